From an optimization exercise on the open Yosys and OpenROAD flow, aimed at a short achievable clock period and few clock cycles; shortcuts taken in it are not production practice. Where RTL was checked, it was by simulation tests only, not by an equivalence proof against the original. The runs stand in the order in which they began. Some may have run side by side, so a run need not build on the results above it, and the first need not be the original design. Some runs may be left out. An edit can pass the tests and still lose a function that they never use. Function not checked in runs 3 and 4: the RTL went through the layout flow alone.

==> flow/design.v <==
module trc3_alu (
    input  wire [4:0] op,
    input  wire [7:0] a,
    input  wire [7:0] b,
    output reg  [7:0] result,
    output reg        carry,
    output wire       zero
);
    localparam OP_ADD = 5'd2;
    localparam OP_SUB = 5'd4;
    localparam OP_XOR = 5'd5;
    localparam OP_XNO = 5'd6;
    localparam OP_IOR = 5'd7;
    localparam OP_NOR = 5'd8;
    localparam OP_AND = 5'd9;
    localparam OP_NAN = 5'd10;
    localparam OP_RSH = 5'd11;
    wire [8:0] sum  = {1'b0, a} + {1'b0, b};
    wire [8:0] diff = {1'b0, a} + {1'b0, ~b} + 9'd1;
    always @* begin
        case (op)
            OP_ADD: begin result = sum[7:0];       carry = sum[8];  end
            OP_SUB: begin result = diff[7:0];      carry = diff[8]; end
            OP_XOR: begin result = a ^ b;          carry = (a > b); end
            OP_XNO: begin result = ~(a ^ b);       carry = sum[8];  end
            OP_IOR: begin result = a | b;          carry = 1'b0;    end
            OP_NOR: begin result = ~(a | b);       carry = 1'b0;    end
            OP_AND: begin result = a & b;          carry = 1'b0;    end
            OP_NAN: begin result = (~a) & (~b);    carry = 1'b0;    end
            OP_RSH: begin result = {1'b0, sum[7:1]}; carry = sum[8]; end
            default: begin result = 8'd0;          carry = 1'b0;    end
        endcase
    end
    assign zero = (result == 8'd0);
endmodule
module trc3_stack (
    input  wire       clk,
    input  wire       rst,
    input  wire       push,
    input  wire       pop,
    input  wire [9:0] push_data,
    output wire [9:0] top,
    output wire       empty
);
    reg [9:0] s [0:15];
    integer i;
    always @(posedge clk) begin
        if (rst) begin
            for (i = 0; i < 16; i = i + 1)
                s[i] <= 10'd0;
        end else if (push) begin
            for (i = 15; i > 0; i = i - 1)
                s[i] <= s[i-1];
            s[0] <= push_data;
        end else if (pop) begin
            for (i = 0; i < 15; i = i + 1)
                s[i] <= s[i+1];
            s[15] <= 10'd0;
        end
    end
    reg any_set;
    always @* begin
        any_set = 1'b0;
        for (i = 0; i < 16; i = i + 1)
            any_set = any_set | (|s[i]);
    end
    assign top   = s[0];
    assign empty = ~any_set;
endmodule
module trc3_regfile (
    input  wire       clk,
    input  wire       rst,
    input  wire [2:0] ra,
    input  wire [2:0] rb,
    input  wire [2:0] rc,
    output wire [7:0] da,
    output wire [7:0] db,
    output wire [7:0] dc,
    input  wire       we,
    input  wire [2:0] wa,
    input  wire [7:0] wd
);
    reg [7:0] x [1:7];
    integer i;
    always @(posedge clk) begin
        if (rst) begin
            for (i = 1; i < 8; i = i + 1)
                x[i] <= 8'd0;
        end else if (we && wa != 3'd0) begin
            x[wa] <= wd;
        end
    end
    assign da = (ra == 3'd0) ? 8'd0 : x[ra];
    assign db = (rb == 3'd0) ? 8'd0 : x[rb];
    assign dc = (rc == 3'd0) ? 8'd0 : x[rc];
endmodule
module trc3_core (
    input  wire        clk,
    input  wire        rst,
    output reg         mem_req,
    output reg         mem_we,
    output reg  [10:0] mem_addr,
    output reg  [7:0]  mem_wdata,
    input  wire        mem_ready,
    input  wire [7:0]  mem_rdata,
    output wire        gpi_req,
    output wire [2:0]  gpi_port,
    input  wire        gpi_valid,
    input  wire [7:0]  gpi_data,
    output wire        gpo_valid,
    output wire [2:0]  gpo_port,
    output wire [7:0]  gpo_data,
    output wire        bell,
    output wire        halted,
    output wire        faulted,
    output wire [2:0]  fault_code,
    output wire [10:0] pc_out
);
    localparam OP_NOP = 5'd0,  OP_HLT = 5'd1,  OP_ADD = 5'd2,  OP_ADI = 5'd3;
    localparam OP_SUB = 5'd4,  OP_XOR = 5'd5,  OP_XNO = 5'd6,  OP_IOR = 5'd7;
    localparam OP_NOR = 5'd8,  OP_AND = 5'd9,  OP_NAN = 5'd10, OP_RSH = 5'd11;
    localparam OP_LDI = 5'd12, OP_JMP = 5'd13, OP_BEQ = 5'd14, OP_BNE = 5'd15;
    localparam OP_BGT = 5'd16, OP_BLT = 5'd17, OP_CAL = 5'd18, OP_RET = 5'd19;
    localparam OP_REA = 5'd20, OP_STO = 5'd21, OP_GPI = 5'd22, OP_GPO = 5'd23;
    localparam OP_BEL = 5'd24, OP_PAS = 5'd25, OP_PAG = 5'd26;
    localparam F_NONE     = 3'd0;
    localparam F_ILLEGAL  = 3'd1;
    localparam F_RESERVED = 3'd2;
    localparam F_DATAADDR = 3'd3;
    localparam F_PAGE     = 3'd4;
    localparam S_FETCH0 = 3'd0;
    localparam S_FETCH1 = 3'd1;
    localparam S_EXEC   = 3'd2;
    localparam S_MEM    = 3'd3;
    localparam S_GPI    = 3'd4;
    localparam S_HALT   = 3'd5;
    localparam S_FAULT  = 3'd6;
    reg [2:0]  state;
    reg [10:0] pc;
    reg [15:0] ir;
    reg        flag_c, flag_z;
    reg [2:0]  page;
    reg [2:0]  fcode;
    reg [10:0] daddr;       
    wire [4:0] op    = ir[15:11];
    wire [2:0] fa    = ir[8:6];
    wire [2:0] fb    = ir[5:3];
    wire [2:0] fc    = ir[2:0];
    wire [7:0] imm8  = ir[10:3];
    wire [9:0] imm10 = ir[10:1];
    wire [2:0] imm3_lo = ir[5:3];     
    wire [2:0] imm3_hi = ir[10:8];    
    reg [10:0] rsv_mask;
    always @* begin
        case (op)
            OP_NOP, OP_HLT, OP_RET, OP_BEL:                 rsv_mask = 11'h7FF;
            OP_ADD, OP_SUB, OP_XOR, OP_XNO, OP_IOR, OP_NOR,
            OP_AND, OP_NAN, OP_RSH, OP_REA, OP_STO:         rsv_mask = 11'h600;
            OP_ADI, OP_LDI:                                 rsv_mask = 11'h000;
            OP_JMP, OP_BEQ, OP_BNE, OP_BGT, OP_BLT, OP_CAL: rsv_mask = 11'h001;
            OP_GPI:                                         rsv_mask = 11'h7C0;
            OP_GPO:                                         rsv_mask = 11'h607;
            OP_PAS:                                         rsv_mask = 11'h0C7;
            OP_PAG:                                         rsv_mask = 11'h7F8;
            default:                                        rsv_mask = 11'h000;
        endcase
    end
    wire illegal  = (op > 5'd26);
    wire reserved = |(ir[10:0] & rsv_mask);
    wire is_alu = (op == OP_ADD) || (op >= OP_SUB && op <= OP_RSH);
    wire [7:0] xa, xb, xc;
    reg        rf_we;
    reg  [7:0] rf_wd;
    trc3_regfile u_rf (
        .clk(clk), .rst(rst),
        .ra(fa), .rb(fb), .rc(fc),
        .da(xa), .db(xb), .dc(xc),
        .we(rf_we), .wa(fc), .wd(rf_wd)
    );
    wire [7:0] alu_r;
    wire       alu_c, alu_z;
    trc3_alu u_alu (
        .op(op), .a(xa), .b(xb),
        .result(alu_r), .carry(alu_c), .zero(alu_z)
    );
    reg        st_push, st_pop;
    wire [9:0] st_top;
    wire       st_empty;
    wire [10:0] pc_inc = pc + 11'd1;
    trc3_stack u_stack (
        .clk(clk), .rst(rst),
        .push(st_push), .pop(st_pop), .push_data(pc_inc[9:0]),
        .top(st_top), .empty(st_empty)
    );
    wire [8:0] offset  = {1'b0, xa} + {6'd0, imm3_lo};
    wire [7:0] pas_val = xb | {5'd0, imm3_hi};
    reg [2:0] exec_fault;
    always @* begin
        if (illegal)
            exec_fault = F_ILLEGAL;
        else if (reserved)
            exec_fault = F_RESERVED;
        else if ((op == OP_REA || op == OP_STO) && offset[8])
            exec_fault = F_DATAADDR;
        else if (op == OP_PAS && pas_val[7:3] != 5'd0)
            exec_fault = F_PAGE;
        else
            exec_fault = F_NONE;
    end
    wire exec_ok = (state == S_EXEC) && (exec_fault == F_NONE);
    reg taken;
    always @* begin
        case (op)
            OP_JMP, OP_CAL: taken = 1'b1;
            OP_BEQ:         taken = flag_z;
            OP_BNE:         taken = ~flag_z;
            OP_BGT:         taken = flag_c;
            OP_BLT:         taken = ~flag_c;
            default:        taken = 1'b0;
        endcase
    end
    always @* begin
        rf_we   = 1'b0;
        rf_wd   = 8'd0;
        st_push = 1'b0;
        st_pop  = 1'b0;
        if (exec_ok) begin
            if (is_alu) begin
                rf_we = 1'b1;
                rf_wd = alu_r;
            end else if (op == OP_ADI) begin
                rf_we = 1'b1;
                rf_wd = xc + imm8;
            end else if (op == OP_LDI) begin
                rf_we = 1'b1;
                rf_wd = imm8;
            end else if (op == OP_PAG) begin
                rf_we = 1'b1;
                rf_wd = {5'd0, page};
            end
            st_push = (op == OP_CAL);
            st_pop  = (op == OP_RET) && !st_empty;
        end else if (state == S_MEM && mem_ready && op == OP_REA) begin
            rf_we = 1'b1;
            rf_wd = mem_rdata;
        end else if (state == S_GPI && gpi_valid) begin
            rf_we = 1'b1;
            rf_wd = gpi_data;
        end
    end
    always @* begin
        mem_req   = 1'b0;
        mem_we    = 1'b0;
        mem_addr  = 11'd0;
        mem_wdata = 8'd0;
        case (state)
            S_FETCH0: begin
                mem_req  = 1'b1;
                mem_addr = {pc[9:0], 1'b0};
            end
            S_FETCH1: begin
                mem_req  = 1'b1;
                mem_addr = {pc[9:0], 1'b1};
            end
            S_MEM: begin
                mem_req   = 1'b1;
                mem_we    = (op == OP_STO);
                mem_addr  = daddr;
                mem_wdata = xc;
            end
            default: ;
        endcase
    end
    assign gpi_req   = (state == S_GPI);
    assign gpi_port  = imm3_lo;
    assign gpo_valid = exec_ok && (op == OP_GPO);
    assign gpo_port  = imm3_lo;
    assign gpo_data  = xa;
    assign bell      = exec_ok && (op == OP_BEL);
    assign halted     = (state == S_HALT);
    assign faulted    = (state == S_FAULT);
    assign fault_code = fcode;
    assign pc_out     = pc;
    task advance;
        begin
            pc <= pc_inc;
            state <= (pc_inc == 11'd1024) ? S_HALT : S_FETCH0;
        end
    endtask
    always @(posedge clk) begin
        if (rst) begin
            state  <= S_FETCH0;
            pc     <= 11'd0;
            flag_c <= 1'b0;
            flag_z <= 1'b0;
            page   <= 3'd0;
            fcode  <= F_NONE;
            daddr  <= 11'd0;
        end else begin
            case (state)
                S_FETCH0: if (mem_ready) begin
                    ir[7:0] <= mem_rdata;
                    state   <= S_FETCH1;
                end
                S_FETCH1: if (mem_ready) begin
                    ir[15:8] <= mem_rdata;
                    state    <= S_EXEC;
                end
                S_EXEC: begin
                    if (exec_fault != F_NONE) begin
                        fcode <= exec_fault;
                        state <= S_FAULT;
                    end else begin
                        if (is_alu) begin
                            flag_c <= alu_c;
                            flag_z <= alu_z;
                        end
                        if (op == OP_PAS)
                            page <= pas_val[2:0];
                        case (op)
                            OP_HLT:
                                state <= S_HALT;
                            OP_JMP, OP_BEQ, OP_BNE, OP_BGT, OP_BLT, OP_CAL:
                                if (taken) begin
                                    pc    <= {1'b0, imm10};
                                    state <= S_FETCH0;
                                end else begin
                                    advance;
                                end
                            OP_RET:
                                if (!st_empty) begin
                                    pc    <= {1'b0, st_top};
                                    state <= S_FETCH0;
                                end else begin
                                    advance;
                                end
                            OP_REA, OP_STO: begin
                                daddr <= {page, offset[7:0]};
                                state <= S_MEM;
                            end
                            OP_GPI:
                                state <= S_GPI;
                            default:
                                advance;
                        endcase
                    end
                end
                S_MEM: if (mem_ready) advance;
                S_GPI: if (gpi_valid) advance;
                default: ;    
            endcase
        end
    end
endmodule
==> flow/run.sh <==
#!/bin/bash
# synth_recipe.tcl (not shown) runs the flow's synth.tcl, then flattens the netlist and writes it again
# the make line also repeats each setting of config.mk as NAME=value (left out here)
make -C /OpenROAD-flow-scripts/flow DESIGN_CONFIG=/design/flow/config.mk WORK_HOME=/design/flow/orfs CLKGATE_MAP_FILE= SYNTH_SCRIPT=/design/flow/synth_recipe.tcl finish
==> flow/config.mk <==
export PLATFORM = sky130hd
export DESIGN_NAME = trc3_core
export DESIGN_NICKNAME = trc3_core
export VERILOG_FILES = /design/flow/design.v
export SDC_FILE = /design/flow/constraint.sdc
export NUM_CORES = 4
export LEC_CHECK = 0
export CAP_MARGIN = 20
export CORE_MARGIN = 2
export CORE_UTILIZATION = 40
export PLACE_DENSITY = 0.6
export SLEW_MARGIN = 20
==> flow/constraint.sdc <==
create_clock -name core_clock -period 7.0 [get_ports {clk}]
set_input_delay 1.4000 -clock core_clock [delete_from_list [all_inputs] [get_ports {clk}]]
set_output_delay 1.4000 -clock core_clock [all_outputs]
set_load 0.01 [all_outputs]
==> flow_metrics.tcl, run 1 <==
set metrics [dict create \
    status "finished clean" \
    clk-insertion-delay-late_ns 0.55 \
    yosys_warnings 5 \
    synth_commonest_cells "nor2_1, dfxtp_1, nor3_1" \
    slowest_stage "edfxtp_1" \
    setup_viol_count_final 0 \
    yosys_register_bits 285 \
    relSlewSlack_pct 24.8 \
    drive_gt1_share_pct 8.55 \
    clock.fmax_mhz 158 \
    cts_buffers 34 \
    ios 74 \
    gp_congestion 0.956 \
    synth_top_area_cell "dfxtp_1" \
    coreArea_sq_mm 0.0388 \
    wl_per_cell_um 22.3 \
    path_cells "mux4_2, nand2_1, o21a_1, inv_1, ha_1, inv_1, fa_1, nor2b_1, o21bai_1, or4_4, o21ai_4, or4_1, nor4_1, clkdlybuf4s50_1" \
    finalSetupTns_ns 0 \
    synth_edf_count 80 \
    path_common_cell "inv_1" \
    grt-ovfl-total 0 \
    tightest_slew_ns 1.12 \
    cts.sinks 285 \
    cap_violations 0 \
    num_vias 14532 \
    n_antenna_cell 0 \
    cts.root.buffer_cell "clkbuf_16" \
    vias_per_cell 6.20 \
    io_buffers 73 \
    drtIter0Drc 1507 \
    track_usage_pct 25.2 \
    synthCells 1797 \
    ys_top_cells_by_area "dfxtp_1, edfxtp_1, nor2_1" \
    grt_max_degree 108 \
    met1_length_mm 23.7 \
    ctsLongestPathBuffers 3 \
    dieArea_sq_mm 0.0411 \
    synth_top_cell_area_share_pct 26.0 \
    htree_levels 2 \
    initial_core_util_pct 40.6 \
    dr.pass1.iters 8 \
    synthArstFlopShare_pct 0 \
    grt_pass1_wl_mm 81.5 \
    crit_fanout 19 \
    cp.required_ns 5.60 \
    dpl.hpwl_mm 37.2 \
    grt_pass1_vias 13631 \
    die_w_um 203 \
    cts_tree "built" \
    ys_seq_area_share_pct 41.2 \
    clock_skew_ns 0.0286 \
    fin_util_pct 46.0 \
    syn_avg_cell_area_sq_um 8.78 \
    fp.dieH_um 203 \
    hold_viol 0 \
    drt_drc_violations_left 0 \
    ctsResizeCount 0 \
    slowest_delay_ns 0.95 \
    drt_wl_total_mm 52.3 \
    syn_to_final_growth_pct 13.1 \
    synth_most_common_cell "nor2_1" \
    drtAntennaViolNets 0 \
    antenna_found_initial 0 \
    final_nets 1858 \
    rsz0062_at_grt "no" \
    top_layer_used "met4" \
    crit_type "flop to output port" \
    slew_viol_final 0 \
    ys_types 83 \
    post-route-min-period_ns 6.34 \
    dr_wl_met2_mm 22.6 \
    rows 72 \
    critPathLaunchType "flop" \
    cp-end-kind "output port" \
    cts_setup_buffers 0 \
    holdCritPathClass "flop to flop" \
    syn_area_sq_mm 0.0158 \
    hold_buffers 0 \
    synthFlopType "dfxtp_1" \
    dr_wl_met3_mm 4.87 \
    critPathArrivalTime_ns 4.94 \
    clk_pin_slew_ns 0.06 \
    finalCritPeriodShare_pct 90.6 \
]
routing by layer:
layer / vias to the layer above / GRT usage [%]
met5: - / 0
met3: 73 / 4.80
li1: 6713 / -
met2: 660 / 37.4
met1: 7086 / 37.2
met4: 0 / 6.91
through the flow:
step / area (sq um) / hold WS [ns] / setup WS, ns / std cells
floorplan: 15800 / 0.450 / 2.09 / 1804
global placement: 16700 / 0.474 / 1.32 / 2277
detailed placement: 16800 / 0.483 / 1.21 / 2279
CTS: 17800 / 0.498 / 0.616 / 2341
global route: 17800 / 0.525 / 0.313 / 2343
finish: 17800 / 0.497 / 0.659 / 2343
worst paths after layout:
kind	start	to	slack, ns	depth (start not counted)
hold / removal	daddr[8]	daddr[8]	0.50	2
setup reg to reg	ir[6]	u_rf.x[5][5]	1.74	13
hold reg to reg	daddr[8]	daddr[8]	0.50	2
setup / recovery	ir[6]	gpo_valid	0.66	14
logic make-up after synthesis:
kind of cell    Yosys count  share of synthesized area [%]
fa+ha+maj                40                           3.35
xor+xnor                 22                           1.22
buf+inv                 194                           5.38
mux                      80                           8.37
compound gates          423                           17.9
simple gates            752                           22.6
other cells               1                         0.0238
flops                   285                           41.2
worst max-delay path: cells and delay by family (launching register included):
kind / cells / cell delay (ns)
compound gates: 3 / 0.40
mux: 1 / 0.60
buf+inv: 3 / 0.78
flops: 1 / 0.95
fa+ha+maj: 2 / 0.40
simple gates: 5 / 1.28
area by class of cell:
type	count	area, sq um
Fill cell	3778	21000
Multi-Input combinational cell	1325	8480
Sequential cell	285	6510
Clock buffer	48	975
Timing Repair Buffer	101	945
Tap cell	518	648
Inverter	52	195
Clock inverter	14	93.8
sequential cells by signal, summed over array words and instances (netlist names), named ones only:
| register | cells |
|---|---|
| pc | 11 |
| u_stack.s | 160 |
| flag_c | 1 |
| ir | 16 |
| state | 3 |
| page | 3 |
| flag_z | 1 |
| fcode | 3 |
| daddr | 11 |
| u_rf.x | 64 |
| rsv_mask | 6 |
cells in the final DEF, fill, tap and decap left out, types with 23 or more instances in the layout:
cell	instances
inv_1	51
a22oi_1	37
mux4_2	41
clkbuf_16	35
nor4_1	50
nand2b_1	25
o22ai_1	142
nor2_1	281
o21ai_0	36
nand2_1	108
nor3_1	160
buf_4	23
a21oi_1	84
mux2i_1	34
ha_1	35
nand3_1	33
edfxtp_1	80
clkdlybuf4s50_1	72
dfxtp_1	204
Testbench counts, summed over its fixed seeds: cycles 306,642.
Power of run 1 is not shown: the default activity estimate is doubtful for this run.
==> run 2: changes to the inputs <==
==> flow/design.v (replaced) <==
module trc3_alu (
    input  wire [4:0] op,
    input  wire [7:0] a,
    input  wire [7:0] b,
    output reg  [7:0] result,
    output reg        carry,
    output reg        zero
);
    localparam OP_ADD = 5'd2;
    localparam OP_SUB = 5'd4;
    localparam OP_XOR = 5'd5;
    localparam OP_XNO = 5'd6;
    localparam OP_IOR = 5'd7;
    localparam OP_NOR = 5'd8;
    localparam OP_AND = 5'd9;
    localparam OP_NAN = 5'd10;
    localparam OP_RSH = 5'd11;
    wire [8:0] sum  = {1'b0, a} + {1'b0, b};
    wire [8:0] diff = {1'b0, a} + {1'b0, ~b} + 9'd1;
    wire [7:0] x    = a ^ b;
    wire [7:0] o    = a | b;
    wire       eq   = (x == 8'd0);
    wire [7:0] zs_bit = {x[7:1] ~^ o[6:0], ~x[0]};
    wire       z_add  = &zs_bit;
    wire       z_rsh  = (&(x[7:2] ~^ o[6:1])) & (x[1] == (a[0] & b[0]));
    always @* begin
        case (op)
            OP_ADD: begin result = sum[7:0];         carry = sum[8];     zero = z_add;          end
            OP_SUB: begin result = diff[7:0];        carry = diff[8];    zero = eq;             end
            OP_XOR: begin result = x;                carry = (a > b);    zero = eq;             end
            OP_XNO: begin result = ~x;               carry = sum[8];     zero = (x == 8'hFF);   end
            OP_IOR: begin result = o;                carry = 1'b0;       zero = (o == 8'd0);    end
            OP_NOR: begin result = ~o;               carry = 1'b0;       zero = (o == 8'hFF);   end
            OP_AND: begin result = a & b;            carry = 1'b0;       zero = ((a & b) == 8'd0); end
            OP_NAN: begin result = ~o;               carry = 1'b0;       zero = (o == 8'hFF);   end
            OP_RSH: begin result = {1'b0, sum[7:1]}; carry = sum[8];     zero = z_rsh;          end
            default: begin result = 8'd0;            carry = 1'b0;       zero = 1'b1;           end
        endcase
    end
endmodule
module trc3_stack (
    input  wire       clk,
    input  wire       rst,
    input  wire       push,
    input  wire       pop,
    input  wire [9:0] push_data,
    output wire [9:0] top,
    output wire       empty
);
    reg [9:0]  s [0:15];
    reg [15:0] nz;
    integer i;
    always @(posedge clk) begin
        if (rst) begin
            for (i = 0; i < 16; i = i + 1)
                s[i] <= 10'd0;
            nz <= 16'd0;
        end else if (push) begin
            for (i = 15; i > 0; i = i - 1)
                s[i] <= s[i-1];
            s[0] <= push_data;
            nz   <= {nz[14:0], |push_data};
        end else if (pop) begin
            for (i = 0; i < 15; i = i + 1)
                s[i] <= s[i+1];
            s[15] <= 10'd0;
            nz    <= {1'b0, nz[15:1]};
        end
    end
    assign top   = s[0];
    assign empty = ~|nz;
endmodule
module trc3_regfile (
    input  wire       clk,
    input  wire       rst,
    input  wire [2:0] ra,
    input  wire [2:0] rb,
    input  wire [2:0] rc,
    output wire [7:0] da,
    output wire [7:0] db,
    output wire [7:0] dc,
    input  wire       we,
    input  wire [2:0] wa,
    input  wire [7:0] wd
);
    reg [7:0] x [1:7];
    integer i;
    always @(posedge clk) begin
        if (rst) begin
            for (i = 1; i < 8; i = i + 1)
                x[i] <= 8'd0;
        end else if (we && wa != 3'd0) begin
            x[wa] <= wd;
        end
    end
    assign da = (ra == 3'd0) ? 8'd0 : x[ra];
    assign db = (rb == 3'd0) ? 8'd0 : x[rb];
    assign dc = (rc == 3'd0) ? 8'd0 : x[rc];
endmodule
module trc3_core (
    input  wire        clk,
    input  wire        rst,
    output reg         mem_req,
    output reg         mem_we,
    output reg  [10:0] mem_addr,
    output reg  [7:0]  mem_wdata,
    input  wire        mem_ready,
    input  wire [7:0]  mem_rdata,
    output wire        gpi_req,
    output wire [2:0]  gpi_port,
    input  wire        gpi_valid,
    input  wire [7:0]  gpi_data,
    output wire        gpo_valid,
    output wire [2:0]  gpo_port,
    output wire [7:0]  gpo_data,
    output wire        bell,
    output wire        halted,
    output wire        faulted,
    output wire [2:0]  fault_code,
    output wire [10:0] pc_out
);
    localparam OP_NOP = 5'd0,  OP_HLT = 5'd1,  OP_ADD = 5'd2,  OP_ADI = 5'd3;
    localparam OP_SUB = 5'd4,  OP_XOR = 5'd5,  OP_XNO = 5'd6,  OP_IOR = 5'd7;
    localparam OP_NOR = 5'd8,  OP_AND = 5'd9,  OP_NAN = 5'd10, OP_RSH = 5'd11;
    localparam OP_LDI = 5'd12, OP_JMP = 5'd13, OP_BEQ = 5'd14, OP_BNE = 5'd15;
    localparam OP_BGT = 5'd16, OP_BLT = 5'd17, OP_CAL = 5'd18, OP_RET = 5'd19;
    localparam OP_REA = 5'd20, OP_STO = 5'd21, OP_GPI = 5'd22, OP_GPO = 5'd23;
    localparam OP_BEL = 5'd24, OP_PAS = 5'd25, OP_PAG = 5'd26;
    localparam F_NONE     = 3'd0;
    localparam F_ILLEGAL  = 3'd1;
    localparam F_RESERVED = 3'd2;
    localparam F_DATAADDR = 3'd3;
    localparam F_PAGE     = 3'd4;
    reg [15:0] c_data [0:31];
    reg [4:0]  c_tag  [0:31];
    reg [31:0] c_val;
    reg [10:0] pc_d;        
    reg [10:0] pcp1_d;      
    reg [15:0] ir;
    reg        ir_v;        
    reg        fill_hi;     
    reg [7:0]  fill_lo;
    reg        e_valid;
    reg [10:0] e_pc;
    reg [7:0]  e_a, e_b, e_c;   
    reg [4:0]  e_op;            
    reg [2:0]  e_dst;
    reg        e_wr;            
    reg        e_flg;           
    reg        e_rea, e_sto, e_gpi, e_gpo, e_bel, e_pas, e_pag, e_hlt;
    reg [2:0]  e_fpre;          
    reg [2:0]  e_off;           
    reg [2:0]  e_phi;           
    reg        flag_c, flag_z;
    reg [2:0]  page;
    reg        fault_r;
    reg [2:0]  fcode;
    reg [10:0] f_pc;
    wire e_act  = e_valid && !fault_r;
    wire e_mem  = e_rea || e_sto;
    wire [7:0] alu_r;
    wire       alu_c, alu_z;
    trc3_alu u_alu (
        .op(e_op), .a(e_a), .b(e_b),
        .result(alu_r), .carry(alu_c), .zero(alu_z)
    );
    wire [8:0] e_sum   = {1'b0, e_a} + {6'd0, e_off};
    wire       e_dflt  = e_mem && e_sum[8];
    wire       e_pflt  = e_pas && (e_b[7:3] != 5'd0);
    wire       e_fault = (e_fpre != F_NONE) || e_dflt || e_pflt;
    wire e_stall = e_act && ((e_mem && !mem_ready) || (e_gpi && !gpi_valid));
    wire e_halt  = e_valid && e_hlt && !fault_r;
    wire e_ok    = e_act && !e_stall && !e_fault;
    wire [7:0] e_res = e_rea ? mem_rdata :
                       e_gpi ? gpi_data :
                       e_pag ? {5'd0, page} : alu_r;
    wire [10:0] st_addr = {page, e_sum[7:0]};
    wire        st_go   = e_act && e_sto;    
    wire       d_end   = pc_d[10];
    wire       d_valid = ir_v || d_end;
    wire [4:0] op      = ir[15:11];
    wire [2:0] fa      = ir[8:6];
    wire [2:0] fb      = ir[5:3];
    wire [2:0] fc      = ir[2:0];
    wire [7:0] imm8    = ir[10:3];
    wire [9:0] tgt     = ir[10:1];
    reg [10:0] rsv_mask;
    always @* begin
        case (op)
            OP_NOP, OP_HLT, OP_RET, OP_BEL:                 rsv_mask = 11'h7FF;
            OP_ADD, OP_SUB, OP_XOR, OP_XNO, OP_IOR, OP_NOR,
            OP_AND, OP_NAN, OP_RSH, OP_REA, OP_STO:         rsv_mask = 11'h600;
            OP_ADI, OP_LDI:                                 rsv_mask = 11'h000;
            OP_JMP, OP_BEQ, OP_BNE, OP_BGT, OP_BLT, OP_CAL: rsv_mask = 11'h001;
            OP_GPI:                                         rsv_mask = 11'h7C0;
            OP_GPO:                                         rsv_mask = 11'h607;
            OP_PAS:                                         rsv_mask = 11'h0C7;
            OP_PAG:                                         rsv_mask = 11'h7F8;
            default:                                        rsv_mask = 11'h000;
        endcase
    end
    wire       d_illegal  = !d_end && (op > 5'd26);
    wire       d_reserved = !d_end && |(ir[10:0] & rsv_mask);
    wire [2:0] d_fpre     = d_illegal ? F_ILLEGAL : d_reserved ? F_RESERVED : F_NONE;
    wire       d_ok       = !d_end && !d_illegal && !d_reserved;
    wire d_is_alu = (op == OP_ADD) || (op >= OP_SUB && op <= OP_RSH);
    wire d_wr_op  = d_is_alu || op == OP_ADI || op == OP_LDI || op == OP_PAG ||
                    op == OP_GPI || op == OP_REA;
    wire [2:0] d_ra = (op == OP_ADI) ? fc : fa;
    wire [7:0] rf_a, rf_b, rf_c;
    wire       rf_we = e_ok && e_wr;
    trc3_regfile u_rf (
        .clk(clk), .rst(rst),
        .ra(d_ra), .rb(fb), .rc(fc),
        .da(rf_a), .db(rf_b), .dc(rf_c),
        .we(rf_we), .wa(e_dst), .wd(e_res)
    );
    wire fwd_en = e_act && e_wr;
    wire [7:0] xa = (fwd_en && e_dst == d_ra) ? e_res : rf_a;
    wire [7:0] xb = (fwd_en && e_dst == fb)   ? e_res : rf_b;
    wire [7:0] xc = (fwd_en && e_dst == fc)   ? e_res : rf_c;
    wire [7:0] d_opa = (op == OP_LDI) ? 8'd0 : xa;
    wire [7:0] d_opb = (op == OP_ADI || op == OP_LDI) ? imm8 : xb;
    wire [4:0] d_aluop = (op == OP_ADI) ? OP_ADD : (op == OP_LDI) ? OP_IOR : op;
    wire fz = (e_act && e_flg) ? alu_z : flag_z;
    wire fcy = (e_act && e_flg) ? alu_c : flag_c;
    reg  cond;
    always @* begin
        case (op)
            OP_BEQ:  cond = fz;
            OP_BNE:  cond = ~fz;
            OP_BGT:  cond = fcy;
            OP_BLT:  cond = ~fcy;
            default: cond = 1'b0;
        endcase
    end
    wire d_jmp = !d_end && (op == OP_JMP || op == OP_CAL);
    wire d_bcc = !d_end && (op == OP_BEQ || op == OP_BNE || op == OP_BGT || op == OP_BLT);
    wire d_ret = !d_end && (op == OP_RET);
    wire d_cal = !d_end && (op == OP_CAL);
    wire [9:0] st_top;
    wire       st_empty;
    wire sel_t = d_jmp || (d_bcc && cond);
    wire sel_r = !sel_t && d_ret && !st_empty;
    wire [4:0] i0 = pcp1_d[4:0];
    wire [4:0] i1 = tgt[4:0];
    wire [4:0] i2 = st_top[4:0];
    wire [15:0] w0 = c_data[i0];
    wire [15:0] w1 = c_data[i1];
    wire [15:0] w2 = c_data[i2];
    wire h0 = c_val[i0] && (c_tag[i0] == pcp1_d[9:5]);
    wire h1 = c_val[i1] && (c_tag[i1] == tgt[9:5]);
    wire h2 = c_val[i2] && (c_tag[i2] == st_top[9:5]);
    wire flush_cur  = st_go && (page == pc_d[9:7]);
    wire flush_next = st_go && (page == pcp1_d[9:7] || page == tgt[9:7] || page == st_top[9:7]);
    wire ended = fault_r || e_halt;
    wire d_adv = d_valid && !e_stall && !ended && !flush_cur;
    wire [10:0] n_pc   = sel_t ? {1'b0, tgt} : sel_r ? {1'b0, st_top} : pcp1_d;
    wire [10:0] n_pcp1 = sel_t ? {1'b0, tgt} + 11'd1 : sel_r ? {1'b0, st_top} + 11'd1 : pcp1_d + 11'd1;
    wire [15:0] n_ir   = sel_t ? w1 : sel_r ? w2 : w0;
    wire        n_hit  = sel_t ? h1 : sel_r ? h2 : h0;
    trc3_stack u_stack (
        .clk(clk), .rst(rst),
        .push(d_adv && d_cal), .pop(d_adv && sel_r), .push_data(pcp1_d[9:0]),
        .top(st_top), .empty(st_empty)
    );
    wire fill_go = !d_valid && !ended && !(e_act && e_mem);
    always @* begin
        mem_req   = 1'b0;
        mem_we    = 1'b0;
        mem_addr  = {pc_d[9:0], fill_hi};
        mem_wdata = e_c;
        if (e_act && e_mem) begin
            mem_req  = 1'b1;
            mem_we   = e_sto && !e_sum[8];
            mem_addr = st_addr;
        end else if (fill_go) begin
            mem_req  = 1'b1;
        end
    end
    assign gpi_req   = e_act && e_gpi;
    assign gpi_port  = e_off;
    assign gpo_valid = e_act && e_gpo;
    assign gpo_port  = e_off;
    assign gpo_data  = e_a;
    assign bell      = e_act && e_bel;
    assign halted     = e_halt;
    assign faulted    = fault_r;
    assign fault_code = fcode;
    assign pc_out     = fault_r ? f_pc : e_pc;
    integer k;
    always @(posedge clk) begin
        if (rst) begin
            c_val   <= 32'd0;
            pc_d    <= 11'd0;
            pcp1_d  <= 11'd1;
            ir_v    <= 1'b0;
            fill_hi <= 1'b0;
            e_valid <= 1'b0;
            flag_c  <= 1'b0;
            flag_z  <= 1'b0;
            page    <= 3'd0;
            fault_r <= 1'b0;
            fcode   <= F_NONE;
            f_pc    <= 11'd0;
        end else begin
            if (e_act && !e_stall && e_fault) begin
                fault_r <= 1'b1;
                fcode   <= (e_fpre != F_NONE) ? e_fpre : e_dflt ? F_DATAADDR : F_PAGE;
                f_pc    <= e_pc;
            end
            if (e_ok && e_flg) begin
                flag_c <= alu_c;
                flag_z <= alu_z;
            end
            if (e_ok && e_pas)
                page <= e_phi | e_b[2:0];
            if (e_ok && e_sto && c_tag[st_addr[5:1]] == st_addr[10:6])
                c_val[st_addr[5:1]] <= 1'b0;
            if (!e_stall && !ended) begin
                e_valid <= d_adv;
                if (d_adv) begin
                    e_pc  <= pc_d;
                    e_a   <= d_opa;
                    e_b   <= d_opb;
                    e_c   <= xc;
                    e_op  <= d_aluop;
                    e_dst <= fc;
                    e_wr  <= d_ok && d_wr_op && fc != 3'd0;
                    e_flg <= d_ok && d_is_alu;
                    e_rea <= d_ok && op == OP_REA;
                    e_sto <= d_ok && op == OP_STO;
                    e_gpi <= d_ok && op == OP_GPI;
                    e_gpo <= d_ok && op == OP_GPO;
                    e_bel <= d_ok && op == OP_BEL;
                    e_pas <= d_ok && op == OP_PAS;
                    e_pag <= d_ok && op == OP_PAG;
                    e_hlt <= d_end || (d_ok && op == OP_HLT);
                    e_fpre <= d_fpre;
                    e_off <= fb;
                    e_phi <= ir[10:8];
                end
            end
            if (d_adv) begin
                pc_d   <= n_pc;
                pcp1_d <= n_pcp1;
                ir     <= n_ir;
                ir_v   <= n_hit && !flush_next;
            end else if (flush_cur) begin
                ir_v   <= 1'b0;
            end else if (fill_go && mem_ready) begin
                if (!fill_hi) begin
                    fill_lo <= mem_rdata;
                    fill_hi <= 1'b1;
                end else begin
                    fill_hi <= 1'b0;
                    ir      <= {mem_rdata, fill_lo};
                    ir_v    <= 1'b1;
                    c_data[pc_d[4:0]] <= {mem_rdata, fill_lo};
                    c_tag[pc_d[4:0]]  <= pc_d[9:5];
                    c_val[pc_d[4:0]]  <= 1'b1;
                end
            end
        end
    end
endmodule
==> run 2 against run 1 <==
  * Core utilization down 0.94 points
  * Final cell count rose to 2.8 times the previous value
  * Routed wire length rose to 3.9 times the previous value
  * Register-to-register slack lost 0.42 ns
  * Area after synthesis grew to 3.9 times the previous value
  * Maximum frequency is 9.7% higher
  * First-iteration DRC count grew to 4.0 times the previous value
  * Design area rose to 3.8 times the previous value
  * Critical path type unchanged
==> flow_metrics.tcl, run 2 <==
set metrics [dict create \
    final_common_cell "edfxtp_1" \
    path_cells "ha_1, a21o_1, a21oi_2, nor4_1, xnor2_1, a21oi_1, clkdlybuf4s50_1" \
    grt_pass1_vias 42154 \
    gp_congestion 0.924 \
    cts_setup_buffers 0 \
    num_vias 44057 \
    coreArea_sq_mm 0.152 \
    drt_wl_total_mm 203 \
    crit_fanout 19 \
    io_buffers 73 \
    syn_avg_cell_area_sq_um 13.3 \
    clock.fmax_mhz 173 \
    cp.required_ns 5.60 \
    ctsResizeCount 0 \
    place_inst 6418 \
    critPathLaunchType "flop" \
    grt_max_degree 164 \
    fin_util_pct 45.0 \
    drt_drc_violations_left 0 \
    htree_levels 3 \
    cts.root.buffer_cell "clkbuf_16" \
    synth_commonest_cells "edfxtp_1, mux4_2, nand2_1" \
    grt-ovfl-total 0 \
    cap_violations 0 \
    die_w_um 395 \
    synth_top_cell_area_share_pct 40.4 \
    ctsLongestPathBuffers 3 \
    fp.dieH_um 395 \
    holdCritPathClass "flop to flop" \
    yosys_warnings 5 \
    crit_type "flop to output port" \
    rows 143 \
    fillerInstances 13540 \
    ios 74 \
    clk-insertion-delay-late_ns 0.77 \
    cts.sinks 1096 \
    clk_pin_slew_ns 0.07 \
    cts_buffers 117 \
    finalCritPeriodShare_pct 82.6 \
    slowest_stage "a21oi_2" \
    dpl.hpwl_mm 132 \
    initial_core_util_pct 40.3 \
    layout_common_cells "edfxtp_1, mux4_2, nand2_1, nor2_1, dfxtp_1" \
    cts_tree "built" \
    synth_most_common_cell "edfxtp_1" \
    clock_skew_ns 0.0779 \
    final_nets 4570 \
    wl_per_cell_um 30.5 \
    tightest_slew_ns 1.16 \
    post-route-min-period_ns 5.78 \
    synth_top_area_cell "edfxtp_1" \
    ys_types 90 \
    syn_to_final_growth_pct 11.8 \
    critPathArrivalTime_ns 4.38 \
    n_antenna_cell 0 \
    hold_buffers 0 \
    slowest_delay_ns 0.82 \
    antenna_found_initial 7 \
    drtIter0Drc 6066 \
    synth_edf_count 821 \
    status "finished clean" \
    slew_viol_final 0 \
    syn_area_sq_mm 0.0611 \
    yosys_register_bits 1096 \
    drive_gt1_share_pct 24.6 \
    synthCells 4583 \
    ys_seq_area_share_pct 49.4 \
    finalSetupTns_ns 0 \
    cp-end-kind "output port" \
    drtAntennaViolNets 0 \
    ys_top_cells_by_area "edfxtp_1, mux4_2, dfxtp_1" \
    finalNonFillerCells 6640 \
    synthFlopType "edfxtp_1" \
    hold_viol 0 \
    dieArea_sq_mm 0.156 \
    synthArstFlopShare_pct 0 \
    dr.pass1.iters 6 \
    track_usage_pct 25.5 \
    setup_viol_count_final 0 \
    rsz0062_at_grt "no" \
    relSlewSlack_pct 22.4 \
    grt_pass1_wl_mm 295 \
    largest_register_ff_count 512 \
    vias_per_cell 6.64 \
]
run 2: cell type report:
cell class | count | area (sq um) | area share [%]
clock buffers | 151 | 3130 | 4.58
clock inverters | 66 | 739 | 1.08
inverters | 51 | 191 | 0.280
multi-input cells | 3024 | 29400 | 43.1
flip-flops and latches | 1096 | 30200 | 44.2
well taps | 2030 | 2540 | 3.72
repair buffers | 222 | 2060 | 3.02
run 2: cell families after synthesis:
kind of cell               after synthesis  synth area share, %
muxes                                  816                 27.4
and+or+nand+nor                       1268                 9.17
AOI/OAI and AO/OA                      816                 8.98
buffers and inverters                  470                 3.11
DFF                                   1096                 49.4
other                                    1              0.00614
adders and majority gates               39                0.832
xor gates and xnor gates                77                 1.10
run 2: worst max-delay path, delay by kind of cell, from the launching register on:
kind	cells	cell delay, ns
xor gates and xnor gates	1	0.79
and+or+nand+nor	1	0.14
DFF	1	0.58
buffers and inverters	1	0.53
adders and majority gates	1	0.36
AOI/OAI and AO/OA	3	1.24
run 2: routing by layer:
layer / wire, um / track usage [%]
met1: 79400 / 35.0
met2: 90500 / 38.4
met3: 24700 / 7.61
met4: 7980 / 9.20
met5: 90 / 0
run 2: path summary, 6_finish.rpt:
check,startpoint,to,slack [ns],cells after the start
worst max-delay path,e_a[1],mem_addr[7],1.22,7
worst min-delay path,u_stack.s[4][0],u_stack.s[3][0],0.48,2
worst max register to register,e_a[3],pcp1_d[10],1.32,17
worst min register to register,u_stack.s[4][0],u_stack.s[3][0],0.48,2
run 2: stage by stage:
| stage | setup slack [ns] | hold WS [ns] | area, sq um |
|---|---|---|---|
| 5_1_grt | 0.974 | 0.501 | 68300 |
| 3_5_place_dp | 1.43 | 0.468 | 64300 |
| 3_3_place_gp | 1.47 | 0.463 | 64300 |
| 6_report | 1.22 | 0.476 | 68300 |
| 2_1_floorplan | 1.41 | 0.424 | 61100 |
| 4_1_cts | 1.20 | 0.470 | 68200 |
Testbench counts for the RTL of run 2, summed over its fixed seeds: cycles 102,021.
Power of run 2 is not shown: the default activity estimate is doubtful for this run.
==> run 3: changes to the inputs <==
--- a/flow/design.v
+++ b/flow/design.v
@@ -151,6 +151,10 @@
     reg [2:0]  e_fpre;          
     reg [2:0]  e_off;           
     reg [2:0]  e_phi;           
+    reg [7:0]  e_addr;          
+    reg        e_dflt;          
+    reg        we_r;            
+    reg [10:0] maddr_r;         
     reg        flag_c, flag_z;
     reg [2:0]  page;
     reg        fault_r;
@@ -164,17 +168,16 @@
         .op(e_op), .a(e_a), .b(e_b),
         .result(alu_r), .carry(alu_c), .zero(alu_z)
     );
-    wire [8:0] e_sum   = {1'b0, e_a} + {6'd0, e_off};
-    wire       e_dflt  = e_mem && e_sum[8];
     wire       e_pflt  = e_pas && (e_b[7:3] != 5'd0);
-    wire       e_fault = (e_fpre != F_NONE) || e_dflt || e_pflt;
+    wire       e_dfl   = e_mem && e_dflt;
+    wire       e_fault = (e_fpre != F_NONE) || e_dfl || e_pflt;
     wire e_stall = e_act && ((e_mem && !mem_ready) || (e_gpi && !gpi_valid));
     wire e_halt  = e_valid && e_hlt && !fault_r;
     wire e_ok    = e_act && !e_stall && !e_fault;
     wire [7:0] e_res = e_rea ? mem_rdata :
                        e_gpi ? gpi_data :
                        e_pag ? {5'd0, page} : alu_r;
-    wire [10:0] st_addr = {page, e_sum[7:0]};
+    wire [10:0] st_addr = {page, e_addr};
     wire        st_go   = e_act && e_sto;    
     wire       d_end   = pc_d[10];
     wire       d_valid = ir_v || d_end;
@@ -220,6 +223,9 @@
     wire [7:0] xb = (fwd_en && e_dst == fb)   ? e_res : rf_b;
     wire [7:0] xc = (fwd_en && e_dst == fc)   ? e_res : rf_c;
     wire [7:0] d_opa = (op == OP_LDI) ? 8'd0 : xa;
+    wire [8:0] d_sum = (fwd_en && e_dst == d_ra) ? {1'b0, e_res} + {6'd0, fb}
+                                                 : {1'b0, rf_a} + {6'd0, fb};
+    wire       d_mem = d_ok && (op == OP_REA || op == OP_STO);
     wire [7:0] d_opb = (op == OP_ADI || op == OP_LDI) ? imm8 : xb;
     wire [4:0] d_aluop = (op == OP_ADI) ? OP_ADD : (op == OP_LDI) ? OP_IOR : op;
     wire fz = (e_act && e_flg) ? alu_z : flag_z;
@@ -266,17 +272,10 @@
     );
     wire fill_go = !d_valid && !ended && !(e_act && e_mem);
     always @* begin
-        mem_req   = 1'b0;
-        mem_we    = 1'b0;
-        mem_addr  = {pc_d[9:0], fill_hi};
+        mem_req   = 1'b1;
+        mem_we    = we_r;
+        mem_addr  = maddr_r;
         mem_wdata = e_c;
-        if (e_act && e_mem) begin
-            mem_req  = 1'b1;
-            mem_we   = e_sto && !e_sum[8];
-            mem_addr = st_addr;
-        end else if (fill_go) begin
-            mem_req  = 1'b1;
-        end
     end
     assign gpi_req   = e_act && e_gpi;
     assign gpi_port  = e_off;
@@ -301,12 +300,14 @@
             flag_z  <= 1'b0;
             page    <= 3'd0;
             fault_r <= 1'b0;
+            we_r    <= 1'b0;
+            maddr_r <= 11'd0;
             fcode   <= F_NONE;
             f_pc    <= 11'd0;
         end else begin
             if (e_act && !e_stall && e_fault) begin
                 fault_r <= 1'b1;
-                fcode   <= (e_fpre != F_NONE) ? e_fpre : e_dflt ? F_DATAADDR : F_PAGE;
+                fcode   <= (e_fpre != F_NONE) ? e_fpre : e_dfl ? F_DATAADDR : F_PAGE;
                 f_pc    <= e_pc;
             end
             if (e_ok && e_flg) begin
@@ -339,8 +340,26 @@
                     e_fpre <= d_fpre;
                     e_off <= fb;
                     e_phi <= ir[10:8];
+                    e_addr <= d_sum[7:0];
+                    e_dflt <= d_sum[8];
                 end
             end
+            if (e_stall && e_mem) begin
+            end else if (ended || (e_act && e_fault)) begin
+                we_r    <= 1'b0;
+                maddr_r <= {pc_d[9:0], 1'b0};
+            end else if (d_adv && d_mem) begin
+                we_r    <= op == OP_STO && !d_sum[8];
+                maddr_r <= {(e_ok && e_pas) ? (e_phi | e_b[2:0]) : page, d_sum[7:0]};
+            end else begin
+                we_r    <= 1'b0;
+                if (d_adv)
+                    maddr_r <= {n_pc[9:0], 1'b0};
+                else if (fill_go && mem_ready)
+                    maddr_r <= {pc_d[9:0], ~fill_hi};
+                else
+                    maddr_r <= {pc_d[9:0], fill_hi};
+            end
             if (d_adv) begin
                 pc_d   <= n_pc;
                 pcp1_d <= n_pcp1;
--- a/flow/config.mk
+++ b/flow/config.mk
@@ -5,8 +5,10 @@
 export SDC_FILE = /design/flow/constraint.sdc
 export NUM_CORES = 4
 export LEC_CHECK = 0
+export ABC_CLOCK_PERIOD_IN_PS = 2500
 export CAP_MARGIN = 20
 export CORE_MARGIN = 2
 export CORE_UTILIZATION = 40
 export PLACE_DENSITY = 0.6
+export SETUP_SLACK_MARGIN = 4.0
 export SLEW_MARGIN = 20
==> run 3 against run 2 <==
  * Routed wire length increased by 3.8%
  * Register-to-register slack gained 1.4 ns
  * Still clean on timing, DRC and antenna
  * Area after synthesis is 0.78% higher
  * Clock skew shrank 0.025 ns
  * Highest routed layer unchanged
  * Maximum frequency up 34%
  * Global-route usage increased by 0.19 points
  * Core utilization rose by 4.7 points
  * First-iteration DRC count grew 0.81%
  * Synthesized cell count fell by 7.8%
==> flow_metrics.tcl, run 3 <==
set metrics [dict create \
    status "finished clean" \
    regArea_sq_mm 0.0308 \
    post-route-min-period_ns 4.32 \
    r2r_setup_slack_ns 2.68 \
    syn_avg_cell_area_sq_um 14.6 \
    finalNonFillerCells 6661 \
    synthCells 4227 \
    cts.root.buffer_cell "clkbuf_16" \
    synth_top_cell_area_share_pct 40.4 \
    critPathLaunchType "flop" \
    syn_to_final_growth_pct 23.2 \
    hold_viol 0 \
    rr_startpoint "e_b[0]" \
    htree_levels 3 \
    drive_gt1_share_pct 41.7 \
    setup_viol_count_final 0 \
    critPathArrivalTime_ns 4.99 \
    clock_skew_ns 0.0525 \
    final_nets 4589 \
    relSlewSlack_pct 8.16 \
    ios 74 \
    ys_seq_area_share_pct 49.9 \
    antenna_found_initial 2 \
    syn_area_sq_mm 0.0616 \
    slew_viol_final 0 \
    cts.sinks 1121 \
    largest_register_ff_count 512 \
    layout_common_cells "edfxtp_1, mux4_2, nor2_1, dfxtp_1, mux2i_1" \
    path_cells "buf_4, ha_4, inv_1, fa_2, nor3b_2, o31a_1, o31ai_4, o2111ai_4, a221oi_4, a211oi_4, buf_4, buf_12, a211oi_4, o31a_1, nand2b_4, a211oi_2, a211o_1" \
    ys_types 97 \
    cp-end-kind "flop" \
    io_buffers 72 \
    ys_top_cells_by_area "edfxtp_1, mux4_2, dfxtp_1" \
    place_inst 6092 \
    crit_type "flop to flop" \
    yosys_register_bits 1121 \
    finalSetupTns_ns 0 \
    worst_r2r_path_depth 17 \
    slowest_delay_ns 0.44 \
    grt_max_degree 96 \
    vias_per_cell 6.54 \
    dieArea_sq_mm 0.157 \
    tightest_slew_ns 1.37 \
    drtAntennaViolNets 0 \
    slowest_stage "edfxtp_1" \
    dr.pass1.iters 6 \
    cts_buffers 117 \
    cp.required_ns 7.66 \
    finalCritPeriodShare_pct 61.7 \
    r2r-end "rsv_mask[0]" \
    grt-ovfl-total 0 \
    fillerInstances 12697 \
    synthArstFlopShare_pct 0 \
    grt_pass1_wl_mm 296 \
    dpl.hpwl_mm 119 \
    wl_per_cell_um 31.6 \
    initial_core_util_pct 40.4 \
    hold_buffers 0 \
    synthFlopType "edfxtp_1" \
    cap_violations 0 \
    ctsLongestPathBuffers 3 \
    die_w_um 396 \
    num_vias 43537 \
    coreArea_sq_mm 0.152 \
    fp.dieH_um 396 \
    cts_tree "built" \
    synth_most_common_cell "edfxtp_1" \
    clock.fmax_mhz 231 \
    drt_drc_violations_left 0 \
    drtIter0Drc 6115 \
    drt_wl_total_mm 210 \
    gp_congestion 0.927 \
    multi_input_area_sq_mm 0.0321 \
    clk_pin_slew_ns 0.07 \
    synth_top_area_cell "edfxtp_1" \
    yosys_warnings 5 \
    track_usage_pct 25.7 \
    clk-insertion-delay-late_ns 0.77 \
    hold_slack_ns 0.467 \
    worstSetupEndpoint "rsv_mask[0]" \
    synth_edf_count 829 \
    synth_commonest_cells "edfxtp_1, mux4_2, nor2_1" \
    critPathLaunch "e_b[0]" \
    crit_fanout 8 \
    holdCritPathClass "flop to flop" \
    rsz0062_at_grt "yes" \
    rows 143 \
    final_common_cell "edfxtp_1" \
    grt_pass1_vias 41933 \
]
==> run 3: per-stage QoR <==
step	setup slack [ns]	util [%]	cell area, sq um
final	2.68	49.7	75800
after global routing	2.58	49.7	75800
after CTS	2.75	47.7	72700
after detailed placement	1.87	42.6	65000
after global placement	1.90	42.6	65000
after floorplan	2.95	-	62700
==> run 3: worst max-delay path: cells and delay by family (launching register included) <==
kind | cells | cell delay (ns)
fa+ha+maj | 2 | 0.49
compound gates | 9 | 2.34
flops | 1 | 0.44
simple gates | 2 | 0.40
buf+inv | 4 | 0.52
==> run 3: cells by family after synthesis <==
group / after synthesis / share of synthesized area (%)
xor gates and xnor gates: 73 / 1.04
buffers and inverters: 433 / 2.87
other: 2 / 0.0122
DFF: 1121 / 49.9
AOI/OAI and AO/OA: 615 / 6.79
and+or+nand+nor: 913 / 6.77
muxes: 1030 / 31.7
adders and majority gates: 40 / 0.849
==> run 3: worst min path at each step <==
stage	slack [ns]	to	start	cells after the start
after floorplan	0.42	e_dst[1]	ir[1]	0
after global placement	0.46	maddr_r[8]	maddr_r[8]	2
after detailed placement	0.46	maddr_r[10]	maddr_r[10]	2
after CTS	0.47	maddr_r[10]	maddr_r[10]	2
after global routing	0.49	maddr_r[9]	maddr_r[9]	2
final	0.47	maddr_r[8]	maddr_r[8]	2
==> run 3: layout make-up <==
class | count | share of cell area, %
multi-input cells | 2691 | 42.3
flip-flops and latches | 1121 | 40.6
repair buffers | 533 | 8.24
clock buffers | 154 | 4.39
well taps | 2030 | 3.35
clock inverters | 66 | 0.703
inverters | 64 | 0.355
repair inverters | 1 | 0.0396
diodes | 1 | 0.00330
==> run 3: what timing repair did <==
action	4_1_cts	5_1_grt
setup buffers	179	100
resized for setup	571	335
cloned	25	39
pin swaps	154	111
setup endpoints to repair	1259	1056
==> run 3: per-layer routing <==
metal	vias up	global-route usage [%]	wire length [um]
met2	2688	39.5	96400
met5	-	0	20
li1	17779	-	-
met3	565	6.26	23900
met1	22503	35.5	80700
met4	2	9.51	9300
Power of run 3 is not shown: the default activity estimate is doubtful for this run.
==> run 4: changes to the inputs <==
==> flow/design.v (replaced) <==
module trc3_alu (
    input  wire [7:0] fn,
    input  wire [7:0] a,
    input  wire [7:0] b,
    output wire [7:0] result,
    output wire       carry,
    output wire       zero
);
    wire f_add = fn[0], f_sub = fn[1], f_xor = fn[2], f_xno = fn[3];
    wire f_ior = fn[4], f_nor = fn[5], f_and = fn[6], f_rsh = fn[7];
    wire [8:0] sum  = {1'b0, a} + {1'b0, b};
    wire [8:0] diff = {1'b0, a} + {1'b0, ~b} + 9'd1;
    wire [7:0] x    = a ^ b;
    wire [7:0] o    = a | b;
    wire [7:0] n    = a & b;
    wire       eq   = (x == 8'd0);
    wire       z_add = (&(x[7:1] ~^ o[6:0])) & ~x[0];
    wire       z_rsh = (&(x[7:2] ~^ o[6:1])) & (x[1] == (a[0] & b[0]));
    assign result = ({8{f_add}} & sum[7:0])
                  | ({8{f_sub}} & diff[7:0])
                  | ({8{f_xor}} & x)
                  | ({8{f_xno}} & ~x)
                  | ({8{f_ior}} & o)
                  | ({8{f_nor}} & ~o)
                  | ({8{f_and}} & n)
                  | ({8{f_rsh}} & {1'b0, sum[7:1]});
    assign carry  = ((f_add | f_xno | f_rsh) & sum[8])
                  | (f_sub & diff[8])
                  | (f_xor & diff[8] & ~eq);
    assign zero   = (f_add & z_add)
                  | ((f_sub | f_xor) & eq)
                  | (f_xno & (x == 8'hFF))
                  | (f_ior & (o == 8'd0))
                  | (f_nor & (o == 8'hFF))
                  | (f_and & (n == 8'd0))
                  | (f_rsh & z_rsh);
endmodule
module trc3_stack (
    input  wire        clk,
    input  wire        rst,
    input  wire        push,
    input  wire        pop,
    input  wire        kill,
    input  wire [9:0]  push_addr,
    input  wire [31:0] push_oh,      
    input  wire [15:0] push_word,
    input  wire        push_wv,
    output wire [9:0]  top,
    output wire [15:0] top_word,
    output wire        top_wv,
    output reg  [31:0] top_oh,
    output wire        empty
);
    reg [9:0]  s [0:15];
    reg [15:0] w [0:15];
    reg [15:0] wv;
    reg [15:0] nz;
    integer i;
    always @(posedge clk) begin
        if (rst) begin
            for (i = 0; i < 16; i = i + 1)
                s[i] <= 10'd0;
            nz     <= 16'd0;
            wv     <= 16'd0;
            top_oh <= 32'd1;
        end else if (kill) begin
            wv     <= 16'd0;
        end else if (push) begin
            for (i = 15; i > 0; i = i - 1) begin
                s[i] <= s[i-1];
                w[i] <= w[i-1];
            end
            s[0]   <= push_addr;
            w[0]   <= push_word;
            nz     <= {nz[14:0], |push_addr};
            wv     <= {wv[14:0], push_wv};
            top_oh <= push_oh;
        end else if (pop) begin
            for (i = 0; i < 15; i = i + 1) begin
                s[i] <= s[i+1];
                w[i] <= w[i+1];
            end
            s[15]  <= 10'd0;
            nz     <= {1'b0, nz[15:1]};
            wv     <= {1'b0, wv[15:1]};
            top_oh <= 32'd1 << s[1][4:0];
        end
    end
    assign top      = s[0];
    assign top_word = w[0];
    assign top_wv   = wv[0];
    assign empty    = ~|nz;
endmodule
module trc3_regfile (
    input  wire       clk,
    input  wire       rst,
    input  wire [2:0] ra,
    input  wire [2:0] rb,
    input  wire [2:0] rc,
    output wire [7:0] da,
    output wire [7:0] db,
    output wire [7:0] dc,
    input  wire       we,
    input  wire [2:0] wa,
    input  wire [7:0] wd
);
    reg [7:0] x [1:7];
    integer i;
    always @(posedge clk) begin
        if (rst) begin
            for (i = 1; i < 8; i = i + 1)
                x[i] <= 8'd0;
        end else if (we && wa != 3'd0) begin
            x[wa] <= wd;
        end
    end
    assign da = (ra == 3'd0) ? 8'd0 : x[ra];
    assign db = (rb == 3'd0) ? 8'd0 : x[rb];
    assign dc = (rc == 3'd0) ? 8'd0 : x[rc];
endmodule
module trc3_core (
    input  wire        clk,
    input  wire        rst,
    output reg         mem_req,
    output reg         mem_we,
    output reg  [10:0] mem_addr,
    output reg  [7:0]  mem_wdata,
    input  wire        mem_ready,
    input  wire [7:0]  mem_rdata,
    output wire        gpi_req,
    output wire [2:0]  gpi_port,
    input  wire        gpi_valid,
    input  wire [7:0]  gpi_data,
    output wire        gpo_valid,
    output wire [2:0]  gpo_port,
    output wire [7:0]  gpo_data,
    output wire        bell,
    output wire        halted,
    output wire        faulted,
    output wire [2:0]  fault_code,
    output wire [10:0] pc_out
);
    localparam OP_NOP = 5'd0,  OP_HLT = 5'd1,  OP_ADD = 5'd2,  OP_ADI = 5'd3;
    localparam OP_SUB = 5'd4,  OP_XOR = 5'd5,  OP_XNO = 5'd6,  OP_IOR = 5'd7;
    localparam OP_NOR = 5'd8,  OP_AND = 5'd9,  OP_NAN = 5'd10, OP_RSH = 5'd11;
    localparam OP_LDI = 5'd12, OP_JMP = 5'd13, OP_BEQ = 5'd14, OP_BNE = 5'd15;
    localparam OP_BGT = 5'd16, OP_BLT = 5'd17, OP_CAL = 5'd18, OP_RET = 5'd19;
    localparam OP_REA = 5'd20, OP_STO = 5'd21, OP_GPI = 5'd22, OP_GPO = 5'd23;
    localparam OP_BEL = 5'd24, OP_PAS = 5'd25, OP_PAG = 5'd26;
    localparam F_NONE     = 3'd0;
    localparam F_ILLEGAL  = 3'd1;
    localparam F_RESERVED = 3'd2;
    localparam F_DATAADDR = 3'd3;
    localparam F_PAGE     = 3'd4;
    function [31:0] onehot;
        input [4:0] i;
        onehot = 32'd1 << i;
    endfunction
    function [31:0] rotl1;
        input [31:0] v;
        rotl1 = {v[30:0], v[31]};
    endfunction
    function [31:0] rotl2;
        input [31:0] v;
        rotl2 = {v[29:0], v[31:30]};
    endfunction
    reg [15:0] c_data [0:31];
    reg [4:0]  c_tag  [0:31];
    reg [31:0] c_val;
    reg [31:0] c_fold;          
    reg [1:0]  c_cnt  [0:31];   
    reg [15:0] c_tw   [0:31];   
    reg [31:0] c_tv;            
    reg [7:0]  code_pg;         
    reg [10:0] pc_d;        
    reg [31:0] oh1;         
    reg [15:0] ir;
    reg [31:0] oht;         
    reg        ir_v;        
    reg        ir_main;     
    reg        f_act;
    reg [9:0]  f_pc;
    reg        f_hi;        
    reg [7:0]  f_lo;
    reg [2:0]  f_n;
    reg        pend;
    reg [3:0]  pend_m;      
    reg [4:0]  pend_bi;     
    reg        pend_bad;    
    reg        pend_dir_r;  
    reg [10:0] alt_pc;
    reg [31:0] alt_oh1, alt_oht;
    reg [15:0] alt_w;
    reg        alt_v, alt_main;
    reg        upd_v;
    reg [4:0]  upd_bi;
    reg        upd_t;
    reg        e_valid;
    reg [10:0] e_pc;
    reg [7:0]  e_a, e_b, e_c;   
    reg [7:0]  e_fn;            
    reg [2:0]  e_dst;
    reg        e_wr;            
    reg        e_flg;           
    reg        e_rea, e_sto, e_gpi, e_gpo, e_bel, e_pas, e_pag, e_hlt;
    reg [2:0]  e_fpre;          
    reg [2:0]  e_off;           
    reg [2:0]  e_phi;           
    reg [7:0]  e_addr;          
    reg        e_dflt;          
    reg        we_r;            
    reg [10:0] maddr_r;         
    reg        flag_c, flag_z;
    reg [2:0]  page;
    reg        fault_r;
    reg [2:0]  fcode;
    wire e_act  = e_valid && !fault_r;
    wire e_mem  = e_rea || e_sto;
    wire [7:0] alu_r;
    wire       alu_c, alu_z;
    trc3_alu u_alu (
        .fn(e_fn), .a(e_a), .b(e_b),
        .result(alu_r), .carry(alu_c), .zero(alu_z)
    );
    wire       e_pflt  = e_pas && (e_b[7:3] != 5'd0);
    wire       e_dfl   = e_mem && e_dflt;
    wire       e_fault = (e_fpre != F_NONE) || e_dfl || e_pflt;
    wire e_stall = e_act && ((e_mem && !mem_ready) || (e_gpi && !gpi_valid));
    wire e_halt  = e_hlt;
    wire e_ok    = e_act && !e_stall && !e_fault;
    wire [7:0] e_res = ({8{e_rea}} & mem_rdata)
                     | ({8{e_gpi}} & gpi_data)
                     | ({8{e_pag}} & {5'd0, page})
                     | alu_r;
    wire [10:0] st_addr  = {page, e_addr};
    wire        conflict = e_act && e_sto && code_pg[page];
    wire       d_end   = pc_d[10];
    wire       d_valid = ir_v || d_end;
    wire [4:0] op      = ir[15:11];
    wire [2:0] fa      = ir[8:6];
    wire [2:0] fb      = ir[5:3];
    wire [2:0] fc      = ir[2:0];
    wire [7:0] imm8    = ir[10:3];
    wire [9:0] tgt     = ir[10:1];
    reg [10:0] rsv_mask;
    always @* begin
        case (op)
            OP_NOP, OP_HLT, OP_RET, OP_BEL:                 rsv_mask = 11'h7FF;
            OP_ADD, OP_SUB, OP_XOR, OP_XNO, OP_IOR, OP_NOR,
            OP_AND, OP_NAN, OP_RSH, OP_REA, OP_STO:         rsv_mask = 11'h600;
            OP_ADI, OP_LDI:                                 rsv_mask = 11'h000;
            OP_JMP, OP_BEQ, OP_BNE, OP_BGT, OP_BLT, OP_CAL: rsv_mask = 11'h001;
            OP_GPI:                                         rsv_mask = 11'h7C0;
            OP_GPO:                                         rsv_mask = 11'h607;
            OP_PAS:                                         rsv_mask = 11'h0C7;
            OP_PAG:                                         rsv_mask = 11'h7F8;
            default:                                        rsv_mask = 11'h000;
        endcase
    end
    wire       d_illegal  = !d_end && (op > 5'd26);
    wire       d_reserved = !d_end && |(ir[10:0] & rsv_mask);
    wire [2:0] d_fpre     = d_illegal ? F_ILLEGAL : d_reserved ? F_RESERVED : F_NONE;
    wire       d_ok       = !d_end && !d_illegal && !d_reserved;
    wire d_is_alu = (op == OP_ADD) || (op >= OP_SUB && op <= OP_RSH);
    wire d_wr_op  = d_is_alu || op == OP_ADI || op == OP_LDI || op == OP_PAG ||
                    op == OP_GPI || op == OP_REA;
    wire [7:0] d_fn = {op == OP_RSH, op == OP_AND, op == OP_NOR || op == OP_NAN,
                       op == OP_IOR || op == OP_LDI, op == OP_XNO, op == OP_XOR,
                       op == OP_SUB, op == OP_ADD || op == OP_ADI};
    wire [2:0] d_ra = (op == OP_ADI) ? fc : fa;
    wire [7:0] rf_a, rf_b, rf_c;
    wire       rf_we = e_wr && !e_stall && !e_fault;
    trc3_regfile u_rf (
        .clk(clk), .rst(rst),
        .ra(d_ra), .rb(fb), .rc(fc),
        .da(rf_a), .db(rf_b), .dc(rf_c),
        .we(rf_we), .wa(e_dst), .wd(e_res)
    );
    wire fwd_en = e_wr;
    wire [7:0] xa = (fwd_en && e_dst == d_ra) ? e_res : rf_a;
    wire [7:0] xb = (fwd_en && e_dst == fb)   ? e_res : rf_b;
    wire [7:0] xc = (fwd_en && e_dst == fc)   ? e_res : rf_c;
    wire [7:0] d_opa = (op == OP_LDI) ? 8'd0 : xa;
    wire [8:0] d_sum = {1'b0, rf_a} + {6'd0, fb};
    wire       d_mem = d_ok && (op == OP_REA || op == OP_STO);
    wire       d_haz = d_mem && fwd_en && e_dst == fa;
    wire [7:0] d_opb = (op == OP_ADI || op == OP_LDI) ? imm8 : xb;
    wire fz  = e_flg ? alu_z : flag_z;
    wire fcy = e_flg ? alu_c : flag_c;
    wire d_beq = !d_end && op == OP_BEQ;
    wire d_bne = !d_end && op == OP_BNE;
    wire d_bgt = !d_end && op == OP_BGT;
    wire d_blt = !d_end && op == OP_BLT;
    wire cond  = (d_beq & fz) | (d_bne & ~fz) | (d_bgt & fcy) | (d_blt & ~fcy);
    wire mis = pend_bad || (pend_m[3] & fz) || (pend_m[2] & ~fz) ||
                           (pend_m[1] & fcy) || (pend_m[0] & ~fcy);
    wire mis_r = pend_bad || (pend_m[3] & flag_z) || (pend_m[2] & ~flag_z) ||
                             (pend_m[1] & flag_c) || (pend_m[0] & ~flag_c);
    wire pend_take = pend_dir_r ^ mis;
    wire d_jmp = !d_end && (op == OP_JMP || op == OP_CAL);
    wire d_bcc = d_beq || d_bne || d_bgt || d_blt;
    wire d_ret = !d_end && (op == OP_RET);
    wire d_cal = !d_end && (op == OP_CAL);
    wire [9:0]  st_top;
    wire [15:0] st_word;
    wire        st_wv;
    wire [31:0] top_oh;
    wire        st_empty;
    wire taken = d_jmp || cond;
    wire use_r = d_ret && !st_empty;
    wire [10:0] pcp1_d = pc_d + 11'd1;
    wire [10:0] pcp2_d = pc_d + 11'd2;
    wire [31:0] oh2    = rotl1(oh1);
    wire [31:0] oh3    = rotl2(oh1);
    reg [15:0] w0, w1, w3, tw0;
    reg [4:0]  g0, g1, g3;
    reg        v0, v1, v3, fold0, tv0;
    reg [1:0]  cnt0;
    integer j;
    always @* begin
        w0 = 16'd0; w1 = 16'd0; w3 = 16'd0; tw0 = 16'd0;
        g0 = 5'd0; g1 = 5'd0; g3 = 5'd0;
        v0 = 1'b0; v1 = 1'b0; v3 = 1'b0; fold0 = 1'b0; tv0 = 1'b0;
        cnt0 = 2'd0;
        for (j = 0; j < 32; j = j + 1) begin
            w0     = w0     | ({16{oh1[j]}} & c_data[j]);
            g0     = g0     | ({5{oh1[j]}}  & c_tag[j]);
            v0     = v0     | (oh1[j] & c_val[j]);
            fold0  = fold0  | (oh1[j] & c_fold[j]);
            cnt0   = cnt0   | ({2{oh1[j]}}  & c_cnt[j]);
            tw0    = tw0    | ({16{oh1[j]}} & c_tw[j]);
            tv0    = tv0    | (oh1[j] & c_tv[j]);
            w1     = w1     | ({16{oht[j]}} & c_data[j]);
            g1     = g1     | ({5{oht[j]}}  & c_tag[j]);
            v1     = v1     | (oht[j] & c_val[j]);
            w3     = w3     | ({16{oh2[j]}} & c_data[j]);
            g3     = g3     | ({5{oh2[j]}}  & c_tag[j]);
            v3     = v3     | (oh2[j] & c_val[j]);
        end
    end
    wire h0 = v0 && (g0 == pcp1_d[9:5]) && !pcp1_d[10];
    wire h1 = v1 && (g1 == tgt[9:5]);
    wire h3 = v3 && (g3 == pcp2_d[9:5]) && !pcp2_d[10];
    wire        f_jmp  = w0[15:11] == OP_JMP;
    wire        f_dir  = f_jmp || cnt0[1];
    wire        fold   = 1'b0;
    wire [31:0] f_toh  = onehot(w0[5:1]);
    wire [1:0]  f_ct   = w0[12:11] - 2'd2;          
    wire [3:0]  f_m    = (f_ct == 2'd0) ? {~f_dir, f_dir, 2'b00} :
                         (f_ct == 2'd1) ? {f_dir, ~f_dir, 2'b00} :
                         (f_ct == 2'd2) ? {2'b00, ~f_dir, f_dir} :
                                          {2'b00, f_dir, ~f_dir};
    localparam BW = 11 + 32 + 16 + 32 + 1 + 1;
    wire [BW-1:0] b_t  = {{1'b0, tgt}, rotl1(oht), w1, onehot(w1[5:1]), h1, 1'b1};
    wire [BW-1:0] b_r  = {{1'b0, st_top}, rotl1(top_oh), st_word, onehot(st_word[5:1]), st_wv, 1'b0};
    wire [BW-1:0] b_s0 = {pcp1_d, oh2, w0, onehot(w0[5:1]), h0, 1'b1};
    wire [BW-1:0] b_f1 = {{1'b0, w0[10:1]}, rotl1(f_toh), tw0, onehot(tw0[5:1]), tv0, 1'b0};
    wire [BW-1:0] b_f0 = {pcp2_d, oh3, w3, onehot(w3[5:1]), h3, 1'b1};
    wire [BW-1:0] b_rf = {pcp1_d, oh2, w0, onehot(w0[5:1]), 1'b0, 1'b0};
    wire [BW-1:0] b_alt = {alt_pc, alt_oh1, alt_w, alt_oht, alt_v, alt_main};
    wire [BW-1:0] b_s   = !fold ? b_s0 : f_dir ? b_f1 : b_f0;
    wire [BW-1:0] b_nt  = use_r ? b_r : b_s;
    wire          n_fold = !d_jmp && !use_r && fold && (!f_jmp || !h0);
    wire ended = fault_r || e_halt;
    wire d_stkw  = pend && (d_cal || d_ret) && e_flg;
    wire d_run   = !e_stall && !ended && !conflict;
    wire d_go    = d_valid && d_run && !d_haz && !d_stkw;
    wire issue   = d_go && !(pend && mis);
    trc3_stack u_stack (
        .clk(clk), .rst(rst),
        .push(d_go && d_cal && !(pend && mis_r)), .pop(d_go && use_r && !(pend && mis_r)),
        .kill(conflict),
        .push_addr(pcp1_d[9:0]), .push_oh(oh1), .push_word(w0), .push_wv(h0),
        .top(st_top), .top_word(st_word), .top_wv(st_wv), .top_oh(top_oh), .empty(st_empty)
    );
    wire [4:0]  f_id    = f_pc[4:0];
    wire        f_step  = f_act && !(e_act && e_mem) && mem_ready && !ended;
    wire        f_comp  = f_step && f_hi;
    wire        f_have  = c_val[f_id] && c_tag[f_id] == f_pc[9:5];
    wire        f_write = f_comp && !conflict && !f_have;
    wire        d_take  = f_comp && !conflict && !ir_v && !d_end && pc_d[9:0] == f_pc;
    wire [15:0] fw      = {mem_rdata, f_lo};
    wire [4:0]  fw_op   = fw[15:11];
    wire        fw_br   = fw_op >= OP_JMP && fw_op <= OP_BLT;
    wire        fw_back = fw[10:1] <= f_pc;
    wire [BW-1:0] b_cur  = {pc_d, oh1, ir, oht, ir_v, ir_main};
    wire [BW-1:0] b_fill = {pc_d, oh1, fw, onehot(fw[5:1]), 1'b1, 1'b1};
    wire [BW-1:0] b_keep = conflict ? {b_cur[BW-1:2], 1'b0, b_cur[0]} :
                           d_go ? b_nt :
                           d_take ? b_fill : b_cur;
    wire [BW-1:0] b_mis  = conflict ? {b_alt[BW-1:2], 1'b0, b_alt[0]} :
                           d_run ? b_alt : b_cur;
    wire          sel_m  = pend && mis;
    wire          sel_t  = !sel_m && d_go && taken;
    wire          sel_k  = !sel_m && !(d_go && taken);
    wire [BW-1:0] b_nx   = ({BW{sel_m}} & b_mis) | ({BW{sel_t}} & b_t) | ({BW{sel_k}} & b_keep);
    wire          recover = d_run && sel_m;
    wire [10:0] pc_nx = b_nx[BW-1 -: 11];
    reg        fc_act, fc_hi;
    reg [9:0]  fc_pc;
    reg [2:0]  fc_n;
    always @* begin
        fc_act = f_act;
        fc_pc  = f_pc;
        fc_hi  = f_hi;
        fc_n   = f_n;
        if (conflict) begin
            fc_act = 1'b0;
        end else if (f_comp) begin
            fc_act = f_n != 3'd0 && f_pc != 10'd1023 && !f_have;
            fc_pc  = f_pc + 10'd1;
            fc_hi  = 1'b0;
            fc_n   = f_n - 3'd1;
        end else if (f_step) begin
            fc_hi  = 1'b1;
        end
    end
    wire       f_cov1 = fc_act && (f_comp ? (f_pc + 10'd1 == pcp1_d[9:0]) : (f_pc == pcp1_d[9:0]));
    wire       f_seq  = d_go && sel_k && !use_r && !fold && !h0 && !pcp1_d[10] && !f_cov1;
    wire       f_reg  = !ir_v && !d_end && !(f_act && f_pc == pc_d[9:0]);
    wire       f_new  = f_seq || f_reg;
    wire       fn_act = f_new || fc_act;
    wire [9:0] fn_pc  = f_seq ? pcp1_d[9:0] : f_reg ? pc_d[9:0] : fc_pc;
    wire       fn_hi  = f_new ? 1'b0 : fc_hi;
    wire [2:0] fn_n   = f_new ? 3'd7 : fc_n;
    always @* begin
        mem_req   = 1'b1;
        mem_we    = we_r;
        mem_addr  = maddr_r;
        mem_wdata = e_c;
    end
    assign gpi_req   = e_gpi;
    assign gpi_port  = e_off;
    assign gpo_valid = e_gpo;
    assign gpo_port  = e_off;
    assign gpo_data  = e_a;
    assign bell      = e_bel;
    assign halted     = e_halt;
    assign faulted    = fault_r;
    assign fault_code = fcode;
    assign pc_out     = e_pc;
    wire [4:0] id = pc_d[4:0];
    always @(posedge clk) begin
        if (rst) begin
            c_val   <= 32'd0;
            c_tv    <= 32'd0;
            c_fold  <= 32'd0;
            code_pg <= 8'd0;
            pc_d    <= 11'd0;
            oh1     <= 32'd2;
            ir_v    <= 1'b0;
            ir_main <= 1'b0;
            f_act   <= 1'b1;
            f_pc    <= 10'd0;
            f_hi    <= 1'b0;
            f_n     <= 3'd7;
            pend    <= 1'b0;
            upd_v   <= 1'b0;
            e_valid <= 1'b0;
            e_wr    <= 1'b0;
            e_flg   <= 1'b0;
            e_rea   <= 1'b0;
            e_sto   <= 1'b0;
            e_gpi   <= 1'b0;
            e_gpo   <= 1'b0;
            e_bel   <= 1'b0;
            e_pas   <= 1'b0;
            e_pag   <= 1'b0;
            e_hlt   <= 1'b0;
            flag_c  <= 1'b0;
            flag_z  <= 1'b0;
            page    <= 3'd0;
            fault_r <= 1'b0;
            we_r    <= 1'b0;
            maddr_r <= 11'd0;
            fcode   <= F_NONE;
        end else begin
            if (e_act && !e_stall && e_fault) begin
                fault_r <= 1'b1;
                fcode   <= (e_fpre != F_NONE) ? e_fpre : e_dfl ? F_DATAADDR : F_PAGE;
            end
            if (e_flg) begin
                flag_c <= alu_c;
                flag_z <= alu_z;
            end
            if (e_ok && e_pas)
                page <= e_phi | e_b[2:0];
            if (e_ok && e_sto && c_tag[st_addr[5:1]] == st_addr[10:6])
                c_val[st_addr[5:1]] <= 1'b0;
            if (conflict)
                c_tv <= 32'd0;
            if (!e_stall && !ended && !(e_act && e_fault)) begin
                e_valid <= issue;
                e_wr  <= issue && d_ok && d_wr_op && fc != 3'd0;
                e_flg <= issue && d_ok && d_is_alu;
                e_rea <= issue && d_ok && op == OP_REA;
                e_sto <= issue && d_ok && op == OP_STO;
                e_gpi <= issue && d_ok && op == OP_GPI;
                e_gpo <= issue && d_ok && op == OP_GPO;
                e_bel <= issue && d_ok && op == OP_BEL;
                e_pas <= issue && d_ok && op == OP_PAS;
                e_pag <= issue && d_ok && op == OP_PAG;
                e_hlt <= issue && (d_end || (d_ok && op == OP_HLT));
                if (d_go) begin
                    e_pc   <= pc_d;
                    e_a    <= d_opa;
                    e_b    <= d_opb;
                    e_c    <= xc;
                    e_fn   <= d_fn;
                    e_dst  <= fc;
                    e_fpre <= d_fpre;
                    e_off  <= fb;
                    e_phi  <= ir[10:8];
                    e_addr <= d_sum[7:0];
                    e_dflt <= d_sum[8];
                end
            end
            if (e_stall && e_mem) begin
            end else if (ended || (e_act && e_fault)) begin
                we_r    <= 1'b0;
                maddr_r <= {fn_pc, fn_hi};
            end else if (issue && d_mem) begin
                we_r    <= op == OP_STO && !d_sum[8];
                maddr_r <= {(e_ok && e_pas) ? (e_phi | e_b[2:0]) : page, d_sum[7:0]};
            end else begin
                we_r    <= 1'b0;
                maddr_r <= {fn_pc, fn_hi};
            end
            {pc_d, oh1, ir, oht, ir_v, ir_main} <= b_nx;
            f_act   <= fn_act;
            f_pc    <= fn_pc;
            f_hi    <= fn_hi;
            f_n     <= fn_n;
            if (f_step && !f_hi)
                f_lo <= mem_rdata;
            if (f_act)
                code_pg[f_pc[9:7]] <= 1'b1;
            upd_v <= 1'b0;
            if (upd_v)
                c_cnt[upd_bi] <= upd_t ? ((c_cnt[upd_bi] == 2'd3) ? 2'd3 : c_cnt[upd_bi] + 2'd1)
                                       : ((c_cnt[upd_bi] == 2'd0) ? 2'd0 : c_cnt[upd_bi] - 2'd1);
            if (conflict) begin
                pend <= 1'b0;
            end else if (recover || d_go) begin
                if (pend && !pend_bad) begin
                    upd_v  <= 1'b1;
                    upd_bi <= pend_bi;
                    upd_t  <= pend_take;
                end else if (d_bcc && ir_main) begin
                    upd_v  <= 1'b1;
                    upd_bi <= id;
                    upd_t  <= cond;
                end
                if (recover) begin
                    pend <= 1'b0;
                end else begin
                    pend     <= n_fold && !cond;
                    pend_m   <= h0 ? f_m : 4'd0;
                    pend_dir_r <= f_dir;
                    pend_bi  <= pcp1_d[4:0];
                    pend_bad <= !h0;
                    {alt_pc, alt_oh1, alt_w, alt_oht, alt_v, alt_main} <= !h0 ? b_rf : f_dir ? b_f0 : b_f1;
                    if (!pend && ir_main && (d_jmp || d_bcc)) begin
                        c_tw[id]   <= w1;
                        c_tv[id]   <= h1;
                    end
                end
            end
            if (f_write) begin
                c_data[f_id] <= fw;
                c_tag[f_id]  <= f_pc[9:5];
                c_val[f_id]  <= 1'b1;
                c_tv[f_id]   <= 1'b0;
                c_fold[f_id] <= fw_br && !fw[0];
                c_cnt[f_id]  <= fw_back ? 2'd2 : 2'd1;
            end
        end
    end
endmodule
--- a/flow/config.mk
+++ b/flow/config.mk
@@ -7,8 +7,11 @@
 export LEC_CHECK = 0
 export ABC_CLOCK_PERIOD_IN_PS = 2500
 export CAP_MARGIN = 20
+export CELL_PAD_IN_SITES_DETAIL_PLACEMENT = 1
+export CELL_PAD_IN_SITES_GLOBAL_PLACEMENT = 2
 export CORE_MARGIN = 2
 export CORE_UTILIZATION = 40
 export PLACE_DENSITY = 0.6
 export SETUP_SLACK_MARGIN = 4.0
 export SLEW_MARGIN = 20
+export TNS_END_PERCENT = 5
==> run 4 against run 3 <==
  * Register-to-register slack better by 0.31 ns
  * Critical path type unchanged
  * Sequential share of layout area is 6.9 points higher
  * Non-clock buffer count is 91 higher
  * Largest cell class is now flip-flops and latches
  * Area after synthesis is 14% higher
==> flow_metrics.tcl, run 4 <==
set metrics [dict create \
    post-route-min-period_ns 4.02 \
    path_delay_family "compound AO/OA/AOI/OAI gates" \
    ctsLongestPathBuffers 3 \
    num_vias 61003 \
    slowest_delay_ns 0.74 \
    synth_top_cell_area_share_pct 47.6 \
    layout_common_cells "nand2_1, edfxtp_1, a22oi_1, nor2_1, buf_4" \
    yosys_register_bits 1482 \
    dr.pass1.iters 8 \
    drive_gt1_share_pct 19.0 \
    yosys-mux-area-fraction_pct 6.17 \
    syn_avg_cell_area_sq_um 11.1 \
    status "finished clean" \
    setup_viol_count_final 0 \
    cts_tree "built" \
    busiest_layer "met2" \
    die_w_um 423 \
    clk_pin_slew_ns 0.06 \
    yosys_warnings 5 \
    rows 153 \
    clock_skew_ns 0.0575 \
    grt_use_met3_pct 12.3 \
    synthArstFlopShare_pct 0 \
    synth_commonest_cells "nand2_1, edfxtp_1, a22oi_1" \
    initial_core_util_pct 40.3 \
    dieArea_sq_mm 0.179 \
    synth_top_area_cell "edfxtp_1" \
    synth_edf_count 1110 \
    ys_types 80 \
    synthXorXnorAreaFrac_pct 1.41 \
    slew_viol_final 0 \
    cp.required_ns 7.76 \
    vias_per_cell 6.71 \
    grt-ovfl-total 0 \
    drtAntennaViolNets 0 \
    synthFlopType "edfxtp_1" \
    dpl.hpwl_mm 211 \
    drt_drc_violations_left 0 \
    clk-insertion-delay-late_ns 0.87 \
    finalSetupTns_ns 0 \
    wl_per_cell_um 37.8 \
    relSlewSlack_pct 26.5 \
    cts.root.buffer_cell "clkbuf_16" \
    slowest_stage "edfxtp_1" \
    antenna_found_initial 22 \
    tightest_slew_ns 1.10 \
    ys_seq_area_share_pct 58.2 \
    drt_wl_total_mm 343 \
    final_common_cell "nand2_1" \
    io_buffers 72 \
    synth_most_common_cell "nand2_1" \
    grt_pass1_vias 58686 \
    cts_buffers 169 \
    grt_max_degree 191 \
    coreArea_sq_mm 0.174 \
    synthAdderAreaFrac_pct 0.889 \
    fillerInstances 17983 \
    track_usage_pct 36.4 \
    rsz0062_at_grt "yes" \
    final_nets 6677 \
    holdCritPathClass "flop to flop" \
    critPathLaunchType "flop" \
    gp_congestion 0.989 \
    synthCells 6315 \
    synth_comb_area_leader "compound AO/OA/AOI/OAI gates" \
    cts.sinks 1482 \
    finalCritPeriodShare_pct 57.4 \
    critPathArrivalTime_ns 4.77 \
    syn_to_final_growth_pct 22.6 \
    crit_type "flop to flop" \
    drtIter0Drc 9254 \
    fp.dieH_um 423 \
    htree_levels 4 \
    met2_usage_pct 51.4 \
    cap_violations 0 \
    ios 74 \
    cp-end-kind "flop" \
    cp.buffers_inverters 1 \
    synth_simple_gate_area_share_pct 13.9 \
    grt_pass1_wl_mm 464 \
    largest_register_ff_count 512 \
    path_cells "buf_4, a22o_1, a221oi_1, nand4_1, nor4_4, mux2i_2, a22oi_1, o2111ai_1, o211ai_1" \
    clock.fmax_mhz 249 \
    hold_viol 0 \
    ys_top_cells_by_area "edfxtp_1, dfxtp_1, nand2_1" \
    synth_compound_area_share_pct 16.2 \
    syn_area_sq_mm 0.0701 \
    use_met1_pct 49.0 \
    crit_fanout 11 \
]
==> run 4: final cells by class <==
cell class / count / area [sq um] / area share (%)
Sequential cell: 1482 / 40800 / 47.5
Multi-Input combinational cell: 4263 / 29200 / 34.0
Timing Repair Buffer: 624 / 7110 / 8.27
Clock buffer: 216 / 4490 / 5.22
Tap cell: 2325 / 2910 / 3.38
Clock inverter: 100 / 1120 / 1.30
Inverter: 69 / 259 / 0.301
Antenna cell: 9 / 22.5 / 0.0262
==> run 4: metrics by stage <==
step | util (%) | instance area (sq um) | hold WS [ns] | cells | setup slack (ns)
after floorplan | - | 70200 | 0.403 | 6322 | 2.12
after global placement | 42.8 | 74400 | 0.436 | 8472 | 1.07
after detailed placement | 42.8 | 74500 | 0.435 | 8478 | 1.22
after CTS | 47.7 | 83000 | 0.458 | 8931 | 3.22
after global routing | 49.4 | 85900 | 0.476 | 9079 | 3.08
final | 49.4 | 86000 | 0.454 | 9088 | 2.98
==> run 4: cell families (layout without fill, tap and decap cells) <==
group	count (synthesis)	in the layout
and+or+nand+nor	2261	2266
AOI/OAI and AO/OA	1533	1534
DFF	1482	1482
buffers and inverters	583	1009
muxes	293	293
xor gates and xnor gates	113	113
adders and majority gates	48	48
other	2	18
==> run 4: layer usage <==
layer	share of wire (%)	wire length, um
met1	39	136000
met2	42	143000
met3	12	42400
met4	6.4	22000
met5	0.048	166
==> run 4: final timing paths <==
| kind | from | to | slack [ns] | depth (start not counted) |
|---|---|---|---|---|
| max reg2reg | flop | rsv_mask[0] | 2.98 | 9 |
| min reg2reg | u_stack.w[14][4] | u_stack.w[15][4] | 0.45 | 0 |
| max | flop | rsv_mask[0] | 2.98 | 9 |
| min | u_stack.w[14][4] | u_stack.w[15][4] | 0.45 | 0 |
==> run 4: what timing repair did <==
action | in CTS | in global routing
setup endpoints to repair | 1866 | 1869
pin swaps | 50 | 77
gates cloned | 16 | 32
resized for setup | 271 | 318
endpoints found under the hold margin | 0 | 0
hold buffers | 0 | 0
setup buffers | 121 | 115
Power of run 4 is not shown: the default activity estimate is doubtful for this run.
==> run 5: changes to the inputs <==
--- a/flow/design.v
+++ b/flow/design.v
@@ -343,7 +343,7 @@
     wire h3 = v3 && (g3 == pcp2_d[9:5]) && !pcp2_d[10];
     wire        f_jmp  = w0[15:11] == OP_JMP;
     wire        f_dir  = f_jmp || cnt0[1];
-    wire        fold   = 1'b0;
+    wire        fold   = fold0 && !pcp1_d[10] && !pcp2_d[10] && (!f_dir || tv0);
     wire [31:0] f_toh  = onehot(w0[5:1]);
     wire [1:0]  f_ct   = w0[12:11] - 2'd2;          
     wire [3:0]  f_m    = (f_ct == 2'd0) ? {~f_dir, f_dir, 2'b00} :
==> run 5 against run 4 <==
  * Non-clock buffer count is 452 higher
  * Final cell count rose by 58%
  * Clock-buffer cell count is 124 higher
  * Critical path depth increased by 7
  * Sequential share of layout area fell by 0.83 points
  * Die area up 56%
  * Register-to-register slack got worse by 0.21 ns
  * Routed wire length grew 89%
  * Worst hold slack lost 0.00096 ns
  * Maximum frequency is 5.0% lower
  * Core utilization about the same
==> flow_metrics.tcl, run 5 <==
set metrics [dict create \
    grt_max_degree 192 \
    cap_violations 0 \
    synth_most_common_cell "edfxtp_1" \
    clk_pin_slew_ns 0.06 \
    finalSetupTns_ns 0 \
    cp-end-kind "flop" \
    path_common_cell "buf_4" \
    drtAntennaViolNets 0 \
    io_buffers 72 \
    grt-ovfl-total 0 \
    syn_to_final_growth_pct 22.9 \
    drt_wl_total_mm 648 \
    synth_top_cell_area_share_pct 49.2 \
    synth_edf_count 1796 \
    path_delay_family "compound AO/OA/AOI/OAI gates" \
    wl_per_cell_um 45.0 \
    num_vias 104955 \
    die_w_um 528 \
    clk-insertion-delay-late_ns 0.98 \
    crit_fanout 13 \
    ios 74 \
    fp.dieH_um 528 \
    slowest_stage "o211ai_1" \
    clock.fmax_mhz 237 \
    coreArea_sq_mm 0.273 \
    crit_type "flop to flop" \
    initial_core_util_pct 40.2 \
    slew_viol_final 0 \
    setup_viol_count_final 0 \
    track_usage_pct 44.7 \
    hold_viol 0 \
    htree_levels 5 \
    dieArea_sq_mm 0.279 \
    post-route-min-period_ns 4.23 \
    rsz0062_at_grt "yes" \
    syn_avg_cell_area_sq_um 10.8 \
    synthFlopType "edfxtp_1" \
    final_common_cell "edfxtp_1" \
    cts_tree "built" \
    tightest_slew_ns 1.33 \
    clock_skew_ns 0.103 \
    relSlewSlack_pct 10.2 \
    ys_seq_area_share_pct 57.3 \
    vias_per_cell 7.29 \
    final_nets 10657 \
    cts.sinks 2240 \
    holdCritPathClass "flop to flop" \
    grt_pass1_vias 100291 \
    ctsLongestPathBuffers 4 \
    cp.required_ns 7.80 \
    drive_gt1_share_pct 19.8 \
    layout_common_cells "edfxtp_1, nand2_1, a22oi_1, buf_4, nor2_1" \
    critPathArrivalTime_ns 5.03 \
    dpl.hpwl_mm 394 \
    synth_top_area_cell "edfxtp_1" \
    drt_drc_violations_left 0 \
    ys_top_cells_by_area "edfxtp_1, dfxtp_1, a22oi_1" \
    syn_area_sq_mm 0.110 \
    synthArstFlopShare_pct 0 \
    grt_use_met3_pct 16.2 \
    critPathLaunchType "flop" \
    busiest_layer "met2" \
    met2_usage_pct 63.5 \
    cp.buffers_inverters 7 \
    use_met1_pct 55.1 \
    finalCritPeriodShare_pct 60.4 \
    yosys_warnings 5 \
    synth_commonest_cells "edfxtp_1, nand2_1, a22oi_1" \
    synthCells 10125 \
    rows 192 \
    dr.pass1.iters 11 \
    cts.root.buffer_cell "clkbuf_16" \
    ys_types 98 \
    status "finished clean" \
    antenna_found_initial 58 \
    gp_congestion 1.04 \
    grt_pass1_wl_mm 863 \
    path_cells "buf_12, buf_16, a22oi_2, nand4_1, buf_4, buf_4, nor4_4, buf_6, o21a_4, inv_16, buf_8, o211ai_1, a311oi_1, a21oi_1, o221ai_2, mux2_4" \
    cts_buffers 264 \
    yosys_register_bits 2240 \
    hold_buffers 0 \
    slowest_delay_ns 0.51 \
    drtIter0Drc 18020 \
]
[run 5: cell count changes after synthesis, moves of 71 or more]
cell,delta
o21ai_0,+168
dfxtp_1,+72
a22oi_1,+640
nor2_1,+270
edfxtp_1,+686
clkbuf_1,+256
nand4_1,+131
nand3_1,+175
nand2_1,+479
buf_2,+71
buf_1,+76
a21oi_1,+244
[run 5: cell families after synthesis]
group                    after synthesis  share of synthesized area, %
buffers and inverters               1021                          3.68
XOR/XNOR                             134                          1.07
AND/OR/NAND/NOR                     3524                          14.2
other                                  2                       0.00684
adder cells (fa/ha/maj)               65                         0.759
multiplexers                         292                          4.43
AO/OA/AOI/OAI                       2847                          18.6
flip-flops                          2240                          57.3
[run 5: layout make-up]
class | instances | area [sq um]
repair inverters | 5 | 61.3
flip-flops and latches | 2240 | 63000
repair buffers | 1076 | 12000
inverters | 102 | 443
diodes | 34 | 85.1
clock inverters | 132 | 1460
multi-input cells | 6884 | 46300
well taps | 3589 | 4490
clock buffers | 340 | 7140
fillers | 28335 | 138000
[run 5: timing repair]
action | in CTS | in global routing
gates cloned | 52 | 19
resized for setup | 563 | 333
pin swaps | 117 | 102
endpoints found under the setup margin | 3228 | 2942
setup buffers | 354 | 144
[run 5: final timing paths]
kind                       to  slack [ns]        startpoint  cells past startpoint
max                      flop        2.77           oh1[28]                     16
min          u_stack.w[15][5]        0.45  u_stack.w[14][5]                      0
max reg2reg              flop        2.77           oh1[28]                     16
min reg2reg  u_stack.w[15][5]        0.45  u_stack.w[14][5]                      0
[run 5: layer usage]
layer	share of wire, %	vias up
met2	41	8985
met5	0.056	-
met1	36	52883
met3	14	2902
met4	9.6	33
li1	-	40152
[run 5: metrics by stage]
stage / instances / hold WS (ns) / instance area [sq um] / worst slack (ns) / utilization (%)
final: 14402 / 0.453 / 135000 / 2.77 / 49.4
after global routing: 14373 / 0.469 / 135000 / 2.77 / 49.4
after CTS: 14203 / 0.442 / 132000 / 3.07 / 48.2
after detailed placement: 13325 / 0.438 / 116000 / 0.971 / 42.5
after global placement: 13324 / 0.434 / 116000 / 0.896 / 42.4
after floorplan: 10132 / 0.403 / 110000 / 0.293 / -
[run 5: worst reg2reg max path: cells and delay by family, from the launching register on]
| kind | cells | cell delay (ns) |
|---|---|---|
| muxes | 1 | 0.28 |
| and+or+nand+nor | 2 | 0.45 |
| AOI/OAI and AO/OA | 6 | 1.70 |
| DFF | 1 | 0.36 |
| buffers and inverters | 7 | 1.32 |
Testbench counts for the RTL of run 5, summed over its fixed seeds: cycles 80,482.
Power of run 5 is not shown: the default activity estimate is doubtful for this run.
==> run 6: changes to the inputs <==
--- a/flow/design.v
+++ b/flow/design.v
@@ -45,51 +45,73 @@
     input  wire [31:0] push_oh,      
     input  wire [15:0] push_word,
     input  wire        push_wv,
-    output wire [9:0]  top,
-    output wire [15:0] top_word,
-    output wire        top_wv,
+    output reg  [9:0]  top,
+    output reg  [15:0] top_word,
+    output reg         top_wv,
     output reg  [31:0] top_oh,
     output wire        empty
 );
-    reg [9:0]  s [0:15];
+    reg [9:0]  a [0:15];
     reg [15:0] w [0:15];
     reg [15:0] wv;
     reg [15:0] nz;
+    reg [15:0] ptr;           
+    wire [15:0] ptr_up = {ptr[14:0], ptr[15]};    
+    wire [15:0] ptr_dn = {ptr[0], ptr[15:1]};     
+    reg [9:0]  s1_a;
+    reg [15:0] s1_w;
+    reg        s1_wv;
     integer i;
+    always @* begin
+        s1_a  = 10'd0;
+        s1_w  = 16'd0;
+        s1_wv = 1'b0;
+        for (i = 0; i < 16; i = i + 1) begin
+            s1_a  = s1_a  | ({10{ptr_dn[i]}} & a[i]);
+            s1_w  = s1_w  | ({16{ptr_dn[i]}} & w[i]);
+            s1_wv = s1_wv | (ptr_dn[i] & wv[i]);
+        end
+    end
     always @(posedge clk) begin
         if (rst) begin
             for (i = 0; i < 16; i = i + 1)
-                s[i] <= 10'd0;
-            nz     <= 16'd0;
-            wv     <= 16'd0;
-            top_oh <= 32'd1;
+                a[i] <= 10'd0;
+            nz       <= 16'd0;
+            wv       <= 16'd0;
+            ptr      <= 16'd1;
+            top      <= 10'd0;
+            top_wv   <= 1'b0;
+            top_oh   <= 32'd1;
         end else if (kill) begin
-            wv     <= 16'd0;
+            wv       <= 16'd0;
+            top_wv   <= 1'b0;
         end else if (push) begin
-            for (i = 15; i > 0; i = i - 1) begin
-                s[i] <= s[i-1];
-                w[i] <= w[i-1];
-            end
-            s[0]   <= push_addr;
-            w[0]   <= push_word;
-            nz     <= {nz[14:0], |push_addr};
-            wv     <= {wv[14:0], push_wv};
-            top_oh <= push_oh;
+            for (i = 0; i < 16; i = i + 1)
+                if (ptr_up[i]) begin
+                    a[i] <= push_addr;
+                    w[i] <= push_word;
+                end
+            nz       <= (nz & ~ptr_up) | ({16{|push_addr}} & ptr_up);
+            wv       <= (wv & ~ptr_up) | ({16{push_wv}} & ptr_up);
+            ptr      <= ptr_up;
+            top      <= push_addr;
+            top_word <= push_word;
+            top_wv   <= push_wv;
+            top_oh   <= push_oh;
         end else if (pop) begin
-            for (i = 0; i < 15; i = i + 1) begin
-                s[i] <= s[i+1];
-                w[i] <= w[i+1];
-            end
-            s[15]  <= 10'd0;
-            nz     <= {1'b0, nz[15:1]};
-            wv     <= {1'b0, wv[15:1]};
-            top_oh <= 32'd1 << s[1][4:0];
+            for (i = 0; i < 16; i = i + 1)
+                if (ptr[i])
+                    a[i] <= 10'd0;
+            nz       <= nz & ~ptr;
+            wv       <= wv & ~ptr;
+            ptr      <= ptr_dn;
+            top      <= s1_a;
+            top_word <= s1_w;
+            top_wv   <= s1_wv;
+            top_oh   <= 32'd1 << s1_a[4:0];
         end
     end
-    assign top      = s[0];
-    assign top_word = w[0];
-    assign top_wv   = wv[0];
-    assign empty    = ~|nz;
+    assign empty = ~|nz;
 endmodule
 module trc3_regfile (
     input  wire       clk,
@@ -168,6 +190,7 @@
     reg [4:0]  c_tag  [0:31];
     reg [31:0] c_val;
     reg [31:0] c_fold;          
+    reg [31:0] c_jmp;           
     reg [1:0]  c_cnt  [0:31];   
     reg [15:0] c_tw   [0:31];   
     reg [31:0] c_tv;            
@@ -178,6 +201,7 @@
     reg [31:0] oht;         
     reg        ir_v;        
     reg        ir_main;     
+    reg        ir_fold;     
     reg        f_act;
     reg [9:0]  f_pc;
     reg        f_hi;        
@@ -192,9 +216,15 @@
     reg [31:0] alt_oh1, alt_oht;
     reg [15:0] alt_w;
     reg        alt_v, alt_main;
+    reg [10:0] rf_pc;       
+    reg [31:0] rf_oh;
     reg        upd_v;
     reg [4:0]  upd_bi;
     reg        upd_t;
+    reg        lrn_v;
+    reg [4:0]  lrn_id;
+    reg [15:0] lrn_w;
+    reg        lrn_tv;
     reg        e_valid;
     reg [10:0] e_pc;
     reg [7:0]  e_a, e_b, e_c;   
@@ -208,8 +238,11 @@
     reg [2:0]  e_phi;           
     reg [7:0]  e_addr;          
     reg        e_dflt;          
+    reg        e_pflt;          
+    reg        e_fault;         
     reg        we_r;            
     reg [10:0] maddr_r;         
+    reg        m_fill;          
     reg        flag_c, flag_z;
     reg [2:0]  page;
     reg        fault_r;
@@ -222,9 +255,7 @@
         .fn(e_fn), .a(e_a), .b(e_b),
         .result(alu_r), .carry(alu_c), .zero(alu_z)
     );
-    wire       e_pflt  = e_pas && (e_b[7:3] != 5'd0);
     wire       e_dfl   = e_mem && e_dflt;
-    wire       e_fault = (e_fpre != F_NONE) || e_dfl || e_pflt;
     wire e_stall = e_act && ((e_mem && !mem_ready) || (e_gpi && !gpi_valid));
     wire e_halt  = e_hlt;
     wire e_ok    = e_act && !e_stall && !e_fault;
@@ -242,23 +273,18 @@
     wire [2:0] fc      = ir[2:0];
     wire [7:0] imm8    = ir[10:3];
     wire [9:0] tgt     = ir[10:1];
-    reg [10:0] rsv_mask;
-    always @* begin
-        case (op)
-            OP_NOP, OP_HLT, OP_RET, OP_BEL:                 rsv_mask = 11'h7FF;
-            OP_ADD, OP_SUB, OP_XOR, OP_XNO, OP_IOR, OP_NOR,
-            OP_AND, OP_NAN, OP_RSH, OP_REA, OP_STO:         rsv_mask = 11'h600;
-            OP_ADI, OP_LDI:                                 rsv_mask = 11'h000;
-            OP_JMP, OP_BEQ, OP_BNE, OP_BGT, OP_BLT, OP_CAL: rsv_mask = 11'h001;
-            OP_GPI:                                         rsv_mask = 11'h7C0;
-            OP_GPO:                                         rsv_mask = 11'h607;
-            OP_PAS:                                         rsv_mask = 11'h0C7;
-            OP_PAG:                                         rsv_mask = 11'h7F8;
-            default:                                        rsv_mask = 11'h000;
-        endcase
-    end
+    wire m_none = op == OP_NOP || op == OP_HLT || op == OP_RET || op == OP_BEL;
+    wire m_alu  = op == OP_ADD || (op >= OP_SUB && op <= OP_RSH) || op == OP_REA || op == OP_STO;
+    wire m_br   = op >= OP_JMP && op <= OP_CAL;
+    wire rsv_any = (m_none && (ir[10:0] != 11'd0)) ||
+                   (m_alu  && (ir[10:9] != 2'd0)) ||
+                   (m_br   && ir[0]) ||
+                   (op == OP_GPI && (ir[10:6] != 5'd0)) ||
+                   (op == OP_GPO && ((ir[10:9] != 2'd0) || (ir[2:0] != 3'd0))) ||
+                   (op == OP_PAS && ((ir[7:6] != 2'd0) || (ir[2:0] != 3'd0))) ||
+                   (op == OP_PAG && (ir[10:3] != 8'd0));
     wire       d_illegal  = !d_end && (op > 5'd26);
-    wire       d_reserved = !d_end && |(ir[10:0] & rsv_mask);
+    wire       d_reserved = !d_end && rsv_any;
     wire [2:0] d_fpre     = d_illegal ? F_ILLEGAL : d_reserved ? F_RESERVED : F_NONE;
     wire       d_ok       = !d_end && !d_illegal && !d_reserved;
     wire d_is_alu = (op == OP_ADD) || (op >= OP_SUB && op <= OP_RSH);
@@ -284,6 +310,8 @@
     wire [8:0] d_sum = {1'b0, rf_a} + {6'd0, fb};
     wire       d_mem = d_ok && (op == OP_REA || op == OP_STO);
     wire       d_haz = d_mem && fwd_en && e_dst == fa;
+    wire       d_pflt = d_ok && op == OP_PAS && (xb[7:3] != 5'd0);
+    wire       d_flt  = (d_fpre != F_NONE) || (d_mem && d_sum[8]) || d_pflt;
     wire [7:0] d_opb = (op == OP_ADI || op == OP_LDI) ? imm8 : xb;
     wire fz  = e_flg ? alu_z : flag_z;
     wire fcy = e_flg ? alu_c : flag_c;
@@ -291,9 +319,13 @@
     wire d_bne = !d_end && op == OP_BNE;
     wire d_bgt = !d_end && op == OP_BGT;
     wire d_blt = !d_end && op == OP_BLT;
-    wire cond  = (d_beq & fz) | (d_bne & ~fz) | (d_bgt & fcy) | (d_blt & ~fcy);
-    wire mis = pend_bad || (pend_m[3] & fz) || (pend_m[2] & ~fz) ||
-                           (pend_m[1] & fcy) || (pend_m[0] & ~fcy);
+    wire cond_r = (!e_flg & ((d_beq & flag_z) | (d_bne & ~flag_z) | (d_bgt & flag_c) | (d_blt & ~flag_c)));
+    wire cond   = cond_r | ((e_flg & d_beq) & alu_z) | ((e_flg & d_bne) & ~alu_z) |
+                           ((e_flg & d_bgt) & alu_c) | ((e_flg & d_blt) & ~alu_c);
+    wire mis_e = pend_bad || (!e_flg & ((pend_m[3] & flag_z) | (pend_m[2] & ~flag_z) |
+                                          (pend_m[1] & flag_c) | (pend_m[0] & ~flag_c)));
+    wire mis = mis_e || ((e_flg & pend_m[3]) & alu_z) || ((e_flg & pend_m[2]) & ~alu_z) ||
+                        ((e_flg & pend_m[1]) & alu_c) || ((e_flg & pend_m[0]) & ~alu_c);
     wire mis_r = pend_bad || (pend_m[3] & flag_z) || (pend_m[2] & ~flag_z) ||
                              (pend_m[1] & flag_c) || (pend_m[0] & ~flag_c);
     wire pend_take = pend_dir_r ^ mis;
@@ -308,28 +340,35 @@
     wire        st_empty;
     wire taken = d_jmp || cond;
     wire use_r = d_ret && !st_empty;
+    integer j;
     wire [10:0] pcp1_d = pc_d + 11'd1;
     wire [10:0] pcp2_d = pc_d + 11'd2;
     wire [31:0] oh2    = rotl1(oh1);
     wire [31:0] oh3    = rotl2(oh1);
+    reg [31:0] k_ft, k_fn, k_dir;
+    always @* begin
+        for (j = 0; j < 32; j = j + 1) begin
+            k_dir[j] = c_jmp[j] || c_cnt[j][1];
+            k_ft[j]  = c_fold[j] && k_dir[j] && c_tv[j];
+            k_fn[j]  = c_fold[j] && !k_dir[j];
+        end
+    end
     reg [15:0] w0, w1, w3, tw0;
     reg [4:0]  g0, g1, g3;
-    reg        v0, v1, v3, fold0, tv0;
-    reg [1:0]  cnt0;
-    integer j;
+    reg        v0, v1, v3, ft0, fn0, dir0, tv0;
     always @* begin
         w0 = 16'd0; w1 = 16'd0; w3 = 16'd0; tw0 = 16'd0;
         g0 = 5'd0; g1 = 5'd0; g3 = 5'd0;
-        v0 = 1'b0; v1 = 1'b0; v3 = 1'b0; fold0 = 1'b0; tv0 = 1'b0;
-        cnt0 = 2'd0;
+        v0 = 1'b0; v1 = 1'b0; v3 = 1'b0; ft0 = 1'b0; fn0 = 1'b0; dir0 = 1'b0; tv0 = 1'b0;
         for (j = 0; j < 32; j = j + 1) begin
             w0     = w0     | ({16{oh1[j]}} & c_data[j]);
             g0     = g0     | ({5{oh1[j]}}  & c_tag[j]);
             v0     = v0     | (oh1[j] & c_val[j]);
-            fold0  = fold0  | (oh1[j] & c_fold[j]);
-            cnt0   = cnt0   | ({2{oh1[j]}}  & c_cnt[j]);
-            tw0    = tw0    | ({16{oh1[j]}} & c_tw[j]);
+            ft0    = ft0    | (oh1[j] & k_ft[j]);
+            fn0    = fn0    | (oh1[j] & k_fn[j]);
             tv0    = tv0    | (oh1[j] & c_tv[j]);
+            dir0   = dir0   | (oh1[j] & k_dir[j]);
+            tw0    = tw0    | ({16{oh1[j]}} & c_tw[j]);
             w1     = w1     | ({16{oht[j]}} & c_data[j]);
             g1     = g1     | ({5{oht[j]}}  & c_tag[j]);
             v1     = v1     | (oht[j] & c_val[j]);
@@ -342,24 +381,26 @@
     wire h1 = v1 && (g1 == tgt[9:5]);
     wire h3 = v3 && (g3 == pcp2_d[9:5]) && !pcp2_d[10];
     wire        f_jmp  = w0[15:11] == OP_JMP;
-    wire        f_dir  = f_jmp || cnt0[1];
-    wire        fold   = fold0 && !pcp1_d[10] && !pcp2_d[10] && (!f_dir || tv0);
+    wire        f_dir  = dir0;
+    wire        f_ok   = !pcp1_d[10] && !pcp2_d[10];
+    wire        fold_t = ft0 && f_ok;
+    wire        fold_n = fn0 && f_ok;
+    wire        fold   = fold_t || fold_n;
     wire [31:0] f_toh  = onehot(w0[5:1]);
     wire [1:0]  f_ct   = w0[12:11] - 2'd2;          
     wire [3:0]  f_m    = (f_ct == 2'd0) ? {~f_dir, f_dir, 2'b00} :
                          (f_ct == 2'd1) ? {f_dir, ~f_dir, 2'b00} :
                          (f_ct == 2'd2) ? {2'b00, ~f_dir, f_dir} :
                                           {2'b00, f_dir, ~f_dir};
-    localparam BW = 11 + 32 + 16 + 32 + 1 + 1;
-    wire [BW-1:0] b_t  = {{1'b0, tgt}, rotl1(oht), w1, onehot(w1[5:1]), h1, 1'b1};
-    wire [BW-1:0] b_r  = {{1'b0, st_top}, rotl1(top_oh), st_word, onehot(st_word[5:1]), st_wv, 1'b0};
-    wire [BW-1:0] b_s0 = {pcp1_d, oh2, w0, onehot(w0[5:1]), h0, 1'b1};
-    wire [BW-1:0] b_f1 = {{1'b0, w0[10:1]}, rotl1(f_toh), tw0, onehot(tw0[5:1]), tv0, 1'b0};
-    wire [BW-1:0] b_f0 = {pcp2_d, oh3, w3, onehot(w3[5:1]), h3, 1'b1};
-    wire [BW-1:0] b_rf = {pcp1_d, oh2, w0, onehot(w0[5:1]), 1'b0, 1'b0};
-    wire [BW-1:0] b_alt = {alt_pc, alt_oh1, alt_w, alt_oht, alt_v, alt_main};
-    wire [BW-1:0] b_s   = !fold ? b_s0 : f_dir ? b_f1 : b_f0;
-    wire [BW-1:0] b_nt  = use_r ? b_r : b_s;
+    localparam BW = 11 + 32 + 16 + 32 + 1 + 1 + 1;
+    wire [BW-1:0] b_t  = {{1'b0, tgt}, rotl1(oht), w1, onehot(w1[5:1]), h1, 1'b1, 1'b0};
+    wire [BW-1:0] b_r  = {{1'b0, st_top}, rotl1(top_oh), st_word, onehot(st_word[5:1]), st_wv, 1'b0, 1'b0};
+    wire [BW-1:0] b_s0 = {pcp1_d, oh2, w0, onehot(w0[5:1]), h0, 1'b1, 1'b0};
+    wire [BW-1:0] b_f1 = {{1'b0, w0[10:1]}, rotl1(f_toh), tw0, onehot(tw0[5:1]), tv0, 1'b0, 1'b1};
+    wire [BW-1:0] b_f0 = {pcp2_d, oh3, w3, onehot(w3[5:1]), h3, 1'b1, 1'b1};
+    wire [BW-1:0] b_alt = {pend_bad ? rf_pc : alt_pc, pend_bad ? rf_oh : alt_oh1,
+                           alt_w, alt_oht, alt_v && !pend_bad, alt_main, 1'b0};
+    wire [BW-2:0] b_other = f_dir ? b_f0[BW-1:1] : b_f1[BW-1:1];
     wire          n_fold = !d_jmp && !use_r && fold && (!f_jmp || !h0);
     wire ended = fault_r || e_halt;
     wire d_stkw  = pend && (d_cal || d_ret) && e_flg;
@@ -374,26 +415,29 @@
         .top(st_top), .top_word(st_word), .top_wv(st_wv), .top_oh(top_oh), .empty(st_empty)
     );
     wire [4:0]  f_id    = f_pc[4:0];
-    wire        f_step  = f_act && !(e_act && e_mem) && mem_ready && !ended;
+    wire        f_step  = f_act && !(e_act && e_mem) && mem_ready && !ended && m_fill;
     wire        f_comp  = f_step && f_hi;
-    wire        f_have  = c_val[f_id] && c_tag[f_id] == f_pc[9:5];
+    reg         f_have;      
     wire        f_write = f_comp && !conflict && !f_have;
     wire        d_take  = f_comp && !conflict && !ir_v && !d_end && pc_d[9:0] == f_pc;
     wire [15:0] fw      = {mem_rdata, f_lo};
     wire [4:0]  fw_op   = fw[15:11];
     wire        fw_br   = fw_op >= OP_JMP && fw_op <= OP_BLT;
     wire        fw_back = fw[10:1] <= f_pc;
-    wire [BW-1:0] b_cur  = {pc_d, oh1, ir, oht, ir_v, ir_main};
-    wire [BW-1:0] b_fill = {pc_d, oh1, fw, onehot(fw[5:1]), 1'b1, 1'b1};
-    wire [BW-1:0] b_keep = conflict ? {b_cur[BW-1:2], 1'b0, b_cur[0]} :
-                           d_go ? b_nt :
-                           d_take ? b_fill : b_cur;
-    wire [BW-1:0] b_mis  = conflict ? {b_alt[BW-1:2], 1'b0, b_alt[0]} :
-                           d_run ? b_alt : b_cur;
+    wire [BW-1:0] b_cur  = {pc_d, oh1, ir, oht, ir_v, ir_main, ir_fold};
+    wire [BW-1:0] b_fill = {pc_d, oh1, fw, onehot(fw[5:1]), 1'b1, 1'b1, ir_fold};
+    wire [BW-1:0] b_rst  = {ir_fold ? rf_pc : pc_d, ir_fold ? rf_oh : oh1, ir, oht,
+                            1'b0, 1'b0, 1'b0};
     wire          sel_m  = pend && mis;
-    wire          sel_t  = !sel_m && d_go && taken;
-    wire          sel_k  = !sel_m && !(d_go && taken);
-    wire [BW-1:0] b_nx   = ({BW{sel_m}} & b_mis) | ({BW{sel_t}} & b_t) | ({BW{sel_k}} & b_keep);
+    wire [BW-1:0] b_keep = conflict ? b_rst :
+                           !d_go    ? (d_take ? b_fill : b_cur) :
+                           use_r    ? b_r :
+                           fold_t   ? b_f1 :
+                           fold_n   ? b_f0 : b_s0;
+    wire [BW-1:0] b_m    = conflict ? b_rst :
+                           d_run    ? b_alt : b_cur;
+    wire [BW-1:0] b_tk   = (d_go && taken) ? b_t : b_keep;
+    wire [BW-1:0] b_nx   = sel_m ? b_m : b_tk;
     wire          recover = d_run && sel_m;
     wire [10:0] pc_nx = b_nx[BW-1 -: 11];
     reg        fc_act, fc_hi;
@@ -416,7 +460,7 @@
         end
     end
     wire       f_cov1 = fc_act && (f_comp ? (f_pc + 10'd1 == pcp1_d[9:0]) : (f_pc == pcp1_d[9:0]));
-    wire       f_seq  = d_go && sel_k && !use_r && !fold && !h0 && !pcp1_d[10] && !f_cov1;
+    wire       f_seq  = d_go && !d_jmp && !d_bcc && !use_r && !fold && !h0 && !pcp1_d[10] && !f_cov1;
     wire       f_reg  = !ir_v && !d_end && !(f_act && f_pc == pc_d[9:0]);
     wire       f_new  = f_seq || f_reg;
     wire       fn_act = f_new || fc_act;
@@ -440,6 +484,7 @@
     assign fault_code = fcode;
     assign pc_out     = e_pc;
     wire [4:0] id = pc_d[4:0];
+    integer jj;
     always @(posedge clk) begin
         if (rst) begin
             c_val   <= 32'd0;
@@ -450,12 +495,14 @@
             oh1     <= 32'd2;
             ir_v    <= 1'b0;
             ir_main <= 1'b0;
+            ir_fold <= 1'b0;
             f_act   <= 1'b1;
             f_pc    <= 10'd0;
             f_hi    <= 1'b0;
             f_n     <= 3'd7;
             pend    <= 1'b0;
             upd_v   <= 1'b0;
+            lrn_v   <= 1'b0;
             e_valid <= 1'b0;
             e_wr    <= 1'b0;
             e_flg   <= 1'b0;
@@ -467,12 +514,14 @@
             e_pas   <= 1'b0;
             e_pag   <= 1'b0;
             e_hlt   <= 1'b0;
+            e_fault <= 1'b0;
             flag_c  <= 1'b0;
             flag_z  <= 1'b0;
             page    <= 3'd0;
             fault_r <= 1'b0;
             we_r    <= 1'b0;
             maddr_r <= 11'd0;
+            m_fill  <= 1'b1;
             fcode   <= F_NONE;
         end else begin
             if (e_act && !e_stall && e_fault) begin
@@ -485,10 +534,9 @@
             end
             if (e_ok && e_pas)
                 page <= e_phi | e_b[2:0];
-            if (e_ok && e_sto && c_tag[st_addr[5:1]] == st_addr[10:6])
-                c_val[st_addr[5:1]] <= 1'b0;
-            if (conflict)
-                c_tv <= 32'd0;
+            for (jj = 0; jj < 32; jj = jj + 1)
+                if (e_ok && e_sto && st_addr[5:1] == jj && c_tag[jj] == st_addr[10:6])
+                    c_val[jj] <= 1'b0;
             if (!e_stall && !ended && !(e_act && e_fault)) begin
                 e_valid <= issue;
                 e_wr  <= issue && d_ok && d_wr_op && fc != 3'd0;
@@ -501,6 +549,7 @@
                 e_pas <= issue && d_ok && op == OP_PAS;
                 e_pag <= issue && d_ok && op == OP_PAG;
                 e_hlt <= issue && (d_end || (d_ok && op == OP_HLT));
+                e_fault <= issue && d_flt;
                 if (d_go) begin
                     e_pc   <= pc_d;
                     e_a    <= d_opa;
@@ -513,28 +562,44 @@
                     e_phi  <= ir[10:8];
                     e_addr <= d_sum[7:0];
                     e_dflt <= d_sum[8];
+                    e_pflt <= d_pflt;
                 end
             end
             if (e_stall && e_mem) begin
+                m_fill  <= 1'b0;
             end else if (ended || (e_act && e_fault)) begin
                 we_r    <= 1'b0;
                 maddr_r <= {fn_pc, fn_hi};
-            end else if (issue && d_mem) begin
-                we_r    <= op == OP_STO && !d_sum[8];
+                m_fill  <= 1'b1;
+            end else if (d_go && d_mem) begin
+                we_r    <= !(pend && mis) && op == OP_STO && !d_sum[8];
                 maddr_r <= {(e_ok && e_pas) ? (e_phi | e_b[2:0]) : page, d_sum[7:0]};
+                m_fill  <= 1'b0;
             end else begin
                 we_r    <= 1'b0;
                 maddr_r <= {fn_pc, fn_hi};
+                m_fill  <= 1'b1;
             end
-            {pc_d, oh1, ir, oht, ir_v, ir_main} <= b_nx;
+            {pc_d, oh1, ir, oht, ir_v, ir_main, ir_fold} <= b_nx;
             f_act   <= fn_act;
             f_pc    <= fn_pc;
             f_hi    <= fn_hi;
             f_n     <= fn_n;
-            if (f_step && !f_hi)
-                f_lo <= mem_rdata;
+            if (f_step && !f_hi) begin
+                f_lo   <= mem_rdata;
+                f_have <= c_val[f_id] && c_tag[f_id] == f_pc[9:5];
+            end
             if (f_act)
                 code_pg[f_pc[9:7]] <= 1'b1;
+            lrn_v  <= d_go && !pend && ir_main && (d_jmp || d_bcc) &&
+                      !(f_write && f_id == id);
+            lrn_id <= id;
+            lrn_w  <= w1;
+            lrn_tv <= h1;
+            if (lrn_v) begin
+                c_tw[lrn_id] <= lrn_w;
+                c_tv[lrn_id] <= lrn_tv;
+            end
             upd_v <= 1'b0;
             if (upd_v)
                 c_cnt[upd_bi] <= upd_t ? ((c_cnt[upd_bi] == 2'd3) ? 2'd3 : c_cnt[upd_bi] + 2'd1)
@@ -555,23 +620,24 @@
                     pend <= 1'b0;
                 end else begin
                     pend     <= n_fold && !cond;
-                    pend_m   <= h0 ? f_m : 4'd0;
+                    pend_m   <= f_m;
+                    rf_pc    <= pcp1_d;
+                    rf_oh    <= oh2;
                     pend_dir_r <= f_dir;
                     pend_bi  <= pcp1_d[4:0];
                     pend_bad <= !h0;
-                    {alt_pc, alt_oh1, alt_w, alt_oht, alt_v, alt_main} <= !h0 ? b_rf : f_dir ? b_f0 : b_f1;
-                    if (!pend && ir_main && (d_jmp || d_bcc)) begin
-                        c_tw[id]   <= w1;
-                        c_tv[id]   <= h1;
-                    end
+                    {alt_pc, alt_oh1, alt_w, alt_oht, alt_v, alt_main} <= b_other;
                 end
             end
+            if (conflict)
+                c_tv <= 32'd0;
             if (f_write) begin
                 c_data[f_id] <= fw;
                 c_tag[f_id]  <= f_pc[9:5];
                 c_val[f_id]  <= 1'b1;
                 c_tv[f_id]   <= 1'b0;
                 c_fold[f_id] <= fw_br && !fw[0];
+                c_jmp[f_id]  <= fw_op == OP_JMP;
                 c_cnt[f_id]  <= fw_back ? 2'd2 : 2'd1;
             end
         end
==> run 6 against run 5 <==
  * Maximum frequency decreased by 3.8%
  * Sequential share of layout area is 2.2 points higher
  * Design area up 0.95%
  * Via count increased by 0.52%
  * Worst setup slack lost 0.17 ns
  * Clock-buffer cell count grew 27
  * Core utilization shrank 0.69 points
==> flow_metrics.tcl, run 6 <==
set metrics [dict create \
    crit_fanout 23 \
    ios 74 \
    cp.required_ns 7.78 \
    ys_types 103 \
    setup_viol_count_final 0 \
    synth_top_area_cell "edfxtp_1" \
    place_inst 13027 \
    drtAntennaViolNets 0 \
    yosys_warnings 5 \
    yosys_register_bits 2368 \
    layout_common_cells "edfxtp_1, a22oi_1, buf_4, nor2_1, nand2_1" \
    hold_viol 0 \
    ctsLongestPathBuffers 4 \
    grt_pass1_wl_mm 911 \
    drtIter0Drc 19078 \
    cts_buffers 274 \
    grt-ovfl-total 0 \
    finalNonFillerCells 13995 \
    finalCritPeriodShare_pct 62.8 \
    fp.dieH_um 535 \
    syn_to_final_growth_pct 21.0 \
    die_w_um 535 \
    syn_avg_cell_area_sq_um 11.8 \
    dr.pass1.iters 9 \
    status "finished clean" \
    track_usage_pct 46.6 \
    critPathArrivalTime_ns 5.17 \
    antenna_found_initial 77 \
    finalSetupTns_ns 0 \
    grt_pass1_vias 99450 \
    tightest_slew_ns 1.25 \
    htree_levels 5 \
    cts_tree "built" \
    critPathLaunchType "flop" \
    r2r_setup_slack_ns 2.61 \
    clk-insertion-delay-late_ns 0.97 \
    dpl.hpwl_mm 447 \
    io_buffers 72 \
    drt_drc_violations_left 0 \
    final_common_cell "edfxtp_1" \
    drive_gt1_share_pct 19.4 \
    synthCells 9580 \
    hold_buffers 0 \
    synth_top_cell_area_share_pct 50.8 \
    wl_per_cell_um 49.8 \
    rsz0062_at_grt "yes" \
    fin_util_pct 48.7 \
    rows 194 \
    ys_seq_area_share_pct 59.0 \
    synthFlopType "edfxtp_1" \
    ys_top_cells_by_area "edfxtp_1, a22oi_1, dfxtp_1" \
    cts.sinks 2368 \
    num_vias 105497 \
    cp-end-kind "flop" \
    clock.fmax_mhz 228 \
    coreArea_sq_mm 0.280 \
    clock_skew_ns 0.101 \
    post-route-min-period_ns 4.39 \
    clk_pin_slew_ns 0.06 \
    cts.root.buffer_cell "clkbuf_16" \
    final_nets 10066 \
    crit_type "flop to flop" \
    drt_wl_total_mm 696 \
    synth_most_common_cell "edfxtp_1" \
    synth_commonest_cells "edfxtp_1, a22oi_1, nor2_1" \
    syn_area_sq_mm 0.113 \
    slew_viol_final 0 \
    holdCritPathClass "flop to flop" \
    cap_violations 0 \
    gp_congestion 1.01 \
    hold_slack_ns 0.455 \
    initial_core_util_pct 40.3 \
    vias_per_cell 7.54 \
    synthArstFlopShare_pct 0 \
    synth_edf_count 1904 \
    grt_max_degree 214 \
    dieArea_sq_mm 0.286 \
    relSlewSlack_pct 16.5 \
]
-- run 6: cell count changes after synthesis, sizes merged, moves of 83 or more --
cell and change:
nand2 -1190, a22oi +258, a311oi -190, a21oi -126, xnor2 +117, edfxtp +108, o21ai +83
-- run 6: routing by layer --
metal  wire (um)  track usage, %  vias to the layer above
li1            -               -                    39350
met1      244000            57.5                    53641
met2      289000            67.4                     9606
met3       99700            17.4                     2849
met4       63500            32.4                       51
met5         722           0.400                        -
-- run 6: layout make-up --
| cell class | instances | area (sq um) |
|---|---|---|
| diodes | 66 | 165 |
| flip-flops and latches | 2368 | 66600 |
| inverters | 137 | 542 |
| clock buffers | 367 | 7600 |
| clock inverters | 129 | 1430 |
| repair buffers | 964 | 10100 |
| well taps | 3724 | 4660 |
| fillers | 28502 | 143000 |
| multi-input cells | 6240 | 45000 |
-- run 6: what timing repair did --
item,in CTS,in global routing
endpoints found under the hold margin,0,0
setup endpoints to repair,2510,2670
pin swaps,73,65
setup buffers,183,171
cloned,29,20
resized for setup,283,330
-- run 6: stage by stage --
step / setup slack [ns] / instance area [sq um]
after CTS: 2.90 / 133000
after detailed placement: 0.887 / 120000
final: 2.61 / 136000
after floorplan: 1.65 / 113000
after global routing: 2.71 / 136000
after global placement: 0.921 / 120000
-- run 6: critical path, cell delays in order, from the launching register on --
cell,delay [ns]
dfxtp_4,0.54
buf_6,0.36
a22oi_1,0.32
nand4_1,0.20
nor4_4,0.34
buf_4,0.34
inv_4,0.24
nor3_4,0.28
nand2_1,0.34
a2111oi_0,0.50
o21ai_0,0.15
a21oi_2,0.27
a221o_1,0.31
-- run 6: final timing paths --
kind | endpoint | cells after the start | from
worst max-delay path | oht[30] | 12 | oh1[3]
worst min-delay path | flop | 2 | flop
worst max register to register | oht[30] | 12 | oh1[3]
worst min register to register | flop | 2 | flop
-- run 6: logic make-up after synthesis --
logic type / share of synthesized area (%)
muxes: 3.67
DFF: 59.0
and+or+nand+nor: 10.8
other: 0.00667
adders and majority gates: 0.707
buffers and inverters: 3.40
AOI/OAI and AO/OA: 20.2
xor gates and xnor gates: 2.17
Testbench counts for the RTL of run 6, summed over its fixed seeds: cycles 80,525.
Power of run 6 is not shown: the default activity estimate is doubtful for this run.
==> run 7: changes to the inputs <==
--- a/flow/design.v
+++ b/flow/design.v
@@ -616,18 +616,16 @@
                     upd_bi <= id;
                     upd_t  <= cond;
                 end
-                if (recover) begin
-                    pend <= 1'b0;
-                end else begin
-                    pend     <= n_fold && !cond;
-                    pend_m   <= f_m;
-                    rf_pc    <= pcp1_d;
-                    rf_oh    <= oh2;
-                    pend_dir_r <= f_dir;
-                    pend_bi  <= pcp1_d[4:0];
-                    pend_bad <= !h0;
-                    {alt_pc, alt_oh1, alt_w, alt_oht, alt_v, alt_main} <= b_other;
-                end
+                pend <= !recover && n_fold && !cond;
+            end
+            if (d_go) begin
+                pend_m   <= f_m;
+                rf_pc    <= pcp1_d;
+                rf_oh    <= oh2;
+                pend_dir_r <= f_dir;
+                pend_bi  <= pcp1_d[4:0];
+                pend_bad <= !h0;
+                {alt_pc, alt_oh1, alt_w, alt_oht, alt_v, alt_main} <= b_other;
             end
             if (conflict)
                 c_tv <= 32'd0;
--- a/flow/config.mk
+++ b/flow/config.mk
@@ -12,6 +12,6 @@
 export CORE_MARGIN = 2
 export CORE_UTILIZATION = 40
 export PLACE_DENSITY = 0.6
-export SETUP_SLACK_MARGIN = 4.0
+export SETUP_SLACK_MARGIN = 3.5
 export SLEW_MARGIN = 20
-export TNS_END_PERCENT = 5
+export TNS_END_PERCENT = 25
==> run 7 against run 6 <==
  * Register-to-register slack gained 0.46 ns
  * Clock-buffer cell count shrank 14
  * Non-clock buffer count grew 78
  * Area after synthesis grew 0.52%
  * Final cell count grew 0.18%
  * Still clean on timing, DRC and antenna
  * Global-route usage shrank 0.50 points
  * Worst setup slack gained 0.46 ns
  * Critical path depth grew 1
  * Clock skew grew 0.016 ns
  * Design area grew 1.8%
==> flow_metrics.tcl, run 7 <==
set metrics [dict create \
    dpl.hpwl_mm 430 \
    final_common_cell "edfxtp_1" \
    cts_tree "built" \
    rsz0062_at_grt "yes" \
    synth_commonest_cells "edfxtp_1, a22oi_1, nor2_1" \
    wl_per_cell_um 48.7 \
    finalSetupTns_ns 0 \
    grt_pass1_wl_mm 905 \
    drt_drc_violations_left 0 \
    synthFlopType "edfxtp_1" \
    grt_max_degree 196 \
    critPathLaunchType "flop" \
    syn_area_sq_mm 0.113 \
    ios 74 \
    crit_type "flop to flop" \
    die_w_um 536 \
    fin_util_pct 49.2 \
    holdCritPathClass "flop to flop" \
    cap_violations 0 \
    gp_congestion 1.01 \
    detailedPlace.worstSlack_ns 1.37 \
    yosys_warnings 5 \
    vias_per_cell 7.54 \
    status "finished clean" \
    slew_viol_final 0 \
    synthArstFlopShare_pct 0 \
    syn_avg_cell_area_sq_um 11.9 \
    cts.root.buffer_cell "clkbuf_16" \
    yosys_register_bits 2368 \
    clock_skew_ns 0.117 \
    crit_fanout 24 \
    hold_viol 0 \
    htree_levels 5 \
    cts.sinks 2368 \
    drive_gt1_share_pct 22.4 \
    fp.dieH_um 536 \
    ys_seq_area_share_pct 58.7 \
    tightest_slew_ns 1.39 \
    synthCells 9520 \
    grt_pass1_vias 99148 \
    finalCritPeriodShare_pct 56.2 \
    synth_most_common_cell "edfxtp_1" \
    clk-insertion-delay-late_ns 1.00 \
    synth_edf_count 1904 \
    dr.pass1.iters 12 \
    drtAntennaViolNets 0 \
    cp.required_ns 7.75 \
    coreArea_sq_mm 0.282 \
    synth_top_cell_area_share_pct 50.5 \
    grt-ovfl-total 0 \
    io_buffers 72 \
    critPathArrivalTime_ns 4.69 \
    dieArea_sq_mm 0.287 \
    relSlewSlack_pct 7.54 \
    cp-end-kind "flop" \
    ctsLongestPathBuffers 4 \
    fillerInstances 28541 \
    r2r_setup_slack_ns 3.06 \
    post-route-min-period_ns 3.94 \
    antenna_found_initial 57 \
    ys_top_cells_by_area "edfxtp_1, a22oi_1, dfxtp_1" \
    ys_types 112 \
    syn_to_final_growth_pct 22.5 \
    cts_buffers 275 \
    fin_ws_ns 3.06 \
    drt_wl_total_mm 683 \
    setup_viol_count_final 0 \
    clock.fmax_mhz 254 \
    track_usage_pct 46.1 \
    drtIter0Drc 19391 \
    layout_common_cells "edfxtp_1, a22oi_1, buf_4, nor2_1, nand2_1" \
    rows 195 \
    clk_pin_slew_ns 0.06 \
    num_vias 105683 \
    synth_top_area_cell "edfxtp_1" \
    initial_core_util_pct 40.2 \
    final_nets 10085 \
]
run 7: cell count changes after synthesis, sizes merged, moves of 25 or more:
cell	delta
a2111oi	-25
a221oi	+45
a222oi	-51
a22o	+26
a22oi	-89
a31oi	+30
buf	+152
clkbuf	-147
inv	-27
mux2	+30
nand2	-114
nor2	+55
o31ai	+29
run 7: kinds of logic (layout without fill, tap and decap cells):
group | Yosys count | in the layout | synth area share [%]
AO/OA/AOI/OAI | 3150 | 3152 | 20.5
adder cells (fa/ha/maj) | 62 | 62 | 0.703
other | 2 | 61 | 0.00664
AND/OR/NAND/NOR | 2398 | 2405 | 10.5
XOR/XNOR | 274 | 274 | 2.12
flip-flops | 2368 | 2368 | 58.7
buffers and inverters | 963 | 1652 | 3.56
multiplexers | 303 | 303 | 3.92
run 7: critical path: stages (launching register included):
cell	delay (ns)
edfxtp_1	0.57
buf_4	0.26
nor4bb_2	0.55
a31oi_1	0.11
nand4_1	0.27
nor3_1	0.09
buf_4	0.21
a21oi_4	0.32
buf_6	0.35
nor2_1	0.07
a2bb2oi_1	0.17
a211o_1	0.34
o21ai_4	0.21
buf_4	0.20
run 7: what timing repair did:
item,in CTS,in global routing
resized for setup,754,244
gates cloned,33,7
setup buffers,355,102
pin swaps,170,116
endpoints found under the setup margin,2029,857
hold buffers,0,0
run 7: final timing paths:
path | startpoint | to | cells after the start
hold / removal | u_stack.top_oh[7] | u_stack.top_oh[7] | 2
hold reg to reg | u_stack.top_oh[7] | u_stack.top_oh[7] | 2
setup reg to reg | c_cnt[31][1] | ir[12] | 13
setup / recovery | c_cnt[31][1] | ir[12] | 13
run 7: cell type report:
class | count | area (sq um) | share of cell area, %
sequential | 2368 | 66600 | 48.0
antenna | 52 | 130 | 0.0938
multi-input combinational | 6205 | 46800 | 33.7
timing repair buffer | 1042 | 10900 | 7.85
tap | 3743 | 4680 | 3.38
clock buffer | 353 | 7430 | 5.36
timing repair inverter | 5 | 77.6 | 0.0559
clock inverter | 145 | 1620 | 1.17
inverter | 107 | 445 | 0.321
run 7: routing by layer:
layer | global-route usage (%) | vias up | wire, um
met3 | 17.2 | 2518 | 96600
met2 | 64.0 | 9666 | 276000
li1 | - | 39388 | -
met1 | 60.1 | 54079 | 255000
met5 | 1.03 | - | 440
met4 | 29.4 | 32 | 54400
run 7: metrics by stage:
| stage | instances | cell area (sq um) | hold slack (ns) |
|---|---|---|---|
| finish | 14020 | 139000 | 0.471 |
| global route | 13977 | 139000 | 0.485 |
| CTS | 13859 | 136000 | 0.467 |
| detailed placement | 12973 | 120000 | 0.455 |
| global placement | 12972 | 120000 | 0.448 |
| floorplan | 9527 | 113000 | 0.403 |
Testbench counts for the RTL of run 7, summed over its fixed seeds: cycles 80,525.
Power of run 7 is not shown: the default activity estimate is doubtful for this run.
==> run 8: changes to the inputs <==
--- a/flow/config.mk
+++ b/flow/config.mk
@@ -6,7 +6,7 @@
 export NUM_CORES = 4
 export LEC_CHECK = 0
 export ABC_CLOCK_PERIOD_IN_PS = 2500
-export CAP_MARGIN = 20
+export CAP_MARGIN = 25
 export CELL_PAD_IN_SITES_DETAIL_PLACEMENT = 1
 export CELL_PAD_IN_SITES_GLOBAL_PLACEMENT = 2
 export CORE_MARGIN = 2
@@ -14,4 +14,4 @@
 export PLACE_DENSITY = 0.6
 export SETUP_SLACK_MARGIN = 3.5
 export SLEW_MARGIN = 20
-export TNS_END_PERCENT = 25
+export TNS_END_PERCENT = 40
==> run 8 against run 7 <==
  * Area after synthesis unchanged
  * Highest routed layer unchanged
  * Non-clock buffer count increased by 80
  * Global-route usage increased by 0.20 points
  * Synthesized cell count unchanged
  * Core utilization increased by 0.51 points
  * Final cell count increased by 0.73%
==> flow_metrics.tcl, run 8 <==
set metrics [dict create \
    post-route-min-period_ns 3.86 \
    place_inst 12981 \
    ys_seq_area_share_pct 58.7 \
    status "finished clean" \
    die_w_um 536 \
    tightest_slew_ns 1.27 \
    synth_most_common_cell "edfxtp_1" \
    hold_slack_ns 0.465 \
    rows 195 \
    cap_violations 0 \
    regArea_sq_mm 0.0666 \
    final_nets 10168 \
    path_cells "buf_6, a22oi_1, nand4_1, nor4_4, buf_4, inv_4, nand3_1, nor2_1, o22ai_1, o311ai_1, o211ai_1, a311oi_4" \
    grt_pass1_wl_mm 908 \
    dpl.hpwl_mm 431 \
    cts.sinks 2368 \
    holdCritPathClass "flop to flop" \
    clock.fmax_mhz 259 \
    grt_pass1_vias 99976 \
    synth_top_cell_area_share_pct 50.5 \
    dieArea_sq_mm 0.287 \
    syn_area_sq_mm 0.113 \
    relSlewSlack_pct 14.9 \
    setup_viol_count_final 0 \
    path_delay_family "compound AO/OA/AOI/OAI gates" \
    num_vias 106683 \
    drive_gt1_share_pct 23.5 \
    drtAntennaViolNets 0 \
    synth_commonest_cells "edfxtp_1, a22oi_1, nor2_1" \
    finalNonFillerCells 14122 \
    drt_drc_violations_left 0 \
    critPathLaunchType "flop" \
    syn_avg_cell_area_sq_um 11.9 \
    slowest_stage "dfxtp_4" \
    coreArea_sq_mm 0.282 \
    htree_levels 5 \
    grt_max_degree 196 \
    grt-ovfl-total 0 \
    synthArstFlopShare_pct 0 \
    cts_buffers 276 \
    clk-insertion-delay-late_ns 1.00 \
    fin_area_sq_mm 0.140 \
    vias_per_cell 7.55 \
    track_usage_pct 46.3 \
    layout_common_cells "edfxtp_1, a22oi_1, buf_4, nor2_1, nand2_1" \
    cts.root.buffer_cell "clkbuf_16" \
    critPathArrivalTime_ns 4.74 \
    dr.pass1.iters 12 \
    multi_input_area_sq_mm 0.0470 \
    synth_top_area_cell "edfxtp_1" \
    yosys_warnings 5 \
    drt_wl_total_mm 692 \
    yosys_register_bits 2368 \
    wl_per_cell_um 49.0 \
    cp.buffers_inverters 3 \
    crit_type "flop to flop" \
    slowest_delay_ns 0.65 \
    cts_tree "built" \
    cp-end-kind "flop" \
    rsz0062_at_grt "yes" \
    ys_top_cells_by_area "edfxtp_1, a22oi_1, dfxtp_1" \
    ctsLongestPathBuffers 4 \
    fillerInstances 28435 \
    clk_pin_slew_ns 0.06 \
    slew_viol_final 0 \
    hold_viol 0 \
    fp.dieH_um 536 \
    io_buffers 72 \
    gp_congestion 1.01 \
    hold_buffers 0 \
    crit_fanout 23 \
    synthFlopType "edfxtp_1" \
    cp.required_ns 7.88 \
    synth_edf_count 1904 \
    ios 74 \
    syn_to_final_growth_pct 23.8 \
    place_area_sq_mm 0.120 \
    ys_types 112 \
    drtIter0Drc 19580 \
    finalSetupTns_ns 0 \
    final_common_cell "edfxtp_1" \
    clock_skew_ns 0.0999 \
    antenna_found_initial 67 \
    synthCells 9520 \
    initial_core_util_pct 40.2 \
    finalCritPeriodShare_pct 55.2 \
]
[run 8: final cells by class]
cell class	instances	area share (%)
Clock buffer	354	5.37
Clock inverter	153	1.16
Inverter	107	0.319
Antenna cell	63	0.113
Timing Repair inverter	5	0.0589
Tap cell	3743	3.34
Timing Repair Buffer	1122	8.53
Multi-Input combinational cell	6207	33.5
Sequential cell	2368	47.6
[run 8: metal layers]
layer	up-vias	part of all wire, %	track usage [%]
li1	39584	-	-
met2	9756	40	63.8
met5	-	0.061	1.12
met4	31	8.0	30.5
met1	54687	37	59.7
met3	2625	14	18.2
[run 8: path summary, 6_finish.rpt]
kind | cells after the start | slack, ns | end | start
max | 12 | 3.14 | oh1[20] | oh1[15]
min | 2 | 0.46 | u_stack.top_oh[15] | u_stack.top_oh[15]
max reg2reg | 12 | 3.14 | oh1[20] | oh1[15]
min reg2reg | 2 | 0.46 | u_stack.top_oh[15] | u_stack.top_oh[15]
[run 8: cells by family after synthesis]
family          Yosys count  share of synthesized area [%]
compound gates         3150                           20.5
xor+xnor                274                           2.12
fa+ha+maj                62                          0.703
buf+inv                 963                           3.56
flops                  2368                           58.7
mux                     303                           3.92
other cells               2                        0.00664
simple gates           2398                           10.5
[run 8: repair_timing]
| action | in CTS | in global routing |
|---|---|---|
| endpoints found under the hold margin | 0 | 0 |
| setup buffers | 413 | 105 |
| pin swaps | 156 | 133 |
| endpoints found under the setup margin | 2049 | 1006 |
| resized for setup | 813 | 295 |
| cloned | 32 | 16 |
[run 8: through the flow]
step,setup slack (ns),util [%]
after floorplan,2.20,-
after global placement,1.47,42.4
after detailed placement,1.44,42.5
after CTS,3.22,48.7
after global routing,3.03,49.7
final,3.14,49.7
[run 8: tightest hold or removal path: cells and delay by family (launching register included)]
family | cells | cell delay (ns)
AOI/OAI and AO/OA | 1 | 0.05
DFF | 1 | 0.31
and+or+nand+nor | 1 | 0.05
Power of run 8 is not shown: the default activity estimate is doubtful for this run.

## static timing again, ports no longer ideal
No port has a modelled driver above. Below, the same layouts with a new extraction and two added sets of constraints. Step 1 assumes that a clkbuf_16 drives the clock port and a buf_2 every other input. Step 2 times the ports against the registers' clock, not the clock port: input delays grow and output delays shrink by t, the midpoint of the rising clock arrivals with the driver on. a / b / c = ideal / step 1 / step 2; a / b = the first two.
run	t (ns)	setup WS [ns]	clock arrival spread, ns
run 1	0.585	0.659 / 0.607 / 1.192	0.028 / 0.028
run 2	0.819	1.220 / 1.140 / 1.319	0.084 / 0.084
run 3	0.825	2.678 / 2.678 / 2.594	0.053 / 0.053
run 4	0.932	2.983 / 2.983 / 2.415	0.058 / 0.057
run 5	1.033	2.773 / 2.773 / 2.045	0.104 / 0.104
run 6	1.027	2.606 / 2.606 / 2.415	0.103 / 0.103
run 7	1.047	3.065 / 3.065 / 2.280	0.118 / 0.118
run 8	1.064	3.138 / 3.138 / 2.425	0.106 / 0.106
After both steps every run listed still meets setup and hold. For run 7, which loses most, drivers alone change the setup slack by 0.000 ns; drivers and shift together by -0.785 ns.
